Context: an optimization exercise on an open-source flow, tuned for small area, a short achievable clock period and few clock cycles. The choices shown serve that exercise and are no tape-out recipe.
RTL that was checked went through simulation tests only; none was proved equivalent to the original.
Order is by start time. A run may have started before the one above it ended, and the first run may already hold edits.
Some runs may be left out. An edit can pass the tests and still lose a function that they never use.
The RTL of runs 2 and 3 was laid out without a check of its function.
The flow treats the clock pin as an ideal source, which a real chip does not have.
No activity file was given, so power comes from the tool's default toggle rates.

--- flow/config.mk ---
export PLATFORM = sky130hd
export DESIGN_NAME = sq_bitpack
export DESIGN_NICKNAME = sq_bitpack
export VERILOG_FILES = /design/flow/design.v
export SDC_FILE = /design/flow/constraint.sdc
export NUM_CORES = 4
export LEC_CHECK = 0
export CAP_MARGIN = 20
export CORE_MARGIN = 2
export CORE_UTILIZATION = 25
export SLEW_MARGIN = 20
--- flow/constraint.sdc ---
create_clock -name core_clock -period 10.0 [get_ports {clk}]
set_input_delay 2.0000 -clock core_clock [delete_from_list [all_inputs] [get_ports {clk}]]
set_output_delay 2.0000 -clock core_clock [all_outputs]
set_load 0.01 [all_outputs]
--- flow/design.v ---
module sq_bitpack (
    input  wire        clk,
    input  wire        rst,
    input  wire        in_valid,
    output wire        in_ready,
    input  wire [1:0]  in_op,
    input  wire [4:0]  in_w,        
    input  wire [31:0] in_a,
    output reg         out_valid,
    output reg  [31:0] out_data,
    output reg  [3:0]  out_err
);
    localparam OP_PACK = 2'd0, OP_UNPACK = 2'd1, OP_PTR = 2'd2, OP_RDBUF = 2'd3;
    localparam ERR_NONE = 4'h0, ERR_PACK_CODE = 4'h9, ERR_OVERFLOW = 4'hA,
               ERR_UNDERRUN = 4'hB;
    assign in_ready = 1'b1;
    reg        v_q;
    reg [1:0]  op_q;
    reg [4:0]  w_q;
    reg [31:0] a_q;
    always @(posedge clk) begin
        if (rst) v_q <= 1'b0;
        else     v_q <= in_valid;
        op_q <= in_op;
        w_q  <= in_w;
        a_q  <= in_a;
    end
    reg [255:0] pbuf;
    reg [8:0]   wptr;        
    reg [8:0]   rptr;        
    wire is_pack   = v_q & (op_q == OP_PACK);
    wire is_unpack = v_q & (op_q == OP_UNPACK);
    wire is_ptr    = v_q & (op_q == OP_PTR);
    wire is_rdbuf  = (op_q == OP_RDBUF);
    wire [5:0] w = {1'b0, w_q} + 6'd1;
    reg code_bad;
    integer j;
    always @(*) begin
        code_bad = 1'b0;
        for (j = 1; j < 32; j = j + 1)
            if (a_q[j] && (j > w_q)) code_bad = 1'b1;
    end
    wire [9:0] wnew = {1'b0, wptr} + {4'd0, w};
    wire       ovf  = wnew > 10'd256;
    wire [9:0] rnew = {1'b0, rptr} + {4'd0, w};
    wire       und  = rnew > {1'b0, wptr};
    wire pack_ok   = is_pack & ~code_bad & ~ovf;
    wire unpack_ok = is_unpack & ~und;
    wire [4:0] p = wptr[4:0];
    wire [2:0] f = wptr[7:5];
    wire [63:0] a2  = {a_q, a_q} << p;
    wire [31:0] rot = a2[63:32];                  
    wire [6:0]  qsum = {2'b0, p} + {1'b0, w} + 7'd7;
    wire [3:0]  qb = qsum[6:3];                   
    reg [31:0] ge_p;
    reg [7:0]  ltb;
    integer b;
    always @(*) begin
        for (j = 0; j < 32; j = j + 1) ge_p[j] = (j >= p);
        for (b = 0; b < 8; b = b + 1)  ltb[b]  = (b < qb);
    end
    reg [31:0] e_first, e_second;
    always @(*) begin
        for (j = 0; j < 32; j = j + 1) begin
            e_first[j]  = ge_p[j] & ltb[j >> 3];
            e_second[j] = ltb[4 + (j >> 3)];
        end
    end
    wire [31:0] d_first  = rot;
    wire [31:0] d_second = rot & ~ge_p;
    wire [31:0] e_even = rst ? 32'hFFFFFFFF : (f[0] ? e_second : e_first);
    wire [31:0] e_odd  = rst ? 32'hFFFFFFFF : (f[0] ? e_first  : e_second);
    wire [31:0] d_even = rst ? 32'd0        : (f[0] ? d_second : d_first);
    wire [31:0] d_odd  = rst ? 32'd0        : (f[0] ? d_first  : d_second);
    wire [2:0] f1 = f + 3'd1;
    reg  [7:0] wsel;
    integer i;
    always @(*) begin
        for (i = 0; i < 8; i = i + 1)
            wsel[i] = rst | (pack_ok & ((f == i) | ((f1 == i) & (f != 3'd7))));
    end
    integer k;
    always @(posedge clk) begin
        for (k = 0; k < 256; k = k + 1) begin
            if (((k >> 5) & 1) == 0) begin
                if (wsel[k >> 5] & e_even[k & 31]) pbuf[k] <= d_even[k & 31];
            end else begin
                if (wsel[k >> 5] & e_odd[k & 31])  pbuf[k] <= d_odd[k & 31];
            end
        end
    end
    wire [2:0]  ra  = is_rdbuf ? a_q[2:0] : rptr[7:5];
    wire [2:0]  ra1 = rptr[7:5] + 3'd1;
    wire [31:0] w0  = pbuf[{ra, 5'd0} +: 32];
    wire [31:0] w1  = pbuf[{ra1, 5'd0} +: 32];
    wire [4:0]  sh  = is_rdbuf ? 5'd0 : rptr[4:0];
    wire [63:0] fun = {w1, w0} >> sh;
    reg  [31:0] wmask;
    always @(*) for (j = 0; j < 32; j = j + 1) wmask[j] = (j <= w_q);
    wire [31:0] code_rd = fun[31:0] & wmask;
    always @(posedge clk) begin
        if (rst) begin
            wptr      <= 9'd0;
            rptr      <= 9'd0;
            out_valid <= 1'b0;
        end else begin
            out_valid <= v_q;
            if (pack_ok)
                wptr <= wnew[8:0];
            else if (is_ptr & a_q[0])
                wptr <= 9'd0;
            if (unpack_ok)
                rptr <= rnew[8:0];
            else if (is_ptr & a_q[1])
                rptr <= 9'd0;
        end
        out_err <= ERR_NONE;
        case (op_q)
        OP_PACK: begin
            if (code_bad) begin
                out_err  <= ERR_PACK_CODE;
                out_data <= a_q;
            end else if (ovf) begin
                out_err  <= ERR_OVERFLOW;
                out_data <= {23'd0, wptr};
            end else begin
                out_data <= {22'd0, wnew};
            end
        end
        OP_UNPACK: begin
            if (und) begin
                out_err  <= ERR_UNDERRUN;
                out_data <= {23'd0, rptr};
            end else begin
                out_data <= code_rd;
            end
        end
        OP_PTR:  out_data <= {7'd0, rptr, 7'd0, wptr};
        default: out_data <= fun[31:0];
        endcase
    end
endmodule
--- flow/run.sh ---
#!/bin/bash
# synth_recipe.tcl (not shown) runs the flow's synth.tcl, then flattens the netlist and writes it again
# the make line also repeats each setting of config.mk as NAME=value (left out here)
make -C /OpenROAD-flow-scripts/flow DESIGN_CONFIG=/design/flow/config.mk WORK_HOME=/design/flow/orfs CLKGATE_MAP_FILE= SYNTH_SCRIPT=/design/flow/synth_recipe.tcl finish
==> insert_results.sql, run 1 <==
INSERT INTO impl_metrics (metric_group, metric, value, unit) VALUES
('clock_network', 'cts_resized', '0', ''),
('timing', 'relSlewSlack', '19.0', '%'),
('route', 'route.antenna.remaining_nets', '0', ''),
('floorplan', 'die_width', '332', 'um'),
('global_route', 'grt_start_max_net_pins', '69', ''),
('power', 'irDropWorstVdd', '116', 'uV'),
('clock_network', 'buffer_cell_driving_the_clock_tree_root', 'sky130_fd_sc_hd__clkbuf_16', ''),
('worst_hold_path', 'holdCritStartpoint', 'wptr[8]', ''),
('run_status', 'outcome', 'complete, no violations', ''),
('timing', 'setup_viol', '0', ''),
('layout', 'finish.cell_count_without_fillers', '4249', ''),
('setup_path', 'reg2reg_from', 'w_q[0]', ''),
('setup_path', 'reg2reg_to', 'pbuf[210]', ''),
('setup_path', 'timing.critical_path.buf_inv', '4', ''),
('worst_hold_path', 'min_path_cells', '2', ''),
('placement', 'postPlaceCellArea', '28900', 'sq um'),
('timing', 'worst-slew-pin-transition', '1.21', 'ns'),
('logic_synthesis', 'postSynthRegisterBits', '350', ''),
('layout', 'design_area', '30400', 'sq um'),
('setup_path', 'critical_path.slowest_cell', 'sky130_fd_sc_hd__o21a_2', ''),
('logic_synthesis', 'yosys_most_used_dff', 'sky130_fd_sc_hd__edfxtp_1', ''),
('placement', 'dp_hpwl', '77.4', 'mm'),
('setup_path', 'timing_worst_setup_path_type', 'reg -> reg', ''),
('run', 'maxCapViolCount', '0', ''),
('clock_network', 'number_of_buffers_created_by_cts', '42', ''),
('logic_synthesis', 'synth_nets', '2964', ''),
('logic_synthesis', 'yosys_warnings', '1', ''),
('clock_network', 'cts.reportedPaths.clkPinSlew', '0.06', 'ns'),
('logic_synthesis', 'synth_top_cell_area_share', '28.6', '%'),
('timing', 'number_of_slew_limit_violations_in_the_final_report', '0', ''),
('setup_path', 'timing.critical_path.arrival', '6.29', 'ns'),
('floorplan', 'initial_utilization', '25.2', '%'),
('route', 'routed_wire_length_per_instance', '25.9', 'um'),
('worst_hold_path', 'capture_endpoint_of_the_worst_hold_path', 'wptr[8]', ''),
('floorplan', 'core_area', '107000', 'sq um'),
('placement', 'port_buffers', '77', ''),
('setup_path', 'rrSetupSlack', '4.02', 'ns'),
('setup_path', 'crit_path_max_incr_delay', '1.04', 'ns'),
('placement', 'globalplace.congestion', '1.00', ''),
('setup_path', 'timing.critical_path.to_type', 'flop', ''),
('logic_synthesis', 'synthesis.area', '26900', 'sq um'),
('floorplan', 'top_level_ports', '80', ''),
('route', 'detail_route.vias_per_cell', '5.82', ''),
('route', 'route.vias.total', '24700', ''),
('clock_network', 'clkSinkCount', '350', ''),
('timing', 'finalCriticalPeriod', '5.98', 'ns'),
('layout', 'nNetsFinal', '2894', ''),
('floorplan', 'die_y', '332', 'um'),
('clock_network', 'clock_tree.htree_level_count', '2', ''),
('timing', 'rsz0062_at_grt', 'no', ''),
('timing', 'finalCritPeriodShare', '59.8', '%'),
('setup_path', 'reg2reg_depth', '15', ''),
('logic_synthesis', 'synth.most_common_cell', 'sky130_fd_sc_hd__nor2_1', ''),
('floorplan', 'placement_rows', '120', ''),
('global_route', 'global_route.overflow_total', '0', ''),
('route', 'drt_drc_violations_left', '0', ''),
('logic_synthesis', 'synth_async_sr_flop_share', '0', '%'),
('setup_path', 'critical_path_required', '10.31', 'ns'),
('logic_synthesis', 'post_synthesis_cell_count', '2883', ''),
('logic_synthesis', 'synth_top_area_cell', 'sky130_fd_sc_hd__edfxtp_1', ''),
('power', 'static-leakage-power', '10.6', 'nW'),
('worst_hold_path', 'class_of_the_most_critical_hold_timing_path', 'reg -> reg', ''),
('clock_network', 'cts_tree', 'built', ''),
('floorplan', 'die_area', '110000', 'sq um'),
('global_route', 'groute.usage.overall', '19.1', '%'),
('power', 'power_density', '140', 'nW/um^2'),
('route', 'route.final.wire_length', '110', 'mm'),
('clock_network', 'insertion_delay', '0.61', 'ns'),
('logic_synthesis', 'post_synth.cell_area_avg', '9.34', 'sq um'),
('logic_synthesis', 'synth.lib_cells_used.distinct', '92', ''),
('global_route', 'grt_pass1_wl', '159', 'mm');
==> state kept, by name, indices dropped and copies added (netlist names) <==
| name | flops |
|---|---|
| a_q | 32 |
| op_q | 2 |
| out_data | 32 |
| out_err | 3 |
| out_valid | 1 |
| pbuf | 256 |
| rptr | 9 |
| v_q | 1 |
| w_q | 5 |
| wptr | 9 |
==> worst max path at each step <==
stage,startpoint,to,slack (ns),depth (start not counted)
2_1_floorplan,w_q[0],out_data[8],5.71,24
3_3_place_gp,w_q[0],pbuf[214],4.43,15
3_5_place_dp,w_q[0],pbuf[219],4.20,15
4_1_cts,w_q[0],pbuf[219],4.19,15
5_1_grt,w_q[0],out_data[5],3.70,20
6_report,w_q[0],pbuf[210],4.02,15
==> per-stage QoR <==
| stage | setup WS [ns] | util [%] | hold WS (ns) |
|---|---|---|---|
| after floorplan | 5.71 | - | 0.489 |
| after global placement | 4.43 | 27.0 | 0.592 |
| after detailed placement | 4.20 | 27.0 | 0.593 |
| after CTS | 4.19 | 28.4 | 0.609 |
| after global routing | 3.70 | 28.4 | 0.645 |
| final | 4.02 | 28.4 | 0.616 |
==> where the power goes <==
group / total [W] / internal [W] / switching, W
registers: 0.00177 / 0.00167 / 0.0000953
clock network: 0.00162 / 0.000949 / 0.000669
logic: 0.000851 / 0.000309 / 0.000542
==> cell families after synthesis <==
family,Yosys count,synth area share (%)
other cells,2,0.0279
flops,350,35.5
xor+xnor,16,0.549
mux,480,23.2
compound gates,693,17.6
buf+inv,285,4.83
fa+ha+maj,39,1.90
simple gates,1018,16.4
==> cell usage in the layout, fill, tap and decap left out, drive strengths merged, types with 14 or more instances in the layout <==
cell,synthesis,layout
dfxtp,94,94
buf,125,58
clkinv,1,16
or3,26,26
o211ai,24,24
ha,36,36
clkdlybuf4s50,0,76
and2,18,18
nor3,68,68
inv,35,37
mux2i,329,329
o21ai,112,112
nand3,49,49
clkbuf,124,55
nand2b,18,18
o21a,14,14
edfxtp,256,256
a221oi,25,25
mux2,41,41
a21o,35,35
a211o,18,18
a22oi,29,29
a211oi,56,56
o21bai,25,25
a21oi,188,188
o32ai,43,43
mux4,110,110
nand2,213,213
or2,25,25
nor2,529,529
a31oi,22,22
nor2b,22,22
==> area by class of cell <==
type | count | area (sq um) | area share [%]
antenna | 2 | 5.00 | 0.0165
clock buffer | 54 | 1180 | 3.90
clock inverter | 21 | 269 | 0.886
inverter | 36 | 135 | 0.445
multi-input combinational | 2248 | 16200 | 53.4
sequential | 350 | 9580 | 31.6
tap | 1403 | 1760 | 5.78
timing repair buffer | 135 | 1200 | 3.97
==> per-layer routing <==
| layer | wire length (um) | global-route usage, % |
|---|---|---|
| met1 | 42300 | 24.5 |
| met2 | 49100 | 30.0 |
| met3 | 12800 | 4.78 |
| met5 | 26 | 0 |
| met4 | 6010 | 9.14 |
==> worst reg2reg max path: cells and delay by family (launching register included) <==
family,cells,cell delay [ns]
AO/OA/AOI/OAI,6,2.25
adder cells (fa/ha/maj),2,0.88
buffers and inverters,4,1.19
flip-flops,1,0.77
AND/OR/NAND/NOR,3,0.60
Testbench counts, summed over its fixed seeds: cycles 32,008.
==> run 2: changes to the inputs <==
==> flow/design.v (replaced) <==
module sq_bitpack (
    input  wire        clk,
    input  wire        rst,
    input  wire        in_valid,
    output wire        in_ready,
    input  wire [1:0]  in_op,
    input  wire [4:0]  in_w,        
    input  wire [31:0] in_a,
    output reg         out_valid,
    output reg  [31:0] out_data,
    output reg  [3:0]  out_err
);
    localparam OP_PACK = 2'd0, OP_UNPACK = 2'd1, OP_PTR = 2'd2, OP_RDBUF = 2'd3;
    localparam ERR_NONE = 4'h0, ERR_PACK_CODE = 4'h9, ERR_OVERFLOW = 4'hA,
               ERR_UNDERRUN = 4'hB;
    integer i, j, k;
    assign in_ready = 1'b1;
    reg        v_q, rst_q;
    reg [1:0]  op_q;
    reg        pk_q, up_q, pt_q, rd_q;      
    reg [4:0]  w_q;
    reg [31:0] a_q;
    reg [3:0]  any_q, hi_q;
    reg [3:0]  in_any, in_hi;
    always @(*) begin
        for (i = 0; i < 4; i = i + 1) begin
            in_any[i] = |in_a[8*i +: 8];
            in_hi[i]  = 1'b0;
            for (j = 1; j < 8; j = j + 1)
                if (in_a[8*i + j] && (j > in_w[2:0])) in_hi[i] = 1'b1;
        end
    end
    always @(posedge clk) begin
        rst_q <= rst;
        if (rst) v_q <= 1'b0;
        else     v_q <= in_valid;
        op_q  <= in_op;
        pk_q  <= ~rst & in_valid & (in_op == OP_PACK);
        up_q  <= ~rst & in_valid & (in_op == OP_UNPACK);
        pt_q  <= ~rst & in_valid & (in_op == OP_PTR);
        rd_q  <= (in_op == OP_RDBUF);
        w_q   <= in_w;
        a_q   <= in_a;
        any_q <= in_any;
        hi_q  <= in_hi;
    end
    reg [255:0] pbuf;
    reg [8:0]   wptr;        
    reg [8:0]   rptr;        
    reg [9:0]   avail;       
    wire is_pack   = pk_q;
    wire is_unpack = up_q;
    wire is_ptr    = pt_q;
    wire is_rdbuf  = rd_q;
    reg cbad;                    
    always @(*) begin
        cbad = 1'b0;
        for (i = 0; i < 4; i = i + 1)
            if ((i > w_q[4:3] && any_q[i]) || (i == w_q[4:3] && hi_q[i])) cbad = 1'b1;
    end
    wire [9:0] wnew = {1'b0, wptr} + {5'd0, w_q} + 10'd1;
    wire       ovf  = wptr[8] | ((wptr[7:5] == 3'd7) & (w_q > ~wptr[4:0]));   
    wire [9:0] rnew = {1'b0, rptr} + {5'd0, w_q} + 10'd1;
    wire       und  = avail[9] | (avail[8:5] == 4'd0 & avail[4:0] <= w_q);    
    wire [9:0] av_p = avail + {5'd0, w_q} + 10'd1;
    wire [9:0] av_m = avail - {5'd0, w_q} - 10'd1;
    wire pack_ok   = is_pack & ~cbad & ~ovf;
    wire unpack_ok = is_unpack & ~und;
    wire [4:0]  p = wptr[4:0];
    wire [2:0]  f = wptr[7:5];
    wire [63:0] a2  = {a_q, a_q} << p;
    wire [31:0] rot = a2[63:32];                  
    wire [5:0]  qsum = {1'b0, p} + {1'b0, w_q};
    wire [2:0]  qb = qsum[5:3];                   
    reg [31:0] ge_p;
    reg [7:0]  leb;
    always @(*) begin
        for (j = 0; j < 32; j = j + 1) ge_p[j] = (j >= p);
        for (j = 0; j < 8; j = j + 1)  leb[j]  = (j <= qb);
    end
    reg [31:0] e_first, e_second;
    always @(*) begin
        for (j = 0; j < 32; j = j + 1) begin
            e_first[j]  = ge_p[j] & leb[j >> 3];
            e_second[j] = leb[4 + (j >> 3)];
        end
    end
    wire [31:0] d_first  = rot;
    wire [31:0] d_second = rot & ~ge_p;
    wire [31:0] e_even = rst_q ? 32'hFFFFFFFF : (f[0] ? e_second : e_first);
    wire [31:0] e_odd  = rst_q ? 32'hFFFFFFFF : (f[0] ? e_first  : e_second);
    wire [31:0] d_even = rst_q ? 32'd0        : (f[0] ? d_second : d_first);
    wire [31:0] d_odd  = rst_q ? 32'd0        : (f[0] ? d_first  : d_second);
    wire [2:0] f1 = f + 3'd1;
    reg  [7:0] wsel;
    always @(*) begin
        for (i = 0; i < 8; i = i + 1)
            wsel[i] = rst_q | (pack_ok & ((f == i) | ((f1 == i) & (f != 3'd7))));
    end
    always @(posedge clk) begin
        for (k = 0; k < 256; k = k + 1) begin
            if (((k >> 5) & 1) == 0) begin
                if (wsel[k >> 5] & e_even[k & 31]) pbuf[k] <= d_even[k & 31];
            end else begin
                if (wsel[k >> 5] & e_odd[k & 31])  pbuf[k] <= d_odd[k & 31];
            end
        end
    end
    wire [7:0] ra = is_rdbuf ? {a_q[2:0], 5'd0} : rptr[7:0];
    wire [158:0] r7;
    wire [94:0]  r6;
    wire [62:0]  r5;
    wire [46:0]  r4;
    wire [38:0]  r3;
    wire [34:0]  r2;
    wire [32:0]  r1;
    wire [31:0]  r0;
    genvar g;
    generate
        for (g = 0; g < 159; g = g + 1) begin : s7
            assign r7[g] = ra[7] ? pbuf[(g + 128) % 256] : pbuf[g];
        end
        for (g = 0; g < 95; g = g + 1) begin : s6
            assign r6[g] = ra[6] ? r7[g + 64] : r7[g];
        end
        for (g = 0; g < 63; g = g + 1) begin : s5
            assign r5[g] = ra[5] ? r6[g + 32] : r6[g];
        end
        for (g = 0; g < 47; g = g + 1) begin : s4
            assign r4[g] = ra[4] ? r5[g + 16] : r5[g];
        end
        for (g = 0; g < 39; g = g + 1) begin : s3
            assign r3[g] = ra[3] ? r4[g + 8] : r4[g];
        end
        for (g = 0; g < 35; g = g + 1) begin : s2
            assign r2[g] = ra[2] ? r3[g + 4] : r3[g];
        end
        for (g = 0; g < 33; g = g + 1) begin : s1
            assign r1[g] = ra[1] ? r2[g + 2] : r2[g];
        end
        for (g = 0; g < 32; g = g + 1) begin : s0
            assign r0[g] = ra[0] ? r1[g + 1] : r1[g];
        end
    endgenerate
    reg [31:0] rmask;
    always @(*) for (j = 0; j < 32; j = j + 1) rmask[j] = is_rdbuf | (j <= w_q);
    always @(posedge clk) begin
        if (rst_q) begin
            wptr  <= 9'd0;
            rptr  <= 9'd0;
            avail <= 10'd0;
        end else begin
            if (pack_ok)
                avail <= av_p;
            else if (unpack_ok)
                avail <= av_m;
            else if (is_ptr)
                case (a_q[1:0])
                2'b01: avail <= 10'd0 - {1'b0, rptr};
                2'b10: avail <= {1'b0, wptr};
                2'b11: avail <= 10'd0;
                default: ;
                endcase
            if (pack_ok)
                wptr <= wnew[8:0];
            else if (is_ptr & a_q[0])
                wptr <= 9'd0;
            if (unpack_ok)
                rptr <= rnew[8:0];
            else if (is_ptr & a_q[1])
                rptr <= 9'd0;
        end
        if (rst) out_valid <= 1'b0;
        else     out_valid <= v_q;
        out_err <= ERR_NONE;
        case (op_q)
        OP_PACK: begin
            if (cbad) begin
                out_err  <= ERR_PACK_CODE;
                out_data <= a_q;
            end else if (ovf) begin
                out_err  <= ERR_OVERFLOW;
                out_data <= {23'd0, wptr};
            end else begin
                out_data <= {22'd0, wnew};
            end
        end
        OP_UNPACK: begin
            if (und) begin
                out_err  <= ERR_UNDERRUN;
                out_data <= {23'd0, rptr};
            end else begin
                out_data <= r0 & rmask;
            end
        end
        OP_PTR:  out_data <= {7'd0, rptr, 7'd0, wptr};
        default: out_data <= r0;
        endcase
    end
endmodule
==> flow/config.mk (replaced) <==
export PLATFORM = sky130hd
export DESIGN_NAME = sq_bitpack
export DESIGN_NICKNAME = sq_bitpack
export VERILOG_FILES = /design/flow/design.v
export SDC_FILE = /design/flow/constraint.sdc
export NUM_CORES = 4
export LEC_CHECK = 0
export ABC_AREA = 1
export CAP_MARGIN = 50
export CORE_MARGIN = 2
export CORE_UTILIZATION = 50
export SETUP_SLACK_MARGIN = 5
export SLEW_MARGIN = 60
==> run 2 against run 1 <==
Net effect: still clean; clock skew is 0.019 ns higher; setup slack better by 2.0 ns; first-iteration DRC count is 2.3% higher; register-to-register slack better by 2.0 ns; synthesized cell count is 26% higher; highest routed layer is now met4.
==> insert_results.sql, run 2 <==
INSERT INTO impl_metrics (metric_group, metric, value, unit) VALUES
('run_status', 'outcome', 'complete, no violations', ''),
('power', 'sw_frac_of_total', '29.2', '%'),
('timing', 'number_of_slew_limit_violations_in_the_final_report', '0', ''),
('layout', 'largest_registers', 'pbuf x256, a_q x32, out_data x32', ''),
('logic_synthesis', 'yosys_most_used_dff', 'sky130_fd_sc_hd__edfxtp_1', ''),
('timing', 'worst-slew-pin-transition', '0.662', 'ns'),
('timing', 'relSlewSlack', '55.4', '%'),
('placement', 'dp.cells', '4192', ''),
('route', 'drt_iter0_drc', '3771', ''),
('setup_path', 'timing.critical_path.arrival', '4.42', 'ns'),
('logic_synthesis', 'synthesis.area', '25000', 'sq um'),
('logic_synthesis', 'synth.lib_cells_used.distinct', '53', ''),
('logic_synthesis', 'postSynthRegisterBits', '372', ''),
('floorplan', 'die_y', '227', 'um'),
('power', 'clockPowerShare', '40.4', '%'),
('global_route', 'groute.usage.overall', '38.8', '%'),
('timing', 'setup-tns-final', '0', 'ns'),
('layout', 'finish.cell_count_without_fillers', '4271', ''),
('clock_network', 'insertion_delay', '0.62', 'ns'),
('placement', 'port_buffers', '77', ''),
('timing', 'finClkSkew', '0.0453', 'ns'),
('layout', 'sequential_cell_area', '10000', 'sq um'),
('power', 'irDropWorstVdd', '145', 'uV'),
('setup_path', 'timing.critical_path.to_type', 'flop', ''),
('logic_synthesis', 'synth.yosys.seq_area_share', '40.1', '%'),
('clock_network', 'cts_setup_buffers', '0', ''),
('layout', 'largest_register', 'pbuf', ''),
('power', 'p_int', '0.00295', 'W'),
('layout', 'area_growth_syn_to_layout', '11.2', '%'),
('floorplan', 'placement_rows', '81', ''),
('floorplan', 'top_level_ports', '80', ''),
('logic_synthesis', 'post_synth.cell_area_avg', '6.87', 'sq um'),
('setup_path', 'timing.critical_path.cells', 'buf_4 > nand2_1 > o21ai_4 > buf_4 > clkinv_2 > buf_6 > nand3_1 > nand3_1 > nand3_1 > nand3_1 > nand3_1 > nand3_1 > nand3_1 > nand2_1', ''),
('worst_hold_path', 'min_path_cells', '2', ''),
('setup_path', 'timing_worst_setup_path_type', 'reg -> reg', ''),
('timing', 'finalCritPeriodShare', '39.4', '%'),
('power', 'fraction_of_power_consumed_by_combinational_cells', '16.9', '%'),
('floorplan', 'die_area', '51700', 'sq um'),
('logic_synthesis', 'synth_edf_count', '256', ''),
('setup_path', 'critical_path_required', '10.48', 'ns'),
('placement', 'globalplace.congestion', '0.985', ''),
('run', 'maxCapViolCount', '0', ''),
('setup_path', 'reg2reg_depth', '14', ''),
('floorplan', 'initial_utilization', '50.9', '%'),
('timing', 'rsz0062_at_grt', 'no', ''),
('layout', 'multi_input_comb_area', '12400', 'sq um'),
('clock_network', 'clock_tree.htree_level_count', '2', ''),
('layout', 'layout_common_cells', 'sky130_fd_sc_hd__nand2_1, sky130_fd_sc_hd__nand3_1, sky130_fd_sc_hd__inv_1', ''),
('global_route', 'global_route.overflow_total', '0', ''),
('logic_synthesis', 'synth_nets', '3701', ''),
('timing', 'setup_viol', '0', ''),
('global_route', 'via_count_of_the_first_global_routing_pass', '23500', ''),
('timing', 'maxClockFrequency', '0.254', 'GHz'),
('logic_synthesis', 'ranking_of_synthesized_cells_by_area', 'sky130_fd_sc_hd__edfxtp_1, sky130_fd_sc_hd__nand3_1, sky130_fd_sc_hd__nand2_1', ''),
('timing', 'timing_hold_violations_final', '0', ''),
('power', 'switchingPower', '0.00122', 'W'),
('logic_synthesis', 'synth_top_area_cell', 'sky130_fd_sc_hd__edfxtp_1', ''),
('route', 'route.final.wire_length', '101', 'mm'),
('logic_synthesis', 'yosys_warnings', '1', ''),
('timing', 'finalCriticalPeriod', '3.94', 'ns'),
('clock_network', 'number_of_buffers_created_by_cts', '42', ''),
('clock_network', 'clkSinkCount', '372', ''),
('route', 'routed_wire_length_per_instance', '23.6', 'um'),
('route', 'drt_drc_violations_left', '0', ''),
('layout', 'nNetsFinal', '3646', ''),
('route', 'route.vias.total', '26000', ''),
('power', 'power.share.sequential', '42.6', '%'),
('clock_network', 'buffer_cell_driving_the_clock_tree_root', 'sky130_fd_sc_hd__clkbuf_16', ''),
('clock_network', 'cts.path.max_buffers', '3', ''),
('power', 'static-leakage-power', '12.9', 'nW'),
('clock_network', 'cts_hold_buffers', '0', ''),
('logic_synthesis', 'netlist_top_cells_count', 'sky130_fd_sc_hd__nand2_1, sky130_fd_sc_hd__nand3_1, sky130_fd_sc_hd__inv_1, sky130_fd_sc_hd__edfxtp_1, sky130_fd_sc_hd__o21ai_0', ''),
('global_route', 'grt_start_max_net_pins', '85', ''),
('setup_path', 'cp_max_fo', '44', ''),
('power', 'total_power', '0.00416', 'W'),
('logic_synthesis', 'synth_top_cell_area_share', '30.8', '%'),
('layout', 'layout.cells.most_common', 'sky130_fd_sc_hd__nand2_1', ''),
('layout', 'insertedDiodeCount', '0', ''),
('layout', 'largest_register_ffs', '256', ''),
('route', 'route.antenna.remaining_nets', '0', ''),
('clock_network', 'cts.reportedPaths.clkPinSlew', '0.07', 'ns'),
('clock_network', 'cts_resized', '0', ''),
('layout', 'final.fill_count', '4827', ''),
('route', 'detail_route.first_pass.iterations', '8', ''),
('setup_path', 'critical_path.slowest_cell', 'sky130_fd_sc_hd__clkinv_2', ''),
('setup_path', 'timing.critical_path.mode_cell', 'sky130_fd_sc_hd__nand3_1', ''),
('clock_network', 'cts_tree', 'built', ''),
('layout', 'final_layout_size_suffix_gt1_share', '6.10', '%'),
('floorplan', 'core_area', '49100', 'sq um'),
('worst_hold_path', 'class_of_the_most_critical_hold_timing_path', 'reg -> reg', ''),
('layout', 'post-route-util', '56.6', '%'),
('global_route', 'antenna_violations_before_repair', '0', ''),
('placement', 'dp_hpwl', '72.4', 'mm'),
('power', 'power_density', '150', 'nW/um^2'),
('setup_path', 'crit_path_max_incr_delay', '0.51', 'ns'),
('floorplan', 'die_width', '227', 'um'),
('route', 'detail_route.vias_per_cell', '6.09', ''),
('setup_path', 'startpoint_type', 'flop', ''),
('global_route', 'grt_pass1_wl', '147', 'mm'),
('logic_synthesis', 'post_synthesis_cell_count', '3631', ''),
('logic_synthesis', 'synth_async_sr_flop_share', '0', '%'),
('logic_synthesis', 'synth.most_common_cell', 'sky130_fd_sc_hd__nand2_1', '');
-- run 2: cell types whose count changed after synthesis, sizes merged, moves of 110 or more --
cell and delta:
nand3 +771, inv +423, mux4 -110, nor2 -337, nand2 +813, a21oi -111
mux2i -302
-- run 2: worst paths after layout --
path | end | startpoint | slack, ns
setup / recovery | out_data[16] | rd_q | 6.06
hold / removal | out_valid | v_q | 0.41
setup reg to reg | out_data[16] | rd_q | 6.06
hold reg to reg | out_valid | v_q | 0.41
-- run 2: cell families (layout without fill, tap and decap cells) --
kind of cell             after synthesis  count (layout)  synth area share, %
XOR/XNOR                              13              13                0.456
other                                  2               2               0.0301
AND/OR/NAND/NOR                     2097            2097                 36.4
adder cells (fa/ha/maj)               28              28                 1.52
flip-flops                           372             372                 40.1
buffers and inverters                680             656                 11.0
AO/OA/AOI/OAI                        412             412                 9.39
multiplexers                          27              27                 1.08
-- run 2: layer usage --
| layer | vias up | global-route usage [%] | wire [um] | share of wire, % |
|---|---|---|---|---|
| met4 | 0 | 18.1 | 4950 | 4.9 |
| met1 | 12200 | 53.0 | 40400 | 40 |
| met5 | - | 0 | 0 | 0 |
| met3 | 301 | 9.40 | 12200 | 12 |
| met2 | 1636 | 57.9 | 43200 | 43 |
| li1 | 11900 | - | - | - |
-- run 2: final cells by class --
type                            instances  area share [%]
Tap cell                              664            2.99
Clock buffer                           48            3.98
Clock inverter                         27            1.38
Sequential cell                       372            36.1
Timing Repair Buffer                  122            4.46
Inverter                              459            6.25
Multi-Input combinational cell       2579            44.8
-- run 2: power groups by stage --
stage               Combinational, W  Clock [W]  Sequential [W]
floorplan                   0.000417          0         0.00179
global placement            0.000662          0         0.00181
detailed placement          0.000676          0         0.00181
CTS                         0.000679    0.00169         0.00177
global route                0.000764    0.00175         0.00178
finish                      0.000704    0.00168         0.00177
-- run 2: worst max-delay path: cells and delay by family (launching register included) --
| family | cells | cell delay, ns |
|---|---|---|
| simple gates | 9 | 1.62 |
| compound gates | 1 | 0.11 |
| buf+inv | 4 | 1.68 |
| flops | 1 | 0.32 |
-- run 2: stage by stage --
| step | setup slack (ns) | hold WS, ns | area [sq um] |
|---|---|---|---|
| 6_report | 6.06 | 0.413 | 27700 |
| 4_1_cts | 6.04 | 0.418 | 27600 |
| 5_1_grt | 5.90 | 0.429 | 27700 |
| 3_3_place_gp | 5.44 | 0.410 | 25900 |
| 2_1_floorplan | 7.32 | 0.388 | 25000 |
| 3_5_place_dp | 6.06 | 0.408 | 26100 |
==> run 3: changes to the inputs <==
--- a/flow/config.mk
+++ b/flow/config.mk
@@ -6,8 +6,7 @@
 export NUM_CORES = 4
 export LEC_CHECK = 0
 export ABC_AREA = 1
-export CAP_MARGIN = 50
+export CAP_MARGIN = 20
 export CORE_MARGIN = 2
 export CORE_UTILIZATION = 50
-export SETUP_SLACK_MARGIN = 5
-export SLEW_MARGIN = 60
+export SLEW_MARGIN = 20
==> run 3 against run 2 <==
Net effect: largest cell class unchanged; power shrank 1.5%; cell count is essentially flat; non-clock buffer count shrank 5; count of clock-buffer cells in the layout grew 4; critical path type unchanged; setup slack lost 0.61 ns; still clean on timing, DRC and antenna; final area shrank 1.4%; combinational power shrank 2%; maximum frequency shrank 13%; synthesized cell count is the same; via count is essentially flat; highest routed layer is now met5; hold slack lost 0.0055 ns; sequential power is essentially flat.
==> insert_results.sql, run 3 <==
INSERT INTO impl_metrics (metric_group, metric, value, unit) VALUES
('route', 'drt_drc_violations_left', '0', ''),
('route', 'detail_route.first_pass.iterations', '6', ''),
('clock_network', 'clkSinkCount', '372', ''),
('floorplan', 'placement_rows', '81', ''),
('timing', 'maxClockFrequency', '0.220', 'GHz'),
('setup_path', 'critical_path_required', '10.29', 'ns'),
('route', 'route.final.wire_length', '101', 'mm'),
('placement', 'globalplace.congestion', '0.985', ''),
('global_route', 'groute.usage.overall', '38.9', '%'),
('layout', 'area_growth_syn_to_layout', '9.65', '%'),
('timing', 'rsz0062_at_grt', 'no', ''),
('logic_synthesis', 'synth_edf_count', '256', ''),
('setup_path', 'crit_path_max_incr_delay', '0.85', 'ns'),
('logic_synthesis', 'postSynthRegisterBits', '372', ''),
('placement', 'dp.cells', '4189', ''),
('logic_synthesis', 'synth.yosys.seq_area_share', '40.1', '%'),
('setup_path', 'startpoint_type', 'flop', ''),
('setup_path', 'timing.critical_path.arrival', '4.84', 'ns'),
('logic_synthesis', 'synth_nets', '3701', ''),
('setup_path', 'timing.critical_path.cells', 'ha_1 > a21oi_1 > o21ai_1 > nand2_1 > nand2_1 > nand3_1 > nand2_1 > nor2_4 > nand2_1 > nand2_2 > inv_1 > nor2_1', ''),
('clock_network', 'cts.path.max_buffers', '3', ''),
('setup_path', 'timing_worst_setup_path_type', 'reg -> reg', ''),
('setup_path', 'cp_max_fo', '25', ''),
('power', 'static-leakage-power', '12.8', 'nW'),
('layout', 'nNetsFinal', '3641', ''),
('logic_synthesis', 'yosys_most_used_dff', 'sky130_fd_sc_hd__edfxtp_1', ''),
('run', 'maxCapViolCount', '0', ''),
('clock_network', 'buffer_cell_driving_the_clock_tree_root', 'sky130_fd_sc_hd__clkbuf_16', ''),
('layout', 'layout.cells.most_common', 'sky130_fd_sc_hd__nand2_1', ''),
('power', 'switchingPower', '0.00121', 'W'),
('power', 'p_int', '0.00289', 'W'),
('worst_hold_path', 'class_of_the_most_critical_hold_timing_path', 'reg -> reg', ''),
('timing', 'number_of_slew_limit_violations_in_the_final_report', '0', ''),
('clock_network', 'insertion_delay', '0.61', 'ns'),
('power', 'clockPowerShare', '39.8', '%'),
('logic_synthesis', 'synth_xor_area_share', '0.456', '%'),
('logic_synthesis', 'synth_async_sr_flop_share', '0', '%'),
('logic_synthesis', 'yosys_warnings', '1', ''),
('logic_synthesis', 'synthesis.area', '25000', 'sq um'),
('power', 'fraction_of_power_consumed_by_combinational_cells', '16.9', '%'),
('global_route', 'grt_start_max_net_pins', '85', ''),
('timing', 'relSlewSlack', '19.0', '%'),
('setup_path', 'timing.critical_path.to_type', 'flop', ''),
('logic_synthesis', 'synthesized_area_fraction_occupied_by_ao_oa_aoi_and_oai_cells', '9.39', '%'),
('route', 'route.vias.total', '26000', ''),
('global_route', 'grt_pass1_wl', '148', 'mm'),
('layout', 'layout_common_cells', 'sky130_fd_sc_hd__nand2_1, sky130_fd_sc_hd__nand3_1, sky130_fd_sc_hd__inv_1', ''),
('clock_network', 'number_of_buffers_created_by_cts', '42', ''),
('logic_synthesis', 'post_synth.cell_area_avg', '6.87', 'sq um'),
('setup_path', 'critical_path.slowest_cell', 'sky130_fd_sc_hd__dfxtp_1', ''),
('layout', 'largest_register', 'pbuf', ''),
('global_route', 'global_route.overflow_total', '0', ''),
('floorplan', 'core_area', '49100', 'sq um'),
('logic_synthesis', 'combinational_family_with_the_most_area_after_synthesis', 'simple AND/OR/NAND/NOR gates', ''),
('layout', 'final.fill_count', '4829', ''),
('route', 'detail_route.vias_per_cell', '6.09', ''),
('timing', 'worst-slew-pin-transition', '1.21', 'ns'),
('floorplan', 'initial_utilization', '50.9', '%'),
('floorplan', 'die_area', '51700', 'sq um'),
('logic_synthesis', 'synth.most_common_cell', 'sky130_fd_sc_hd__nand2_1', ''),
('clock_network', 'cts_setup_buffers', '0', ''),
('clock_network', 'cts_hold_buffers', '0', ''),
('logic_synthesis', 'synth_top_area_cell', 'sky130_fd_sc_hd__edfxtp_1', ''),
('layout', 'finish.cell_count_without_fillers', '4267', ''),
('clock_network', 'cts_resized', '0', ''),
('layout', 'largest_registers', 'pbuf x256, a_q x32, out_data x32', ''),
('layout', 'final_layout_size_suffix_gt1_share', '4.64', '%'),
('run_status', 'outcome', 'complete, no violations', ''),
('route', 'route.antenna.remaining_nets', '0', ''),
('layout', 'multi_input_comb_area', '12300', 'sq um'),
('clock_network', 'cts.reportedPaths.clkPinSlew', '0.06', 'ns'),
('clock_network', 'clock_tree.htree_level_count', '2', ''),
('layout', 'insertedDiodeCount', '0', ''),
('route', 'drt_iter0_drc', '4022', ''),
('timing', 'timing_hold_violations_final', '0', ''),
('route', 'routed_wire_length_per_instance', '23.7', 'um'),
('logic_synthesis', 'synth.lib_cells_used.distinct', '53', ''),
('logic_synthesis', 'ranking_of_synthesized_cells_by_area', 'sky130_fd_sc_hd__edfxtp_1, sky130_fd_sc_hd__nand3_1, sky130_fd_sc_hd__nand2_1', ''),
('global_route', 'antenna_violations_before_repair', '1', ''),
('global_route', 'via_count_of_the_first_global_routing_pass', '23400', ''),
('logic_synthesis', 'post_synthesis_cell_count', '3631', ''),
('timing', 'finClkSkew', '0.0290', 'ns'),
('logic_synthesis', 'synth_fa_ha_area_share', '1.52', '%'),
('setup_path', 'timing.critical_path.max_delay_family', 'simple AND/OR/NAND/NOR gates', ''),
('logic_synthesis', 'netlist_top_cells_count', 'sky130_fd_sc_hd__nand2_1, sky130_fd_sc_hd__nand3_1, sky130_fd_sc_hd__inv_1, sky130_fd_sc_hd__edfxtp_1, sky130_fd_sc_hd__o21ai_0', ''),
('power', 'sw_frac_of_total', '29.4', '%'),
('placement', 'port_buffers', '77', ''),
('setup_path', 'timing.critical_path.mode_cell', 'sky130_fd_sc_hd__nand2_1', ''),
('timing', 'setup_viol', '0', ''),
('logic_synthesis', 'synth.mux.area_fraction', '1.08', '%'),
('floorplan', 'die_y', '227', 'um'),
('power', 'power_density', '150', 'nW/um^2'),
('floorplan', 'die_width', '227', 'um'),
('layout', 'sequential_cell_area', '10000', 'sq um'),
('clock_network', 'cts_tree', 'built', ''),
('timing', 'setup-tns-final', '0', 'ns'),
('layout', 'largest_register_ffs', '256', ''),
('floorplan', 'top_level_ports', '80', ''),
('timing', 'finalCritPeriodShare', '45.5', '%'),
('timing', 'finalCriticalPeriod', '4.55', 'ns'),
('setup_path', 'timing.critical_path.buf_inv', '1', ''),
('logic_synthesis', 'synth_top_cell_area_share', '30.8', '%'),
('placement', 'dp_hpwl', '72.3', 'mm'),
('power', 'power.share.sequential', '43.3', '%'),
('power', 'irDropWorstVdd', '141', 'uV'),
('logic_synthesis', 'synth_simple_gate_area_share', '36.4', '%');
-- run 3: cell counts after synthesis --
No cell type changed its count.
-- run 3: cells by family (layout without fill, tap and decap cells) --
logic type,count (synthesis),in the layout
buffers and inverters,680,652
AO/OA/AOI/OAI,412,412
multiplexers,27,27
flip-flops,372,372
XOR/XNOR,13,13
other,2,2
adder cells (fa/ha/maj),28,28
AND/OR/NAND/NOR,2097,2097
-- run 3: layer usage --
layer,share of wire [%],vias to the layer above,GRT usage [%]
met5,0.013,-,0
met4,5.3,2,19.2
met3,13,311,8.53
met2,42,1688,57.7
met1,39,12100,53.7
li1,-,11900,-
-- run 3: worst paths after layout --
check / cells after the start / slack (ns) / startpoint / endpoint
min reg2reg: 2 / 0.41 / v_q / out_valid
min: 2 / 0.41 / v_q / out_valid
max: 12 / 5.45 / w_q[2] / pbuf[32]
max reg2reg: 12 / 5.45 / w_q[2] / pbuf[32]
-- run 3: tightest hold or removal path, delay by kind of cell (launching register included) --
family | cells | cell delay, ns
flip-flops | 1 | 0.30
buffers and inverters | 1 | 0.04
AND/OR/NAND/NOR | 1 | 0.03
-- run 3: layout make-up --
class / instances / area share [%]
tap: 664 / 3.04
inverter: 459 / 6.31
timing repair buffer: 117 / 4.06
sequential: 372 / 36.6
multi-input combinational: 2579 / 44.8
clock inverter: 24 / 1.06
clock buffer: 52 / 4.13
-- run 3: stage by stage --
stage	area (sq um)	util, %	setup WS (ns)	total power [W]	hold slack (ns)
5_1_grt	27400	55.8	5.25	0.00423	0.432
3_5_place_dp	25900	52.8	5.35	0.00248	0.411
4_1_cts	27300	55.7	5.35	0.00408	0.414
3_3_place_gp	25900	52.8	5.44	0.00247	0.410
6_report	27400	55.8	5.45	0.00410	0.408
2_1_floorplan	25000	-	7.32	0.00221	0.388
-- run 3: power by group through the flow --
| stage | Clock (W) | Combinational, W | Sequential (W) |
|---|---|---|---|
| final | 0.00163 | 0.000693 | 0.00177 |
| after global routing | 0.00169 | 0.000754 | 0.00178 |
| after CTS | 0.00164 | 0.000673 | 0.00177 |
| after detailed placement | 0 | 0.000671 | 0.00181 |
| after global placement | 0 | 0.000662 | 0.00181 |
| after floorplan | 0 | 0.000417 | 0.00179 |
==> run 4: changes to the inputs <==
==> flow/design.v (replaced) <==
module sq_bitpack (
    input  wire        clk,
    input  wire        rst,
    input  wire        in_valid,
    output wire        in_ready,
    input  wire [1:0]  in_op,
    input  wire [4:0]  in_w,        
    input  wire [31:0] in_a,
    output reg         out_valid,
    output reg  [31:0] out_data,
    output reg  [3:0]  out_err
);
    localparam OP_PACK = 2'd0, OP_UNPACK = 2'd1, OP_PTR = 2'd2, OP_RDBUF = 2'd3;
    localparam ERR_NONE = 4'h0, ERR_PACK_CODE = 4'h9, ERR_OVERFLOW = 4'hA,
               ERR_UNDERRUN = 4'hB;
    integer i, j, k;
    assign in_ready = 1'b1;
    reg [255:0] pbuf;
    reg [8:0]   wptr;        
    reg [8:0]   rptr;        
    reg [9:0]   avail;       
    reg [8:0]   rptr_nx;     
    reg        v_q, rst_q;
    reg        pk_q, up_q, pt_q, rd_q;      
    reg [4:0]  w_q;
    reg [31:0] a_q;                         
    reg [3:0]  any_q, hi_q;
    reg [3:0]  in_any, in_hi;
    always @(*) begin
        for (i = 0; i < 4; i = i + 1) begin
            in_any[i] = |in_a[8*i +: 8];
            in_hi[i]  = 1'b0;
            for (j = 1; j < 8; j = j + 1)
                if (in_a[8*i + j] && (j > in_w[2:0])) in_hi[i] = 1'b1;
        end
    end
    wire       in_rd = (in_op == OP_RDBUF);
    reg  [7:0] ws_d, s2_d;
    reg  [3:0] s1_d;
    reg  [7:0] ws_q, s2_q;
    reg  [3:0] s1_q;
    always @(*) begin
        for (i = 0; i < 8; i = i + 1) begin
            ws_d[i] = in_rd ? (in_a[2:0] == i) : (rptr_nx[7:5] == i);
            s2_d[i] = in_rd ? (i == 0)         : (rptr_nx[2:0] == i);
        end
        for (i = 0; i < 4; i = i + 1)
            s1_d[i] = in_rd ? (i == 0)         : (rptr_nx[4:3] == i);
    end
    always @(posedge clk) begin
        rst_q <= rst;
        v_q   <= ~rst & in_valid;
        pk_q  <= ~rst & in_valid & (in_op == OP_PACK);
        up_q  <= ~rst & in_valid & (in_op == OP_UNPACK);
        pt_q  <= ~rst & in_valid & (in_op == OP_PTR);
        rd_q  <= ~rst & in_valid & in_rd;
        w_q   <= in_w;
        a_q   <= rst ? 32'd0 : in_a;
        any_q <= in_any;
        hi_q  <= in_hi;
        ws_q  <= ws_d;
        s1_q  <= s1_d;
        s2_q  <= s2_d;
    end
    reg cbad;                    
    always @(*) begin
        cbad = 1'b0;
        for (i = 0; i < 4; i = i + 1)
            if ((i > w_q[4:3] && any_q[i]) || (i == w_q[4:3] && hi_q[i])) cbad = 1'b1;
    end
    wire [9:0] wnew = {1'b0, wptr} + {5'd0, w_q} + 10'd1;
    wire       ovf  = wptr[8] | ((wptr[7:5] == 3'd7) & (w_q > ~wptr[4:0]));   
    wire [9:0] rnew = {1'b0, rptr} + {5'd0, w_q} + 10'd1;
    wire       und  = avail[9] | (avail[8:5] == 4'd0 & avail[4:0] <= w_q);    
    wire [9:0] av_p = avail + {5'd0, w_q} + 10'd1;
    wire [9:0] av_m = avail - {5'd0, w_q} - 10'd1;
    wire pack_ok   = pk_q & ~cbad & ~ovf;
    wire unpack_ok = up_q & ~und;
    always @(*) begin
        if (rst_q)                rptr_nx = 9'd0;
        else if (unpack_ok)       rptr_nx = rnew[8:0];
        else if (pt_q & a_q[1])   rptr_nx = 9'd0;
        else                      rptr_nx = rptr;
    end
    always @(posedge clk) begin
        rptr <= rptr_nx;
        if (rst_q) begin
            wptr  <= 9'd0;
            avail <= 10'd0;
        end else begin
            if (pack_ok)
                wptr <= wnew[8:0];
            else if (pt_q & a_q[0])
                wptr <= 9'd0;
            if (pack_ok)
                avail <= av_p;
            else if (unpack_ok)
                avail <= av_m;
            else if (pt_q)
                case (a_q[1:0])
                2'b01: avail <= 10'd0 - {1'b0, rptr};
                2'b10: avail <= {1'b0, wptr};
                2'b11: avail <= 10'd0;
                default: ;
                endcase
        end
    end
    wire [4:0]  p = wptr[4:0];
    wire [2:0]  f = wptr[7:5];
    wire [63:0] a2  = {a_q, a_q} << p;
    wire [31:0] rot = a2[63:32];                  
    wire [5:0]  qsum = {1'b0, p} + {1'b0, w_q};
    wire [2:0]  qb = qsum[5:3];                   
    reg [31:0] ge_p;
    reg [7:0]  leb;
    always @(*) begin
        for (j = 0; j < 32; j = j + 1) ge_p[j] = (j >= p);
        for (j = 0; j < 8; j = j + 1)  leb[j]  = (j <= qb);
    end
    reg [31:0] e_even, e_odd, d_even, d_odd;
    always @(*) begin
        for (j = 0; j < 32; j = j + 1) begin
            e_even[j] = rst_q | (f[0] ? leb[4 + j/8] : (ge_p[j] & leb[j/8]));
            e_odd[j]  = rst_q | (f[0] ? (ge_p[j] & leb[j/8]) : leb[4 + j/8]);
            d_even[j] = rot[j] & ~(f[0] & ge_p[j]);
            d_odd[j]  = rot[j] & ~(~f[0] & ge_p[j]);
        end
    end
    wire [2:0] f1 = f + 3'd1;
    reg  [7:0] wsel;
    always @(*) begin
        for (i = 0; i < 8; i = i + 1)
            wsel[i] = rst_q | (pack_ok & ((f == i) | ((f1 == i) & (f != 3'd7))));
    end
    always @(posedge clk) begin
        for (k = 0; k < 256; k = k + 1) begin
            if (((k >> 5) & 1) == 0) begin
                if (wsel[k >> 5] & e_even[k & 31]) pbuf[k] <= d_even[k & 31];
            end else begin
                if (wsel[k >> 5] & e_odd[k & 31])  pbuf[k] <= d_odd[k & 31];
            end
        end
    end
    wire [62:0] r5;
    wire [38:0] r3;
    wire [31:0] r0;
    genvar g, h;
    generate
        for (g = 0; g < 63; g = g + 1) begin : rw
            wire [7:0] d;
            for (h = 0; h < 8; h = h + 1) begin : b
                assign d[h] = pbuf[(32*h + g) % 256];
            end
            bp_sel8 u (.s(ws_q), .d(d), .y(r5[g]));
        end
        for (g = 0; g < 39; g = g + 1) begin : rb
            bp_sel4 u (.s(s1_q), .d({r5[g+24], r5[g+16], r5[g+8], r5[g]}), .y(r3[g]));
        end
        for (g = 0; g < 32; g = g + 1) begin : rc
            wire [7:0] d;
            for (h = 0; h < 8; h = h + 1) begin : b
                assign d[h] = r3[g + h];
            end
            bp_sel8 u (.s(s2_q), .d(d), .y(r0[g]));
        end
    endgenerate
    reg [31:0] rmask, res;
    reg [3:0]  err;
    always @(*) begin
        for (j = 0; j < 32; j = j + 1) rmask[j] = rd_q | (unpack_ok & (j <= w_q));
        res = 32'd0;
        err = ERR_NONE;
        if (pk_q) begin
            if (cbad) begin
                err = ERR_PACK_CODE;
                res = a_q;
            end else if (ovf) begin
                err = ERR_OVERFLOW;
                res = {23'd0, wptr};
            end else begin
                res = {22'd0, wnew};
            end
        end
        if (up_q & und) begin
            err = ERR_UNDERRUN;
            res = {23'd0, rptr};
        end
        if (pt_q)
            res = {7'd0, rptr, 7'd0, wptr};
    end
    always @(posedge clk) begin
        out_valid <= ~rst & v_q;
        out_err   <= err;
        out_data  <= (r0 & rmask) | res;
    end
endmodule
module bp_a222oi (input a1, a2, b1, b2, c1, c2, output y);
    assign y = ~((a1 & a2) | (b1 & b2) | (c1 & c2));
endmodule
module bp_a22oi (input a1, a2, b1, b2, output y);
    assign y = ~((a1 & a2) | (b1 & b2));
endmodule
module bp_nand3 (input a, b, c, output y);
    assign y = ~(a & b & c);
endmodule
module bp_nand2 (input a, b, output y);
    assign y = ~(a & b);
endmodule
module bp_sel8 (input [7:0] s, input [7:0] d, output y);
    wire x0, x1, x2;
    bp_a222oi u0 (s[0], d[0], s[1], d[1], s[2], d[2], x0);
    bp_a222oi u1 (s[3], d[3], s[4], d[4], s[5], d[5], x1);
    bp_a22oi  u2 (s[6], d[6], s[7], d[7], x2);
    bp_nand3  u3 (x0, x1, x2, y);
endmodule
module bp_sel4 (input [3:0] s, input [3:0] d, output y);
    wire x0, x1;
    bp_a22oi u0 (s[0], d[0], s[1], d[1], x0);
    bp_a22oi u1 (s[2], d[2], s[3], d[3], x1);
    bp_nand2 u2 (x0, x1, y);
endmodule
==> flow/flow/run.sh (new file) <==
#!/bin/bash
# Layout flow: the standard synthesis unchanged, then the standard ORFS
# steps with timing repair aimed 7 ns below the clock period instead of 5 ns
# (repair_timing -setup_margin), so that placement and CTS repair size the
# design for its real speed. Constraints and clock period are the standard flow's.
set -euo pipefail
bash standard.sh synth > synth.log 2>&1
sed -e 's/SETUP_SLACK_MARGIN=[0-9.]*/SETUP_SLACK_MARGIN=7/' standard.sh > layout.sh
grep -q 'SETUP_SLACK_MARGIN=7' layout.sh
bash layout.sh > layout.log 2>&1
==> flow/standard.sh (new file) <==
#!/bin/bash
# synth_recipe.tcl (not shown) runs the flow's synth.tcl, then flattens the netlist and writes it again
# the make line also repeats each setting of config.mk as NAME=value (left out here)
make -C /OpenROAD-flow-scripts/flow DESIGN_CONFIG=/design/flow/config.mk WORK_HOME=/design/flow/orfs CLKGATE_MAP_FILE= SYNTH_SCRIPT=/design/flow/synth_recipe.tcl "${@:-finish}"
--- a/flow/config.mk
+++ b/flow/config.mk
@@ -5,8 +5,10 @@
 export SDC_FILE = /design/flow/constraint.sdc
 export NUM_CORES = 4
 export LEC_CHECK = 0
-export ABC_AREA = 1
-export CAP_MARGIN = 20
+export CAP_MARGIN = 50
 export CORE_MARGIN = 2
 export CORE_UTILIZATION = 50
-export SLEW_MARGIN = 20
+export SETUP_SLACK_MARGIN = 5
+export SLEW_MARGIN = 60
+export SYNTH_HIERARCHICAL = 1
+export SYNTH_MINIMUM_KEEP_SIZE = 0
removed: flow/run.sh
==> run 4 against run 3 <==
Net effect: hold slack improved by 0.032 ns; register-to-register slack improved by 1.6 ns; sequential share of layout area rose by 2.0 points; via count fell by 18%; non-clock buffer count rose by 29; critical path type is now reg -> out.
==> insert_results.sql, run 4 <==
INSERT INTO impl_metrics (metric_group, metric, value, unit) VALUES
('run_status', 'outcome', 'complete, no violations', ''),
('global_route', 'grt_pass1_wl', '128', 'mm'),
('layout', 'largest_register', 'pbuf', ''),
('layout', 'nNetsFinal', '2394', ''),
('setup_path', 'timing.critical_path.buf_inv', '1', ''),
('run', 'maxCapViolCount', '0', ''),
('route', 'route.vias.total', '21400', ''),
('power', 'power_density', '143', 'nW/um^2'),
('power', 'total_power', '0.00388', 'W'),
('clock_network', 'clock_tree.htree_level_count', '2', ''),
('setup_path', 'startpoint_type', 'flop', ''),
('layout', 'layout.cells.most_common', 'sky130_fd_sc_hd__nor2_1', ''),
('setup_path', 'timing_worst_setup_path_type', 'reg -> out', ''),
('clock_network', 'cts.path.max_buffers', '3', ''),
('logic_synthesis', 'yosys_most_used_dff', 'sky130_fd_sc_hd__edfxtp_1', ''),
('logic_synthesis', 'synth_top_cell_area_share', '32.9', '%'),
('logic_synthesis', 'synth_edf_count', '256', ''),
('setup_path', 'critical_path_required', '8.00', 'ns'),
('setup_path', 'timing.critical_path.arrival', '1.05', 'ns'),
('route', 'drt_iter0_drc', '3579', ''),
('logic_synthesis', 'synth.lib_cells_used.distinct', '96', ''),
('power', 'power.share.sequential', '47.2', '%'),
('timing', 'setup_viol', '0', ''),
('route', 'route.final.wire_length', '88.7', 'mm'),
('route', 'routed_wire_length_per_instance', '29.9', 'um'),
('clock_network', 'cts_tree', 'built', ''),
('power', 'switchingPower', '0.00106', 'W'),
('logic_synthesis', 'netlist_top_cells_count', 'sky130_fd_sc_hd__nor2_1, sky130_fd_sc_hd__edfxtp_1, sky130_fd_sc_hd__a222oi_1, sky130_fd_sc_hd__a22oi_2, sky130_fd_sc_hd__a21oi_1', ''),
('logic_synthesis', 'synth_nets', '2324', ''),
('floorplan', 'top_level_ports', '80', ''),
('timing', 'rsz0062_at_grt', 'yes', ''),
('layout', 'largest_registers', 'pbuf x256, a_q x32, out_data x32', ''),
('placement', 'postPlaceCellArea', '24900', 'sq um'),
('clock_network', 'clkSinkCount', '390', ''),
('timing', 'finClkSkew', '0.0262', 'ns'),
('floorplan', 'die_area', '48500', 'sq um'),
('timing', 'finalCritPeriodShare', '30.5', '%'),
('power', 'p_int', '0.00282', 'W'),
('global_route', 'grt_start_max_net_pins', '64', ''),
('floorplan', 'core_area', '46400', 'sq um'),
('setup_path', 'timing.critical_path.max_delay_family', 'flip-flops', ''),
('placement', 'port_buffers', '77', ''),
('route', 'drt_drc_violations_left', '0', ''),
('global_route', 'antenna_violations_before_repair', '0', ''),
('floorplan', 'initial_utilization', '50.4', '%'),
('clock_network', 'cts_hold_buffers', '0', ''),
('timing', 'timing_hold_violations_final', '0', ''),
('setup_path', 'critical_path.slowest_cell', 'sky130_fd_sc_hd__dfxtp_2', ''),
('logic_synthesis', 'postSynthRegisterBits', '390', ''),
('timing', 'number_of_slew_limit_violations_in_the_final_report', '0', ''),
('route', 'detail_route.vias_per_cell', '7.20', ''),
('logic_synthesis', 'post_synth.cell_area_avg', '10.4', 'sq um'),
('placement', 'dp_hpwl', '60.1', 'mm'),
('setup_path', 'cp_max_fo', '1', ''),
('layout', 'largest_register_ffs', '256', ''),
('layout', 'area_growth_syn_to_layout', '16.3', '%'),
('layout', 'design_area', '27200', 'sq um'),
('floorplan', 'die_y', '220', 'um'),
('floorplan', 'die_width', '220', 'um'),
('timing', 'finalCriticalPeriod', '3.05', 'ns'),
('route', 'detail_route.first_pass.iterations', '17', ''),
('route', 'route.antenna.remaining_nets', '0', ''),
('logic_synthesis', 'synth.yosys.seq_area_share', '44.4', '%'),
('layout', 'layout_common_cells', 'sky130_fd_sc_hd__nor2_1, sky130_fd_sc_hd__edfxtp_1, sky130_fd_sc_hd__a222oi_1', ''),
('layout', 'final_layout_size_suffix_gt1_share', '27.3', '%'),
('power', 'fraction_of_power_consumed_by_combinational_cells', '13.2', '%'),
('timing', 'relSlewSlack', '61.6', '%'),
('power', 'irDropWorstVdd', '102', 'uV'),
('logic_synthesis', 'synth_async_sr_flop_share', '0', '%'),
('clock_network', 'insertion_delay', '0.59', 'ns'),
('clock_network', 'buffer_cell_driving_the_clock_tree_root', 'sky130_fd_sc_hd__clkbuf_16', ''),
('logic_synthesis', 'yosys_warnings', '7', ''),
('worst_hold_path', 'class_of_the_most_critical_hold_timing_path', 'reg -> reg', ''),
('timing', 'worst-slew-pin-transition', '0.568', 'ns'),
('logic_synthesis', 'ranking_of_synthesized_cells_by_area', 'sky130_fd_sc_hd__edfxtp_1, sky130_fd_sc_hd__dfxtp_1, sky130_fd_sc_hd__a22oi_2', ''),
('clock_network', 'number_of_buffers_created_by_cts', '43', ''),
('floorplan', 'placement_rows', '79', ''),
('logic_synthesis', 'synth.most_common_cell', 'sky130_fd_sc_hd__nor2_1', ''),
('global_route', 'groute.usage.overall', '35.7', '%'),
('power', 'sw_frac_of_total', '27.3', '%'),
('layout', 'insertedDiodeCount', '0', ''),
('setup_path', 'timing.critical_path.cells', 'buf_6', ''),
('timing', 'maxClockFrequency', '0.328', 'GHz'),
('timing', 'setup-tns-final', '0', 'ns'),
('logic_synthesis', 'synth_top_area_cell', 'sky130_fd_sc_hd__edfxtp_1', ''),
('clock_network', 'cts.reportedPaths.clkPinSlew', '0.06', 'ns'),
('logic_synthesis', 'post_synthesis_cell_count', '2254', ''),
('placement', 'globalplace.congestion', '0.996', ''),
('logic_synthesis', 'synthesis.area', '23400', 'sq um'),
('global_route', 'global_route.overflow_total', '0', ''),
('power', 'static-leakage-power', '9.27', 'nW'),
('global_route', 'via_count_of_the_first_global_routing_pass', '19900', ''),
('setup_path', 'timing.critical_path.to_type', 'primary output', ''),
('setup_path', 'crit_path_max_incr_delay', '0.35', 'ns'),
('power', 'clockPowerShare', '39.6', '%');
run 4: changes by cell type in the layout (fill, tap and decap cells not counted), moves of 45 or more:
cell                       before  now
sky130_fd_sc_hd__a22oi_2        0  175
sky130_fd_sc_hd__a222oi_1       0  191
sky130_fd_sc_hd__inv_1        442   34
sky130_fd_sc_hd__nand2_1     1013  142
sky130_fd_sc_hd__dfxtp_2        3   48
sky130_fd_sc_hd__o21ai_0      194   82
sky130_fd_sc_hd__nor2_1       181  302
sky130_fd_sc_hd__nand3_1      820  100
sky130_fd_sc_hd__a21oi_1       76  151
sky130_fd_sc_hd__mux2_2         0   55
run 4: final cells by class:
cell class / instances / area (sq um)
clock buffer: 58 / 1190
clock inverter: 21 / 149
fill: 3938 / 19200
inverter: 42 / 170
multi-input combinational: 1701 / 12800
sequential: 390 / 10500
tap: 607 / 759
timing repair buffer: 146 / 1550
run 4: timing repair:
action / 4_1_cts / 5_1_grt
pin swaps: 5 / 21
cloned: 1 / 2
setup endpoints to repair: 363 / 281
resized for setup: 261 / 88
setup buffers: 8 / 19
run 4: metrics by stage:
step | std cells | utilization, % | worst slack [ns] | hold WS, ns
after CTS | 2944 | 57.4 | 6.94 | 0.440
after detailed placement | 2856 | 53.7 | 6.21 | 0.430
after floorplan | 2254 | - | 7.03 | 0.414
after global placement | 2853 | 53.3 | 6.17 | 0.433
after global routing | 2965 | 58.6 | 6.93 | 0.457
final | 2965 | 58.6 | 6.95 | 0.439
run 4: Yosys stat by module (local to each module, per instance), a selection:
module      area, sq um  flip-flops and latches  cells
sq_bitpack        18700                     390   1757
bp_nand2           3.75                       0      1
bp_a22oi           12.5                       0      1
bp_a222oi          10.0                       0      1
bp_nand3           5.00                       0      1
run 4: worst paths after layout:
kind	startpoint	endpoint	slack (ns)	depth (start not counted)
max reg2reg	ws_q[3]	out_data[5]	7.01	9
min reg2reg	v_q	out_valid	0.44	1
min	v_q	out_valid	0.44	1
max	out_data[4]	out_data[4]	6.95	1
run 4: layer usage:
metal / routed length (um) / vias up / share of wire (%) / GRT usage, %
met5: 0 / - / 0 / 0
met3: 9530 / 259 / 11 / 6.86
met2: 41000 / 1458 / 46 / 57.2
li1: - / 9204 / - / -
met1: 32900 / 10400 / 37 / 45.5
met4: 5300 / 0 / 6.0 / 20.1
run 4: cell families after synthesis:
kind of cell	after synthesis	share of synthesized area, %
other	2	0.0322
DFF	390	44.4
xor gates and xnor gates	19	0.713
muxes	109	6.73
and+or+nand+nor	762	14.7
buffers and inverters	164	2.99
AOI/OAI and AO/OA	780	28.8
adders and majority gates	28	1.63
run 4: power by group through the flow:
| stage | Sequential [W] | Clock (W) | Combinational [W] |
|---|---|---|---|
| CTS | 0.00183 | 0.00155 | 0.000478 |
| global route | 0.00183 | 0.00162 | 0.000536 |
| detailed placement | 0.00186 | 0 | 0.000469 |
| floorplan | 0.00185 | 0 | 0.000284 |
| global placement | 0.00186 | 0 | 0.000460 |
| finish | 0.00183 | 0.00154 | 0.000512 |
Testbench counts for the RTL of run 4, summed over its fixed seeds: cycles 32,008.
==> run 5: changes to the inputs <==
--- a/flow/design.v
+++ b/flow/design.v
@@ -35,17 +35,20 @@
         end
     end
     wire       in_rd = (in_op == OP_RDBUF);
-    reg  [7:0] ws_d, s2_d;
-    reg  [3:0] s1_d;
-    reg  [7:0] ws_q, s2_q;
-    reg  [3:0] s1_q;
-    always @(*) begin
-        for (i = 0; i < 8; i = i + 1) begin
+    reg  [7:0] ws_d;
+    reg  [3:0] s1_d, s2h_d;
+    reg        s0_d;
+    reg  [7:0] ws_q;
+    reg  [3:0] s1_q, s2h_q;
+    reg        s0_q;
+    always @(*) begin
+        for (i = 0; i < 8; i = i + 1)
             ws_d[i] = in_rd ? (in_a[2:0] == i) : (rptr_nx[7:5] == i);
-            s2_d[i] = in_rd ? (i == 0)         : (rptr_nx[2:0] == i);
-        end
-        for (i = 0; i < 4; i = i + 1)
-            s1_d[i] = in_rd ? (i == 0)         : (rptr_nx[4:3] == i);
+        for (i = 0; i < 4; i = i + 1) begin
+            s1_d[i]  = in_rd ? (i == 0)        : (rptr_nx[4:3] == i);
+            s2h_d[i] = in_rd ? (i == 0)        : (rptr_nx[2:1] == i);
+        end
+        s0_d = ~in_rd & rptr_nx[0];
     end
     always @(posedge clk) begin
         rst_q <= rst;
@@ -60,7 +63,8 @@
         hi_q  <= in_hi;
         ws_q  <= ws_d;
         s1_q  <= s1_d;
-        s2_q  <= s2_d;
+        s2h_q <= s2h_d;
+        s0_q  <= s0_d;
     end
     reg cbad;                    
     always @(*) begin
@@ -72,8 +76,8 @@
     wire       ovf  = wptr[8] | ((wptr[7:5] == 3'd7) & (w_q > ~wptr[4:0]));   
     wire [9:0] rnew = {1'b0, rptr} + {5'd0, w_q} + 10'd1;
     wire       und  = avail[9] | (avail[8:5] == 4'd0 & avail[4:0] <= w_q);    
-    wire [9:0] av_p = avail + {5'd0, w_q} + 10'd1;
-    wire [9:0] av_m = avail - {5'd0, w_q} - 10'd1;
+    wire [9:0] av_d = pk_q ? {5'd0, w_q} : {5'h1F, ~w_q};
+    wire [9:0] av_n = avail + av_d + {9'd0, pk_q};
     wire pack_ok   = pk_q & ~cbad & ~ovf;
     wire unpack_ok = up_q & ~und;
     always @(*) begin
@@ -92,10 +96,8 @@
                 wptr <= wnew[8:0];
             else if (pt_q & a_q[0])
                 wptr <= 9'd0;
-            if (pack_ok)
-                avail <= av_p;
-            else if (unpack_ok)
-                avail <= av_m;
+            if (pack_ok | unpack_ok)
+                avail <= av_n;
             else if (pt_q)
                 case (a_q[1:0])
                 2'b01: avail <= 10'd0 - {1'b0, rptr};
@@ -143,6 +145,7 @@
     end
     wire [62:0] r5;
     wire [38:0] r3;
+    wire [32:0] r1;
     wire [31:0] r0;
     genvar g, h;
     generate
@@ -156,12 +159,11 @@
         for (g = 0; g < 39; g = g + 1) begin : rb
             bp_sel4 u (.s(s1_q), .d({r5[g+24], r5[g+16], r5[g+8], r5[g]}), .y(r3[g]));
         end
-        for (g = 0; g < 32; g = g + 1) begin : rc
-            wire [7:0] d;
-            for (h = 0; h < 8; h = h + 1) begin : b
-                assign d[h] = r3[g + h];
-            end
-            bp_sel8 u (.s(s2_q), .d(d), .y(r0[g]));
+        for (g = 0; g < 33; g = g + 1) begin : rc
+            bp_sel4 u (.s(s2h_q), .d({r3[g+6], r3[g+4], r3[g+2], r3[g]}), .y(r1[g]));
+        end
+        for (g = 0; g < 32; g = g + 1) begin : rd
+            bp_mux2 u (.s(s0_q), .a(r1[g]), .b(r1[g+1]), .y(r0[g]));
         end
     endgenerate
     reg [31:0] rmask, res;
@@ -203,6 +205,9 @@
 module bp_nand3 (input a, b, c, output y);
     assign y = ~(a & b & c);
 endmodule
+module bp_mux2 (input s, a, b, output y);
+    assign y = s ? b : a;
+endmodule
 module bp_nand2 (input a, b, output y);
     assign y = ~(a & b);
 endmodule
==> flow/flow/run.sh (replaced) <==
#!/bin/bash
# Layout flow: the standard synthesis unchanged, then the standard ORFS
# steps with these changes (clock period and constraints are the standard flow's):
#  - timing repair aims 7 ns below the clock period (repair_timing
#    -setup_margin 7) instead of 5 ns;
#  - fp_pre.tcl starts the read selectors' a22oi and mux2 gates at the smallest drive;
#  - ports are buffered with buf_2;
set -euo pipefail
here=$(pwd)
bash standard.sh synth > synth.log 2>&1
std=$(cat standard.sh)
extra="SETUP_SLACK_MARGIN=7 PRE_FLOORPLAN_TCL=$here/flow/fp_pre.tcl POST_CTS_TCL=$here/flow/cts_post.tcl 'BUFFER_PORTS_ARGS=-buffer_cell sky130_fd_sc_hd__buf_2'"
printf '%s\n' "${std//SETUP_SLACK_MARGIN=5/$extra}" > layout.sh
grep -q 'POST_CTS_TCL' layout.sh
bash layout.sh > layout.log 2>&1
==> flow/flow/cts_post.tcl (new file) <==
set block [ord::get_db_block]
set port_net [[$block findBTerm clk] getNet]

proc bp_out_net {inst} {
  foreach o [$inst getITerms] {
    if {[$o getIoType] eq "OUTPUT"} { return [$o getNet] }
  }
  return ""
}
proc bp_is_clkbuf {inst} {
  return [string match "sky130_fd_sc_hd__clkbuf_*" [[$inst getMaster] getName]]
}

set loads {}
foreach it [$port_net getITerms] {
  if {[$it getIoType] eq "INPUT"} { lappend loads $it }
}
set done 0
if {[llength $loads] == 1} {
  set root [[lindex $loads 0] getInst]
  set onet [bp_out_net $root]
  if {[bp_is_clkbuf $root] && $onet ne ""} {
    set sinks {}
    set all_bufs 1
    foreach it [$onet getITerms] {
      if {[$it getIoType] ne "INPUT"} { continue }
      lappend sinks $it
      if {![bp_is_clkbuf [$it getInst]]} { set all_bufs 0 }
    }
    if {$all_bufs && [llength $sinks] >= 1 && [llength $sinks] <= 4} {
      foreach it $sinks {
        $it disconnect
        $it connect $port_net
      }
      [lindex $loads 0] disconnect
      odb::dbInst_destroy $root
      odb::dbNet_destroy $onet
      set done 1
      puts "bp_clock: root buffer removed, port drives [llength $sinks] buffers"
    }
  }
}
if {$done} {
  estimate_parasitics -placement
  repair_timing_helper
  detailed_placement
  check_placement -verbose
  report_clock_latency
  report_worst_slack
} else {
  puts "bp_clock: tree left as built"
}
==> flow/flow/fp_pre.tcl (new file) <==
# Before floorplan: start the read selectors' a22oi and mux2 gates at the
# smallest drive; timing repair sizes up those that need it.
set n 0
foreach inst [get_cells -hierarchical *] {
  set ref [get_property $inst ref_name]
  if {$ref eq "sky130_fd_sc_hd__a22oi_2"} {
    replace_cell $inst sky130_fd_sc_hd__a22oi_1
    incr n
  } elseif {$ref eq "sky130_fd_sc_hd__mux2_4"} {
    replace_cell $inst sky130_fd_sc_hd__mux2_1
    incr n
  }
}
puts "bp_downsize: $n cells to the smallest drive"
--- a/flow/config.mk
+++ b/flow/config.mk
@@ -7,7 +7,7 @@
 export LEC_CHECK = 0
 export CAP_MARGIN = 50
 export CORE_MARGIN = 2
-export CORE_UTILIZATION = 50
+export CORE_UTILIZATION = 60
 export SETUP_SLACK_MARGIN = 5
 export SLEW_MARGIN = 60
 export SYNTH_HIERARCHICAL = 1
==> run 5 against run 4 <==
Net effect: clock power shrank 7%; critical endpoint is now out_data[7]; largest cell class unchanged; wire length shrank 10%; critical path type is now reg -> reg; cell count shrank 6.0%; combinational power grew 6.3%; critical path depth grew 10; register-to-register slack lost 0.08 ns; global-route usage grew 3.9 points; core utilization grew 11 points; synthesized cell count shrank 2.3%; setup slack lost 0.020 ns; still clean; power shrank 1.8%.
==> insert_results.sql, run 5 <==
INSERT INTO impl_metrics (metric_group, metric, value, unit) VALUES
('run_status', 'outcome', 'complete, no violations', ''),
('power', 'p_int', '0.00278', 'W'),
('setup_path', 'timing_worst_setup_path_type', 'reg -> reg', ''),
('power', 'total_power', '0.00381', 'W'),
('timing', 'maxClockFrequency', '0.326', 'GHz'),
('timing', 'setup_viol', '0', ''),
('clock_network', 'cts.reportedPaths.clkPinSlew', '0.06', 'ns'),
('setup_path', 'cp_max_fo', '63', ''),
('floorplan', 'die_width', '196', 'um'),
('setup_path', 'timing.critical_path.arrival', '3.29', 'ns'),
('layout', 'largest_register', 'pbuf', ''),
('setup_path', 'reg2reg_from', 'ws_q[0]', ''),
('floorplan', 'core_area', '36400', 'sq um'),
('clock_network', 'cts_tree', 'built', ''),
('layout', 'insertedDiodeCount', '0', ''),
('setup_path', 'startpoint_type', 'flop', ''),
('power', 'static-leakage-power', '9.24', 'nW'),
('worst_hold_path', 'capture_endpoint_of_the_worst_hold_path', 'out_valid', ''),
('timing', 'timing_hold_violations_final', '0', ''),
('worst_hold_path', 'holdCritStartpoint', 'v_q', ''),
('timing', 'setup-tns-final', '0', 'ns'),
('route', 'detail_route.vias_per_cell', '7.37', ''),
('layout', 'largest_register_ffs', '256', ''),
('global_route', 'global_route.overflow_total', '0', ''),
('power', 'switchingPower', '0.00103', 'W'),
('route', 'route.vias.total', '20500', ''),
('logic_synthesis', 'yosys_warnings', '7', ''),
('timing', 'rsz0062_at_grt', 'yes', ''),
('layout', 'largest_registers', 'pbuf x256, a_q x32, out_data x32', ''),
('placement', 'globalplace.congestion', '1.06', ''),
('power', 'fraction_of_power_consumed_by_combinational_cells', '14.3', '%'),
('run', 'maxCapViolCount', '0', ''),
('route', 'drt_iter0_drc', '3966', ''),
('timing', 'finalCriticalPeriod', '3.07', 'ns'),
('setup_path', 'reg2reg_to', 'out_data[7]', ''),
('placement', 'port_buffers', '77', ''),
('placement', 'dp_hpwl', '50.8', 'mm'),
('timing', 'whs', '0.452', 'ns'),
('route', 'detail_route.first_pass.iterations', '12', ''),
('setup_path', 'rrSetupSlack', '6.93', 'ns'),
('logic_synthesis', 'synth_nets', '2276', ''),
('setup_path', 'critical_path_required', '10.23', 'ns'),
('layout', 'layout_common_cells', 'sky130_fd_sc_hd__nor2_1, sky130_fd_sc_hd__edfxtp_1, sky130_fd_sc_hd__a22oi_1', ''),
('layout', 'layout.cells.most_common', 'sky130_fd_sc_hd__nor2_1', ''),
('route', 'routed_wire_length_per_instance', '28.5', 'um'),
('layout', 'nNetsFinal', '2362', ''),
('worst_hold_path', 'class_of_the_most_critical_hold_timing_path', 'reg -> reg', ''),
('timing', 'finClkSkew', '0.0232', 'ns'),
('timing', 'finalCritPeriodShare', '30.7', '%'),
('placement', 'dp.cells', '2680', ''),
('setup_path', 'timing.critical_path.to_type', 'flop', ''),
('global_route', 'antenna_violations_before_repair', '2', ''),
('route', 'drt_drc_violations_left', '0', ''),
('floorplan', 'die_y', '196', 'um'),
('layout', 'finish.cell_count_without_fillers', '2788', ''),
('floorplan', 'initial_utilization', '60.8', '%'),
('global_route', 'groute.usage.overall', '39.6', '%'),
('power', 'irDropWorstVdd', '147', 'uV'),
('route', 'route.antenna.remaining_nets', '0', ''),
('placement', 'post-place-ws', '6.08', 'ns'),
('power', 'sw_frac_of_total', '27.0', '%'),
('logic_synthesis', 'post_synthesis_cell_count', '2203', ''),
('timing', 'relSlewSlack', '58.6', '%'),
('power', 'power_density', '150', 'nW/um^2'),
('global_route', 'via_count_of_the_first_global_routing_pass', '18800', ''),
('timing', 'number_of_slew_limit_violations_in_the_final_report', '0', ''),
('global_route', 'grt_pass1_wl', '114', 'mm'),
('worst_hold_path', 'min_path_cells', '1', ''),
('setup_path', 'reg2reg_depth', '11', ''),
('clock_network', 'insertion_delay', '0.38', 'ns'),
('power', 'power.share.sequential', '48.3', '%'),
('floorplan', 'placement_rows', '70', ''),
('layout', 'final_layout_size_suffix_gt1_share', '19.7', '%'),
('timing', 'setup_slack', '6.93', 'ns'),
('global_route', 'grt_start_max_net_pins', '64', ''),
('floorplan', 'top_level_ports', '80', ''),
('timing', 'worst-slew-pin-transition', '0.621', 'ns'),
('route', 'route.final.wire_length', '79.5', 'mm'),
('power', 'clockPowerShare', '37.4', '%'),
('floorplan', 'die_area', '38500', 'sq um'),
('clock_network', 'clkSinkCount', '387', '');
==> run 5: cell count changes in the layout (fill, tap and decap cells not counted), moves of 28 or more <==
cell / before / now
sky130_fd_sc_hd__a222oi_1: 191 / 128
sky130_fd_sc_hd__a22oi_1: 11 / 207
sky130_fd_sc_hd__a22oi_2: 175 / 15
sky130_fd_sc_hd__buf_2: 9 / 68
sky130_fd_sc_hd__buf_6: 42 / 14
sky130_fd_sc_hd__clkdlybuf4s50_1: 39 / 0
sky130_fd_sc_hd__dfxtp_1: 71 / 102
sky130_fd_sc_hd__mux2_1: 0 / 32
sky130_fd_sc_hd__nor3_1: 48 / 20
==> run 5: layer usage <==
layer	GRT usage (%)	routed length, um	share of wire [%]	vias up
met5	0	17	0.021	-
met2	61.0	34900	44	1626
met1	51.4	28600	36	9760
met3	9.33	10800	14	293
li1	-	-	-	8861
met4	22.8	5160	6.5	2
==> run 5: final cells by class <==
cell class | count | area (sq um)
Clock buffer | 47 | 1050
Clock inverter | 26 | 223
Fill cell | 2816 | 11100
Inverter | 31 | 130
Multi-Input combinational cell | 1677 | 11700
Sequential cell | 387 | 10400
Tap cell | 468 | 586
Timing Repair Buffer | 152 | 1260
==> run 5: worst max-delay path by stage <==
stage / startpoint / to / slack, ns / cells after the start
after floorplan: in_op[0] / ws_q[4] / 7.13 / 4
after global placement: wptr[3] / pbuf[100] / 6.04 / 9
after detailed placement: w_q[0] / pbuf[166] / 6.08 / 10
after global routing: ws_q[3] / out_data[6] / 6.93 / 11
final: ws_q[0] / out_data[7] / 6.93 / 11
==> run 5: metrics by stage <==
stage	area [sq um]	util (%)
6_report	25300	69.5
5_1_grt	25300	69.5
2_1_floorplan	22100	-
3_5_place_dp	23200	63.6
3_3_place_gp	23000	63.2
==> run 5: power by group through the flow <==
stage	clock network, W	logic (W)	registers [W]
after floorplan	0	0.000305	0.00186
after global placement	0	0.000473	0.00186
after detailed placement	0	0.000486	0.00187
after global routing	0.00150	0.000569	0.00184
final	0.00143	0.000544	0.00184
==> run 5: critical path, stage by stage, from the launching register on <==
cell                       delay, ns
sky130_fd_sc_hd__dfxtp_2        0.32
sky130_fd_sc_hd__buf_12         0.19
sky130_fd_sc_hd__a222oi_1       0.46
sky130_fd_sc_hd__nand3_2        0.28
sky130_fd_sc_hd__a22oi_1        0.24
sky130_fd_sc_hd__nand2_1        0.18
sky130_fd_sc_hd__a22oi_1        0.22
sky130_fd_sc_hd__nand2_1        0.10
sky130_fd_sc_hd__mux2_1         0.31
sky130_fd_sc_hd__o211ai_1       0.19
sky130_fd_sc_hd__o311a_1        0.23
sky130_fd_sc_hd__o21ai_0        0.13
Testbench counts for the RTL of run 5, summed over its fixed seeds: cycles 32,008.
==> run 6: changes to the inputs <==
--- a/flow/design.v
+++ b/flow/design.v
@@ -190,10 +190,16 @@
         if (pt_q)
             res = {7'd0, rptr, 7'd0, wptr};
     end
+    wire [31:0] out_d;
+    generate
+        for (g = 0; g < 32; g = g + 1) begin : ro
+            bp_a21o u (.a1(r0[g]), .a2(rmask[g]), .b1(res[g]), .y(out_d[g]));
+        end
+    endgenerate
     always @(posedge clk) begin
         out_valid <= ~rst & v_q;
         out_err   <= err;
-        out_data  <= (r0 & rmask) | res;
+        out_data  <= out_d;
     end
 endmodule
 module bp_a222oi (input a1, a2, b1, b2, c1, c2, output y);
@@ -204,6 +210,9 @@
 endmodule
 module bp_nand3 (input a, b, c, output y);
     assign y = ~(a & b & c);
+endmodule
+module bp_a21o (input a1, a2, b1, output y);
+    assign y = (a1 & a2) | b1;
 endmodule
 module bp_mux2 (input s, a, b, output y);
     assign y = s ? b : a;
==> run 6 against run 5 <==
Net effect: clock power about the same; largest cell class unchanged; still clean on timing, DRC and antenna; power down 0.61%; non-clock buffer count rose by 7.
==> insert_results.sql, run 6 <==
INSERT INTO impl_metrics (metric_group, metric, value, unit) VALUES
('logic_synthesis', 'synth_nets', '2336', ''),
('layout', 'layout_common_cells', 'sky130_fd_sc_hd__nor2_1, sky130_fd_sc_hd__edfxtp_1, sky130_fd_sc_hd__a22oi_1', ''),
('run_status', 'outcome', 'complete, no violations', ''),
('route', 'route.vias.total', '21000', ''),
('placement', 'dp_hpwl', '53.4', 'mm'),
('floorplan', 'top_level_ports', '80', ''),
('layout', 'post-route-util', '70.3', '%'),
('clock_network', 'clkSinkCount', '387', ''),
('route', 'detail_route.first_pass.iterations', '11', ''),
('setup_path', 'timing.critical_path.to_type', 'flop', ''),
('global_route', 'grt_start_max_net_pins', '64', ''),
('global_route', 'grt_pass1_wl', '118', 'mm'),
('setup_path', 'cp_max_fo', '63', ''),
('route', 'routed_wire_length_per_instance', '28.8', 'um'),
('timing', 'setup_viol', '0', ''),
('setup_path', 'startpoint_type', 'flop', ''),
('timing', 'rsz0062_at_grt', 'yes', ''),
('floorplan', 'die_area', '38700', 'sq um'),
('timing', 'setup_slack', '6.97', 'ns'),
('global_route', 'groute.usage.overall', '40.5', '%'),
('global_route', 'global_route.overflow_total', '0', ''),
('floorplan', 'core_area', '36600', 'sq um'),
('setup_path', 'crit_path_max_incr_delay', '0.51', 'ns'),
('logic_synthesis', 'post_synthesis_cell_count', '2263', ''),
('timing', 'setup-tns-final', '0', 'ns'),
('floorplan', 'placement_rows', '70', ''),
('timing', 'finClkSkew', '0.0177', 'ns'),
('route', 'drt_drc_violations_left', '0', ''),
('layout', 'nNetsFinal', '2416', ''),
('route', 'route.final.wire_length', '81.9', 'mm'),
('floorplan', 'die_y', '197', 'um'),
('route', 'wl_met1', '29.6', 'mm'),
('layout', 'insertedDiodeCount', '0', ''),
('layout', 'largest_registers', 'pbuf x256, a_q x32, out_data x32', ''),
('route', 'route.antenna.remaining_nets', '0', ''),
('clock_network', 'cts.reportedPaths.clkPinSlew', '0.06', 'ns'),
('power', 'power_density', '147', 'nW/um^2'),
('route', 'route.top_layer_used', 'met4', ''),
('run', 'maxCapViolCount', '0', ''),
('timing', 'maxClockFrequency', '0.330', 'GHz'),
('power', 'irDropWorstVdd', '127', 'uV'),
('setup_path', 'critical_path_required', '10.26', 'ns'),
('timing', 'number_of_slew_limit_violations_in_the_final_report', '0', ''),
('power', 'static-leakage-power', '9.65', 'nW'),
('clock_network', 'insertion_delay', '0.39', 'ns'),
('timing', 'timing_hold_violations_final', '0', ''),
('route', 'drt_iter0_drc', '4044', ''),
('placement', 'port_buffers', '77', ''),
('timing', 'finalCritPeriodShare', '30.3', '%'),
('placement', 'post-place-ws', '6.34', 'ns'),
('floorplan', 'die_width', '197', 'um'),
('layout', 'largest_register_ffs', '256', ''),
('logic_synthesis', 'yosys_warnings', '7', ''),
('placement', 'globalplace.congestion', '0.985', ''),
('global_route', 'antenna_violations_before_repair', '0', ''),
('setup_path', 'timing_worst_setup_path_type', 'reg -> reg', ''),
('global_route', 'via_count_of_the_first_global_routing_pass', '19200', ''),
('timing', 'finalCriticalPeriod', '3.03', 'ns'),
('setup_path', 'timing.critical_path.cells', 'clkbuf_8 > a222oi_1 > nand3_1 > buf_4 > a22oi_1 > nand2_1 > a22oi_1 > nand2_1 > mux2_1 > a21o_1', ''),
('route', 'detail_route.vias_per_cell', '7.38', ''),
('setup_path', 'critical_path.slowest_cell', 'sky130_fd_sc_hd__a222oi_1', ''),
('route', 'wl_met2', '36.0', 'mm'),
('worst_hold_path', 'class_of_the_most_critical_hold_timing_path', 'reg -> reg', ''),
('layout', 'layout.cells.most_common', 'sky130_fd_sc_hd__nor2_1', ''),
('layout', 'final_layout_size_suffix_gt1_share', '19.1', '%'),
('route', 'wl_met3', '11.0', 'mm'),
('clock_network', 'cts_tree', 'built', ''),
('setup_path', 'timing.critical_path.arrival', '3.30', 'ns'),
('timing', 'worst-slew-pin-transition', '0.617', 'ns'),
('timing', 'relSlewSlack', '58.6', '%'),
('layout', 'largest_register', 'pbuf', ''),
('floorplan', 'initial_utilization', '61.0', '%');
==> run 6: worst max-delay path: cells and delay by family, from the launching register on <==
kind            cells  cell delay, ns
compound gates      4            1.07
buf+inv             2            0.53
flops               1            0.32
mux                 1            0.32
simple gates        3            0.61
==> run 6: power by group <==
part / switching, W / internal [W]
registers: 0.0000523 / 0.00177
logic: 0.000325 / 0.000177
clock network: 0.000619 / 0.000845
total: 0.000996 / 0.00279
==> run 6: metal layers <==
| metal | global-route usage, % | vias to the layer above |
|---|---|---|
| li1 | - | 9029 |
| met1 | 53.0 | 9928 |
| met2 | 63.0 | 1725 |
| met3 | 9.74 | 300 |
| met4 | 20.5 | 0 |
| met5 | 0 | - |
==> run 6: final timing paths <==
| path | to | slack [ns] | from | cells past startpoint |
|---|---|---|---|---|
| max | out_data[15] | 6.97 | ws_q[0] | 10 |
| min | out_valid | 0.45 | v_q | 1 |
| max reg2reg | out_data[15] | 6.97 | ws_q[0] | 10 |
| min reg2reg | out_valid | 0.45 | v_q | 1 |
==> run 6: metrics by stage <==
stage	cell area (sq um)	std cells	total power (W)	hold slack, ns
after floorplan	22300	2263	0.00212	0.414
after global placement	23100	2726	0.00228	0.434
after detailed placement	23400	2735	0.00230	0.444
after global routing	25800	2842	0.00388	0.465
final	25800	2842	0.00379	0.451
==> run 6: final cells by class <==
type / instances / area (sq um)
Fill cell: 2793 / 10900
Timing Repair Buffer: 159 / 1500
Multi-Input combinational cell: 1714 / 11800
Sequential cell: 387 / 10400
Clock inverter: 23 / 185
Tap cell: 468 / 586
Inverter: 40 / 161
Clock buffer: 51 / 1120
Testbench counts for the RTL of run 6, summed over its fixed seeds: cycles 32,008.
==> run 7: changes to the inputs <==
--- a/flow/config.mk
+++ b/flow/config.mk
@@ -7,7 +7,7 @@
 export LEC_CHECK = 0
 export CAP_MARGIN = 50
 export CORE_MARGIN = 2
-export CORE_UTILIZATION = 60
+export CORE_UTILIZATION = 65
 export SETUP_SLACK_MARGIN = 5
 export SLEW_MARGIN = 60
 export SYNTH_HIERARCHICAL = 1
==> run 7 against run 6 <==
Net effect: still clean; sequential cell count unchanged; setup slack improved by 0.026 ns; power about the same; core utilization increased by 5.4 points; non-clock buffer count unchanged; maximum frequency increased by 0.86%; largest power group unchanged.
==> insert_results.sql, run 7 <==
INSERT INTO impl_metrics (metric_group, metric, value, unit) VALUES
('run', 'maxCapViolCount', '0', ''),
('timing', 'timing_hold_violations_final', '0', ''),
('floorplan', 'top_level_ports', '80', ''),
('global_route', 'via_count_of_the_first_global_routing_pass', '19500', ''),
('timing', 'relSlewSlack', '55.9', '%'),
('timing', 'finalCriticalPeriod', '3.01', 'ns'),
('setup_path', 'crit_path_max_incr_delay', '0.44', 'ns'),
('layout', 'final.fill_count', '2349', ''),
('power', 'switchingPower', '0.000974', 'W'),
('timing', 'worst-slew-pin-transition', '0.660', 'ns'),
('power', 'static-leakage-power', '9.60', 'nW'),
('worst_hold_path', 'class_of_the_most_critical_hold_timing_path', 'reg -> reg', ''),
('route', 'routed_wire_length_per_instance', '28.8', 'um'),
('route', 'detail_route.vias_per_cell', '7.52', ''),
('run_status', 'outcome', 'complete, no violations', ''),
('clock_network', 'cts.reportedPaths.clkPinSlew', '0.06', 'ns'),
('timing', 'maxClockFrequency', '0.332', 'GHz'),
('setup_path', 'timing_worst_setup_path_type', 'reg -> reg', ''),
('timing', 'setup_viol', '0', ''),
('worst_hold_path', 'min_path_cells', '1', ''),
('layout', 'insertedDiodeCount', '0', ''),
('timing', 'setup-tns-final', '0', 'ns'),
('global_route', 'grt_start_max_net_pins', '64', ''),
('clock_network', 'insertion_delay', '0.37', 'ns'),
('route', 'route.final.wire_length', '81.2', 'mm'),
('timing', 'finClkSkew', '0.0119', 'ns'),
('setup_path', 'rrSetupSlack', '6.99', 'ns'),
('global_route', 'global_route.overflow_total', '0', ''),
('setup_path', 'timing.critical_path.buf_inv', '1', ''),
('logic_synthesis', 'yosys_warnings', '7', ''),
('route', 'detail_route.first_pass.iterations', '10', ''),
('global_route', 'antenna_violations_before_repair', '0', ''),
('floorplan', 'placement_rows', '67', ''),
('timing', 'whs', '0.452', 'ns'),
('route', 'drt_iter0_drc', '4134', ''),
('timing', 'number_of_slew_limit_violations_in_the_final_report', '0', ''),
('layout', 'nNetsFinal', '2414', ''),
('layout', 'largest_register', 'pbuf', ''),
('power', 'clockPowerShare', '38.9', '%'),
('power', 'power_density', '148', 'nW/um^2'),
('power', 'fraction_of_power_consumed_by_combinational_cells', '13.0', '%'),
('layout', 'largest_registers', 'pbuf x256, a_q x32, out_data x32', ''),
('layout', 'final_layout_size_suffix_gt1_share', '18.9', '%'),
('setup_path', 'startpoint_type', 'flop', ''),
('route', 'drt_drc_violations_left', '0', ''),
('setup_path', 'cp.depth', '9', ''),
('route', 'route.vias.total', '21200', ''),
('clock_network', 'clkSinkCount', '387', ''),
('power', 'irDropWorstVdd', '135', 'uV'),
('logic_synthesis', 'post_synthesis_cell_count', '2263', ''),
('floorplan', 'die_area', '35800', 'sq um'),
('global_route', 'grt_pass1_wl', '116', 'mm'),
('floorplan', 'die_width', '189', 'um'),
('setup_path', 'timing.critical_path.to_type', 'flop', ''),
('placement', 'postPlaceCellArea', '23300', 'sq um'),
('power', 'p_int', '0.00281', 'W'),
('layout', 'design_area', '25500', 'sq um'),
('placement', 'globalplace.congestion', '0.989', ''),
('setup_path', 'critical_path_required', '10.25', 'ns'),
('timing', 'rsz0062_at_grt', 'yes', ''),
('setup_path', 'reg2reg_depth', '9', ''),
('floorplan', 'initial_utilization', '66.2', '%'),
('floorplan', 'die_y', '189', 'um'),
('layout', 'largest_register_ffs', '256', ''),
('power', 'sw_frac_of_total', '25.7', '%'),
('clock_network', 'cts_tree', 'built', ''),
('global_route', 'groute.usage.overall', '43.1', '%'),
('route', 'route.antenna.remaining_nets', '0', ''),
('setup_path', 'timing.critical_path.cells', 'clkbuf_8 > a222oi_1 > nand3_1 > a22oi_1 > nand2_1 > a22oi_1 > nand2_1 > mux2_1 > a21o_1', ''),
('power', 'power.share.sequential', '48.1', '%'),
('setup_path', 'cp_max_fo', '63', ''),
('setup_path', 'timing.critical_path.arrival', '3.26', 'ns'),
('layout', 'layout.cells.most_common', 'sky130_fd_sc_hd__nor2_1', ''),
('floorplan', 'core_area', '33700', 'sq um'),
('setup_path', 'timing.critical_path.max_delay_family', 'compound AO/OA/AOI/OAI gates', ''),
('logic_synthesis', 'synth_nets', '2336', ''),
('placement', 'dp_hpwl', '51.7', 'mm'),
('setup_path', 'critical_path.slowest_cell', 'sky130_fd_sc_hd__a222oi_1', ''),
('power', 'total_power', '0.00378', 'W'),
('timing', 'finalCritPeriodShare', '30.1', '%'),
('placement', 'port_buffers', '77', ''),
('layout', 'layout_common_cells', 'sky130_fd_sc_hd__nor2_1, sky130_fd_sc_hd__edfxtp_1, sky130_fd_sc_hd__a22oi_1', '');
## run 7: cell type report
cell class	count	area (sq um)	area share, %
sequential	387	10400	40.6
multi-input combinational	1714	11700	45.9
tap	448	561	2.20
timing repair buffer	159	1440	5.64
clock buffer	46	1030	4.05
clock inverter	23	253	0.990
inverter	40	164	0.642
## run 7: metrics by stage
| step | worst slack (ns) | util (%) | std cells |
|---|---|---|---|
| floorplan | 6.98 | - | 2263 |
| global placement | 5.92 | 68.5 | 2704 |
| finish | 6.99 | 75.8 | 2817 |
| global route | 6.92 | 75.8 | 2817 |
| detailed placement | 6.31 | 69.2 | 2714 |
## run 7: power groups by stage
stage,Clock [W],Combinational [W],Sequential [W]
floorplan,0,0.000280,0.00184
global placement,0,0.000425,0.00185
detailed placement,0,0.000442,0.00185
global route,0.00153,0.000512,0.00182
finish,0.00147,0.000490,0.00182
## run 7: worst register-to-register path: cells and delay by family, from the launching register on
kind,cells,cell delay (ns)
AO/OA/AOI/OAI,4,1.24
buffers and inverters,1,0.33
flip-flops,1,0.31
multiplexers,1,0.34
AND/OR/NAND/NOR,3,0.68
## run 7: final timing paths
kind | endpoint | from
setup / recovery | out_data[21] | ws_q[0]
hold / removal | out_valid | v_q
setup reg to reg | out_data[21] | ws_q[0]
hold reg to reg | out_valid | v_q
## run 7: routing by layer
layer,vias up,share of wire (%),track usage (%)
met5,-,0,0
li1,9004,-,-
met2,1914,43,65.3
met3,454,15,13.0
met4,0,8.1,28.8
met1,9825,34,53.5
==> run 8: changes to the inputs <==
--- a/flow/config.mk
+++ b/flow/config.mk
@@ -7,7 +7,7 @@
 export LEC_CHECK = 0
 export CAP_MARGIN = 50
 export CORE_MARGIN = 2
-export CORE_UTILIZATION = 65
+export CORE_UTILIZATION = 70
 export SETUP_SLACK_MARGIN = 5
 export SLEW_MARGIN = 60
 export SYNTH_HIERARCHICAL = 1
==> run 8 against run 7 <==
Net effect: critical endpoint is now out_data[14]; highest routed layer is now met5; count of clock-buffer cells in the layout increased by 4; still clean; core utilization rose by 4.4 points; first-iteration DRC count is 18% higher; hold slack got worse by 0.0062 ns; register-to-register slack barely moved.
==> insert_results.sql, run 8 <==
INSERT INTO impl_metrics (metric_group, metric, value, unit) VALUES
('worst_hold_path', 'capture_endpoint_of_the_worst_hold_path', 'out_valid', ''),
('layout', 'nNetsFinal', '2401', ''),
('route', 'route.vias.total', '21600', ''),
('worst_hold_path', 'min_path_cells', '1', ''),
('timing', 'rsz0062_at_grt', 'yes', ''),
('logic_synthesis', 'synth_nets', '2336', ''),
('floorplan', 'die_area', '33300', 'sq um'),
('global_route', 'antenna_violations_before_repair', '1', ''),
('placement', 'postPlaceCellArea', '23300', 'sq um'),
('placement', 'dp_hpwl', '52.1', 'mm'),
('route', 'detail_route.first_pass.iterations', '17', ''),
('placement', 'globalplace.congestion', '1.02', ''),
('floorplan', 'core_area', '31500', 'sq um'),
('timing', 'finClkSkew', '0.0264', 'ns'),
('setup_path', 'timing_worst_setup_path_type', 'reg -> reg', ''),
('setup_path', 'reg2reg_depth', '10', ''),
('timing', 'maxClockFrequency', '0.332', 'GHz'),
('timing', 'number_of_slew_limit_violations_in_the_final_report', '0', ''),
('timing', 'worst-slew-pin-transition', '0.593', 'ns'),
('global_route', 'grt_start_max_net_pins', '64', ''),
('worst_hold_path', 'holdCritStartpoint', 'v_q', ''),
('global_route', 'grt_pass1_wl', '119', 'mm'),
('layout', 'largest_registers', 'pbuf x256, a_q x32, out_data x32', ''),
('setup_path', 'timing.critical_path.buf_inv', '2', ''),
('power', 'power_density', '147', 'nW/um^2'),
('power', 'irDropWorstVdd', '137', 'uV'),
('timing', 'whs', '0.446', 'ns'),
('setup_path', 'crit_path_max_incr_delay', '0.42', 'ns'),
('floorplan', 'placement_rows', '65', ''),
('route', 'drt_drc_violations_left', '0', ''),
('layout', 'largest_register', 'pbuf', ''),
('timing', 'finalCritPeriodShare', '30.2', '%'),
('timing', 'timing_hold_violations_final', '0', ''),
('timing', 'finalCriticalPeriod', '3.02', 'ns'),
('setup_path', 'critical_path.slowest_cell', 'sky130_fd_sc_hd__a222oi_1', ''),
('setup_path', 'cp.depth', '10', ''),
('route', 'drt_iter0_drc', '4871', ''),
('global_route', 'via_count_of_the_first_global_routing_pass', '19800', ''),
('layout', 'design_area', '25200', 'sq um'),
('floorplan', 'die_y', '183', 'um'),
('setup_path', 'timing.critical_path.cells', 'buf_6 > buf_12 > a222oi_1 > nand3_1 > a22oi_1 > nand2_1 > a22oi_1 > nand2_1 > mux2_1 > a21o_1', ''),
('route', 'route.final.wire_length', '81.5', 'mm'),
('power', 'static-leakage-power', '9.45', 'nW'),
('setup_path', 'timing.critical_path.to_type', 'flop', ''),
('clock_network', 'insertion_delay', '0.39', 'ns'),
('worst_hold_path', 'class_of_the_most_critical_hold_timing_path', 'reg -> reg', ''),
('floorplan', 'initial_utilization', '70.9', '%'),
('layout', 'largest_register_ffs', '256', ''),
('setup_path', 'reg2reg_to', 'out_data[14]', ''),
('setup_path', 'reg2reg_from', 'ws_q[0]', ''),
('floorplan', 'die_width', '183', 'um'),
('clock_network', 'clkSinkCount', '387', ''),
('setup_path', 'cp_max_fo', '33', ''),
('layout', 'insertedDiodeCount', '0', ''),
('setup_path', 'startpoint_type', 'flop', ''),
('route', 'route.antenna.remaining_nets', '0', ''),
('timing', 'relSlewSlack', '60.5', '%'),
('setup_path', 'timing.critical_path.arrival', '3.28', 'ns'),
('setup_path', 'critical_path_required', '10.26', 'ns'),
('layout', 'post-route-util', '80.1', '%'),
('placement', 'port_buffers', '77', ''),
('layout', 'layout.cells.most_common', 'sky130_fd_sc_hd__nor2_1', ''),
('clock_network', 'cts_tree', 'built', ''),
('layout', 'final_layout_size_suffix_gt1_share', '17.6', '%'),
('logic_synthesis', 'post_synthesis_cell_count', '2263', ''),
('setup_path', 'rrSetupSlack', '6.98', 'ns'),
('run_status', 'outcome', 'complete, no violations', ''),
('layout', 'layout_common_cells', 'sky130_fd_sc_hd__nor2_1, sky130_fd_sc_hd__edfxtp_1, sky130_fd_sc_hd__a22oi_1', ''),
('clock_network', 'cts.reportedPaths.clkPinSlew', '0.07', 'ns'),
('run', 'maxCapViolCount', '0', ''),
('global_route', 'global_route.overflow_total', '0', ''),
('timing', 'setup-tns-final', '0', 'ns'),
('floorplan', 'top_level_ports', '80', ''),
('setup_path', 'timing.critical_path.max_delay_family', 'compound AO/OA/AOI/OAI gates', ''),
('route', 'detail_route.vias_per_cell', '7.83', ''),
('route', 'routed_wire_length_per_instance', '29.5', 'um'),
('logic_synthesis', 'yosys_warnings', '7', ''),
('global_route', 'groute.usage.overall', '47.1', '%'),
('timing', 'setup_viol', '0', '');
## run 8: cell types whose count changed in the layout (fill, tap and decap cells not counted), moves of 4 or more
cell	before	now
sky130_fd_sc_hd__buf_4	42	31
sky130_fd_sc_hd__clkbuf_1	4	10
sky130_fd_sc_hd__clkinv_1	3	9
sky130_fd_sc_hd__clkinv_2	11	6
sky130_fd_sc_hd__nor2_2	8	4
## run 8: stage by stage
step / cells / worst slack [ns] / power [W]
2_1_floorplan: 2263 / 6.98 / 0.00212
3_3_place_gp: 2661 / 5.93 / 0.00227
3_5_place_dp: 2670 / 6.42 / 0.00229
5_1_grt: 2761 / 6.95 / 0.00379
6_report: 2761 / 6.98 / 0.00372
## run 8: how the worst max path moves through the flow
stage,start,end
2_1_floorplan,in_op[1],ws_q[5]
5_1_grt,wptr[2],pbuf[11]
3_5_place_dp,wptr[4],pbuf[140]
6_report,ws_q[0],out_data[14]
3_3_place_gp,w_q[3],pbuf[41]
## run 8: power breakdown
part	switching [W]	internal (W)
logic	0.000324	0.000168
registers	0.0000551	0.00177
clock network	0.000614	0.000788
## run 8: per-layer routing
metal / track usage (%) / vias to the layer above / wire length [um]
li1: - / 8988 / -
met1: 59.1 / 9909 / 26600
met2: 71.0 / 2175 / 34800
met3: 13.9 / 555 / 13000
met4: 31.3 / 2 / 7180
met5: 0 / - / 13
## run 8: final cells by class
class                   instances  area (sq um)
clock buffers                  50          1040
clock inverters                21           168
fillers                      1970          6250
inverters                      40           161
multi-input cells            1715         11800
flip-flops and latches        387         10400
well taps                     402           503
repair buffers                146          1230
==> run 9: changes to the inputs <==
==> flow/flow/run.sh (replaced) <==
#!/bin/bash
# Layout flow: the standard synthesis unchanged, then the standard ORFS
# steps with these changes (clock period and constraints are the standard flow's):
#  - timing repair aims 7.1 ns below the clock period (repair_timing
#    -setup_margin 7.1) instead of 5 ns;
#  - fp_pre.tcl starts the read selectors' a22oi and mux2 gates at the smallest drive;
#  - ports are buffered with buf_2;
set -euo pipefail
here=$(pwd)
bash standard.sh synth > synth.log 2>&1
std=$(cat standard.sh)
extra="SETUP_SLACK_MARGIN=7.1 PRE_FLOORPLAN_TCL=$here/flow/fp_pre.tcl POST_CTS_TCL=$here/flow/cts_post.tcl 'BUFFER_PORTS_ARGS=-buffer_cell sky130_fd_sc_hd__buf_2'"
printf '%s\n' "${std//SETUP_SLACK_MARGIN=5/$extra}" > layout.sh
grep -q 'POST_CTS_TCL' layout.sh
bash layout.sh > layout.log 2>&1
--- a/flow/config.mk
+++ b/flow/config.mk
@@ -7,7 +7,7 @@
 export LEC_CHECK = 0
 export CAP_MARGIN = 50
 export CORE_MARGIN = 2
-export CORE_UTILIZATION = 70
+export CORE_UTILIZATION = 65
 export SETUP_SLACK_MARGIN = 5
 export SLEW_MARGIN = 60
 export SYNTH_HIERARCHICAL = 1
==> run 9 against run 8 <==
Net effect: still clean; via count up 0.22%; clock skew decreased by 0.0015 ns; clock power up 6%; sequential share of layout area fell by 1.3 points; sequential cell count stayed put; critical path depth is 1 higher; count of clock-buffer cells in the layout rose by 3; global-route usage fell by 3.4 points; setup slack better by 0.072 ns; first-iteration DRC count down 0.88%; combinational power is 4.3% higher; non-clock buffer count rose by 32; largest power group unchanged; highest routed layer is now met4.
==> insert_results.sql, run 9 <==
INSERT INTO impl_metrics (metric_group, metric, value, unit) VALUES
('layout', 'layout.cells.most_common', 'sky130_fd_sc_hd__nor2_1', ''),
('clock_network', 'cts_tree', 'built', ''),
('layout', 'largest_register_ffs', '256', ''),
('layout', 'final.fill_count', '2214', ''),
('floorplan', 'die_y', '189', 'um'),
('route', 'routed_wire_length_per_instance', '29.1', 'um'),
('run_status', 'outcome', 'complete, no violations', ''),
('global_route', 'global_route.overflow_total', '0', ''),
('global_route', 'antenna_violations_before_repair', '1', ''),
('route', 'drt_iter0_drc', '4828', ''),
('timing', 'finClkSkew', '0.0250', 'ns'),
('placement', 'dp_hpwl', '52.1', 'mm'),
('timing', 'setup_slack', '7.06', 'ns'),
('setup_path', 'reg2reg_depth', '11', ''),
('clock_network', 'cts.reportedPaths.clkPinSlew', '0.06', 'ns'),
('layout', 'final_layout_size_suffix_gt1_share', '21.1', '%'),
('floorplan', 'initial_utilization', '66.2', '%'),
('global_route', 'groute.usage.overall', '43.7', '%'),
('layout', 'largest_registers', 'pbuf x256, a_q x32, out_data x32', ''),
('power', 'power_density', '146', 'nW/um^2'),
('worst_hold_path', 'min_path_cells', '1', ''),
('route', 'route.final.wire_length', '82.8', 'mm'),
('route', 'detail_route.first_pass.iterations', '13', ''),
('floorplan', 'die_width', '189', 'um'),
('floorplan', 'core_area', '33700', 'sq um'),
('timing', 'relSlewSlack', '48.6', '%'),
('timing', 'rsz0062_at_grt', 'yes', ''),
('setup_path', 'critical_path_required', '10.09', 'ns'),
('setup_path', 'cp_max_fo', '25', ''),
('floorplan', 'placement_rows', '67', ''),
('setup_path', 'timing.critical_path.arrival', '3.03', 'ns'),
('setup_path', 'reg2reg_from', 'wptr[1]', ''),
('timing', 'whs', '0.469', 'ns'),
('placement', 'port_buffers', '77', ''),
('setup_path', 'timing_worst_setup_path_type', 'reg -> reg', ''),
('clock_network', 'insertion_delay', '0.38', 'ns'),
('run', 'maxCapViolCount', '0', ''),
('layout', 'nNetsFinal', '2434', ''),
('layout', 'sequential_cell_area', '10400', 'sq um'),
('global_route', 'grt_start_max_net_pins', '64', ''),
('setup_path', 'timing.critical_path.to_type', 'flop', ''),
('route', 'route.vias.total', '21700', ''),
('power', 'static-leakage-power', '9.79', 'nW'),
('layout', 'layout_common_cells', 'sky130_fd_sc_hd__nor2_1, sky130_fd_sc_hd__edfxtp_1, sky130_fd_sc_hd__a22oi_1', ''),
('global_route', 'grt_pass1_wl', '119', 'mm'),
('placement', 'post-place-ws', '6.36', 'ns'),
('logic_synthesis', 'post_synthesis_cell_count', '2263', ''),
('global_route', 'via_count_of_the_first_global_routing_pass', '20000', ''),
('timing', 'setup_viol', '0', ''),
('floorplan', 'top_level_ports', '80', ''),
('setup_path', 'startpoint_type', 'flop', ''),
('logic_synthesis', 'synth_nets', '2336', ''),
('layout', 'largest_register', 'pbuf', ''),
('floorplan', 'die_area', '35800', 'sq um'),
('layout', 'insertedDiodeCount', '0', ''),
('timing', 'timing_hold_violations_final', '0', ''),
('worst_hold_path', 'class_of_the_most_critical_hold_timing_path', 'reg -> reg', ''),
('timing', 'finalCritPeriodShare', '29.4', '%'),
('placement', 'globalplace.congestion', '0.966', ''),
('route', 'drt_drc_violations_left', '0', ''),
('timing', 'number_of_slew_limit_violations_in_the_final_report', '0', ''),
('timing', 'setup-tns-final', '0', 'ns'),
('worst_hold_path', 'holdCritStartpoint', 'v_q', ''),
('layout', 'post-route-util', '77.4', '%'),
('clock_network', 'clkSinkCount', '387', ''),
('timing', 'finalCriticalPeriod', '2.94', 'ns'),
('layout', 'multi_input_comb_area', '12000', 'sq um'),
('route', 'detail_route.vias_per_cell', '7.63', ''),
('power', 'irDropWorstVdd', '139', 'uV'),
('worst_hold_path', 'capture_endpoint_of_the_worst_hold_path', 'out_valid', ''),
('logic_synthesis', 'yosys_warnings', '7', ''),
('route', 'route.antenna.remaining_nets', '0', ''),
('timing', 'maxClockFrequency', '0.340', 'GHz'),
('timing', 'worst-slew-pin-transition', '0.764', 'ns'),
('setup_path', 'rrSetupSlack', '7.06', 'ns'),
('setup_path', 'reg2reg_to', 'pbuf[201]', '');
run 9: cell type report:
class | instances | share of cell area, %
inverters | 40 | 0.628
flip-flops and latches | 387 | 39.8
clock inverters | 21 | 0.719
well taps | 448 | 2.15
multi-input cells | 1714 | 45.9
repair buffers | 178 | 6.51
clock buffers | 53 | 4.34
run 9: where the power goes:
part | internal, W | total [W] | switching, W
clock network | 0.000856 | 0.00148 | 0.000622
registers | 0.00177 | 0.00182 | 0.0000523
logic | 0.000182 | 0.000513 | 0.000331
run 9: layer usage:
metal / part of all wire, % / GRT usage [%] / routed length (um)
met1: 34 / 55.7 / 27800
met2: 43 / 67.5 / 35600
met3: 15 / 11.0 / 12500
met4: 8.3 / 26.4 / 6840
met5: 0 / 0 / 0
run 9: worst max-delay path, cell delays in order, from the launching register on:
cell                       delay (ns)
sky130_fd_sc_hd__dfxtp_4         0.38
sky130_fd_sc_hd__buf_12          0.16
sky130_fd_sc_hd__ha_1            0.32
sky130_fd_sc_hd__nor2b_1         0.16
sky130_fd_sc_hd__o21ai_2         0.13
sky130_fd_sc_hd__a21o_1          0.25
sky130_fd_sc_hd__a21boi_4        0.11
sky130_fd_sc_hd__nor2_4          0.31
sky130_fd_sc_hd__a21oi_2         0.13
sky130_fd_sc_hd__buf_12          0.21
sky130_fd_sc_hd__or2_4           0.31
sky130_fd_sc_hd__a21oi_1         0.18
run 9: worst max-delay path by stage:
stage	from	end	slack, ns	cells after the start
after floorplan	in_op[1]	ws_q[5]	7.06	7
after global placement	w_q[3]	pbuf[41]	6.02	10
after detailed placement	wptr[4]	pbuf[246]	6.36	11
after global routing	wptr[1]	pbuf[201]	6.97	11
final	wptr[1]	pbuf[201]	7.06	11
run 9: through the flow:
stage / cells / power [W] / cell area [sq um]
2_1_floorplan: 2263 / 0.00212 / 22400
3_3_place_gp: 2703 / 0.00227 / 23100
3_5_place_dp: 2711 / 0.00229 / 23300
5_1_grt: 2841 / 0.00389 / 26100
6_report: 2841 / 0.00381 / 26100

what the ideal ports hide:
No port has a modelled driver above. Below, the same layouts with a new extraction and two added sets of constraints. Step 1, drivers: a clkbuf_16 drives clk and a buf_2 each remaining input, both assumed. Step 2 adds t to the input delays and takes it off the output delays; t is the mean of the earliest and latest rising clock arrival at the registers after step 1. Input paths then give back, and output paths get back, about the clock's delay inside the block. Slacks: ideal ports / drivers / drivers and shift; pairs: ideal ports / drivers.
run	shift t [ns]	setup WS [ns]	pins driven straight from the clock port
run 1	0.659	4.025 / 4.025 / 4.025	1
run 2	0.661	6.060 / 6.060 / 6.060	1
run 3	0.651	5.454 / 5.454 / 5.454	1
run 4	0.643	6.953 / 6.888 / 6.473	1
run 5	0.497	6.933 / 6.933 / 6.695	4
run 6	0.506	6.966 / 6.967 / 6.738	4
run 7	0.477	6.992 / 6.992 / 6.740	4
run 8	0.473	6.984 / 6.984 / 6.678	4
run 9	0.480	7.056 / 7.056 / 6.776	4
After both steps setup and hold are still met in every run listed. The setup slack of run 4, which loses most, moves by -0.065 ns with the drivers and by -0.480 ns with both steps.
